This design comes from an exercise in tuning for small area on the open sky130 flow, not from production work. Only simulation tests tie the RTL to the original design; equivalence was not proved. Order is by start time. A run may have started before the one above it ended, and the first run may already hold edits. Some runs may be left out. An edit can pass the tests and still lose a function that they never use. Power figures rest on the tool's default switching activity, not on a simulated workload.

==> design/flow/config.mk <==
export PLATFORM = sky130hd
export DESIGN_NAME = pm_irblock
export DESIGN_NICKNAME = pm_irblock
export VERILOG_FILES = /design/flow/design.v
export SDC_FILE = /design/flow/constraint.sdc
export NUM_CORES = 4
export LEC_CHECK = 0
export CAP_MARGIN = 20
export CORE_MARGIN = 2
export CORE_UTILIZATION = 40
export SLEW_MARGIN = 20
==> design/flow/constraint.sdc <==
create_clock -name core_clock -period 10.0 [get_ports {clk}]
set_input_delay 2.0000 -clock core_clock [delete_from_list [all_inputs] [get_ports {clk}]]
set_output_delay 2.0000 -clock core_clock [all_outputs]
set_load 0.01 [all_outputs]
==> design/flow/design.v <==
module pm_irblock (
    input  wire        clk,
    input  wire        rst,           
    input  wire        op_valid,
    input  wire [63:0] op_word,
    output reg         ev_frame,
    output reg  [7:0]  frame_addr,
    output reg  [7:0]  frame_cmd,
    output reg  [7:0]  frame_flags,
    output reg         ev_adc_soc,
    output reg         ev_read,
    output reg  [31:0] read_data,
    output wire        sensor_pwr,
    output wire        cha_active,
    output wire        chb_active,
    output wire        adc_enable,
    output wire        rx_ready,
    output wire        twk_ready
);
    localparam [31:0] P_T_HDR_MARK   = 32'd9000;
    localparam [31:0] P_T_HDR_SPACE  = 32'd4500;
    localparam [31:0] P_T_RPT_SPACE  = 32'd2250;
    localparam [31:0] P_T_UNIT       = 32'd560;
    localparam [31:0] P_T_ONE_SPACE  = 32'd1680;
    localparam integer P_TOL_HDR_LO  = 25;
    localparam integer P_TOL_HDR_HI  = 25;
    localparam integer P_TOL_BIT_LO  = 50;
    localparam integer P_TOL_BIT_HI  = 50;
    localparam [5:0]  P_N_BITS       = 6'd32;
    localparam [15:0] P_PERIOD_A     = 16'd100;
    localparam [15:0] P_PERIOD_B     = 16'd40;
    localparam [15:0] P_SENS_TH      = 16'd25;
    localparam        P_HAS_SENSOR   = 1'b1;
    localparam [7:0]  P_BRIGHT_INIT0 = 8'd20;
    localparam [7:0]  P_BRIGHT_INIT1 = 8'd10;
    localparam [31:0] RESYNC_SPACE   = 2 * P_T_HDR_MARK;
    localparam [31:0] ONE_THRESHOLD  = 2 * P_T_UNIT;
    localparam [31:0] HDR_MARK_LO  = (P_T_HDR_MARK  * (100 - P_TOL_HDR_LO)) / 100;
    localparam [31:0] HDR_MARK_HI  = (P_T_HDR_MARK  * (100 + P_TOL_HDR_HI)) / 100;
    localparam [31:0] HDR_SPACE_LO = (P_T_HDR_SPACE * (100 - P_TOL_HDR_LO)) / 100;
    localparam [31:0] HDR_SPACE_HI = (P_T_HDR_SPACE * (100 + P_TOL_HDR_HI)) / 100;
    localparam [31:0] RPT_SPACE_LO = (P_T_RPT_SPACE * (100 - P_TOL_HDR_LO)) / 100;
    localparam [31:0] RPT_SPACE_HI = (P_T_RPT_SPACE * (100 + P_TOL_HDR_HI)) / 100;
    localparam [31:0] UNIT_LO      = (P_T_UNIT      * (100 - P_TOL_BIT_LO)) / 100;
    localparam [31:0] UNIT_HI      = (P_T_UNIT      * (100 + P_TOL_BIT_HI)) / 100;
    localparam [31:0] ONE_SPACE_HI = (P_T_ONE_SPACE * (100 + P_TOL_BIT_HI)) / 100;
    localparam [7:0] OPC_NOP         = 8'h00;
    localparam [7:0] OPC_IR_EDGE     = 8'h01;
    localparam [7:0] OPC_TIMER_TICK  = 8'h02;
    localparam [7:0] OPC_SENSOR_EDGE = 8'h03;
    localparam [7:0] OPC_OVF_TICK    = 8'h04;
    localparam [7:0] OPC_MODE_WRITE  = 8'h05;
    localparam [7:0] OPC_RECONCILE   = 8'h06;
    localparam [7:0] OPC_FLAG_CLEAR  = 8'h07;
    localparam [7:0] OPC_BRIGHT_WRITE= 8'h08;
    localparam [7:0] OPC_REG_READ    = 8'h09;
    localparam [2:0] S_START_MARK  = 3'd0;
    localparam [2:0] S_START_SPACE = 3'd1;
    localparam [2:0] S_FIRST_MARK  = 3'd2;
    localparam [2:0] S_DATA_MARK   = 3'd3;
    localparam [2:0] S_DATA_SPACE  = 3'd4;
    localparam [1:0] M_STATIC  = 2'd0;
    localparam [1:0] M_TWINKLE = 2'd1;
    localparam [1:0] M_MUSIC   = 2'd2;
    localparam [1:0] M_NOTHING = 2'd3;
    reg [2:0]  dstate;
    reg [5:0]  bitcnt;
    reg [31:0] data;
    reg [31:0] mask;
    reg [7:0]  wflags;
    reg [31:0] last_ts;
    reg [31:0] rx_data;
    reg [7:0]  rx_flags;
    reg        rx_pending;
    reg [1:0]  mode_cur;
    reg [1:0]  mode_prev;
    reg [15:0] tcnt;
    reg [15:0] ocra;
    reg [15:0] ocrb;
    reg        cha_en;
    reg        chb_en;
    reg        adc_en;
    reg        twk_adv;
    reg [7:0]  bright0;
    reg [7:0]  bright1;
    reg [7:0]  saved0;
    reg [7:0]  saved1;
    reg [15:0] sens_cnt;
    reg        sens_pwr;
    reg        sens_armed;
    reg        err_valid;
    reg [3:0]  err_cause;
    reg [7:0]  err_opc;
    wire [7:0] opc = op_word[63:56];
    reg [63:0] fmt_mask;
    always @(*) begin
        case (opc)
            OPC_IR_EDGE:      fmt_mask = 64'hFFFFFFFE00000000;
            OPC_MODE_WRITE:   fmt_mask = 64'hFFFFFFFFFFFFFFFC;
            OPC_FLAG_CLEAR:   fmt_mask = 64'hFFFFFFFFFFFFFFFC;
            OPC_BRIGHT_WRITE: fmt_mask = 64'hFFFFFFFFFFFFFE00;
            OPC_REG_READ:     fmt_mask = 64'hFFFFFFFFFFFFFF00;
            default:          fmt_mask = 64'hFFFFFFFFFFFFFFFF;
        endcase
    end
    wire reserved_bits_set = ((op_word & fmt_mask) != {opc, 56'd0});
    reg       illegal;
    reg [3:0] cause;
    always @(*) begin
        illegal = 1'b1;
        cause   = 4'd0;
        if (opc > OPC_REG_READ)
            cause = 4'd1;
        else if ((opc == OPC_SENSOR_EDGE || opc == OPC_OVF_TICK) && !P_HAS_SENSOR)
            cause = 4'd5;
        else if (reserved_bits_set)
            cause = 4'd2;
        else if (opc == OPC_MODE_WRITE && op_word[1:0] == M_NOTHING)
            cause = 4'd6;
        else if (opc == OPC_BRIGHT_WRITE && op_word[7:0] > 8'd250)
            cause = 4'd4;
        else if (opc == OPC_REG_READ && (op_word[1:0] != 2'd0 || op_word[7:0] > 8'h38))
            cause = 4'd3;
        else
            illegal = 1'b0;
    end
    wire legal = op_valid && !illegal;
    wire        ir_lvl = op_word[32];
    wire [31:0] ir_t   = op_word[31:0];
    wire [31:0] dt     = ir_t - last_ts;
    wire win_hdr_mark  = (dt >= HDR_MARK_LO)  && (dt <= HDR_MARK_HI);
    wire win_hdr_space = (dt >= HDR_SPACE_LO) && (dt <= HDR_SPACE_HI);
    wire win_rpt_space = (dt >= RPT_SPACE_LO) && (dt <= RPT_SPACE_HI);
    wire win_unit      = (dt >= UNIT_LO)      && (dt <= UNIT_HI);
    wire win_data_sp   = (dt >= UNIT_LO)      && (dt <= ONE_SPACE_HI);
    wire bit_is_one    = (dt > ONE_THRESHOLD);
    wire force_resync  = (ir_lvl == 1'b0) && (dt > RESYNC_SPACE);
    reg [2:0]  ir_dstate_n;
    reg [5:0]  ir_bitcnt_n;
    reg [31:0] ir_data_n;
    reg [31:0] ir_mask_n;
    reg [7:0]  ir_wflags_n;
    reg        ir_accept_frame;
    reg        ir_accept_repeat;
    always @(*) begin
        ir_dstate_n      = dstate;
        ir_bitcnt_n      = bitcnt;
        ir_data_n        = data;
        ir_mask_n        = mask;
        ir_wflags_n      = wflags;
        ir_accept_frame  = 1'b0;
        ir_accept_repeat = 1'b0;
        if (force_resync) begin
            ir_dstate_n = S_START_MARK;
            ir_bitcnt_n = 6'd0;
            ir_data_n   = 32'd0;
            ir_mask_n   = 32'd1;
            ir_wflags_n = 8'd0;
        end else begin
            case (dstate)
                S_START_MARK: begin
                    if (ir_lvl && win_hdr_mark)
                        ir_dstate_n = S_START_SPACE;
                end
                S_START_SPACE: begin
                    if (!ir_lvl && win_hdr_space) begin
                        ir_dstate_n = S_FIRST_MARK;
                    end else if (!ir_lvl && win_rpt_space) begin
                        ir_wflags_n = 8'h01;
                        ir_dstate_n = S_FIRST_MARK;
                    end else begin
                        ir_dstate_n = S_START_MARK;
                        ir_bitcnt_n = 6'd0;
                        ir_data_n   = 32'd0;
                        ir_mask_n   = 32'd1;
                        ir_wflags_n = 8'd0;
                    end
                end
                S_FIRST_MARK: begin
                    if (ir_lvl && win_unit && !wflags[0]) begin
                        ir_dstate_n = S_DATA_SPACE;
                    end else begin
                        ir_accept_repeat = ir_lvl && win_unit && wflags[0];
                        ir_dstate_n = S_START_MARK;
                        ir_bitcnt_n = 6'd0;
                        ir_data_n   = 32'd0;
                        ir_mask_n   = 32'd1;
                        ir_wflags_n = 8'd0;
                    end
                end
                S_DATA_MARK: begin
                    if (ir_lvl && win_unit && bitcnt != P_N_BITS) begin
                        ir_dstate_n = S_DATA_SPACE;
                    end else begin
                        ir_accept_frame = ir_lvl && win_unit && bitcnt == P_N_BITS;
                        ir_dstate_n = S_START_MARK;
                        ir_bitcnt_n = 6'd0;
                        ir_data_n   = 32'd0;
                        ir_mask_n   = 32'd1;
                        ir_wflags_n = 8'd0;
                    end
                end
                S_DATA_SPACE: begin
                    if (!ir_lvl && win_data_sp) begin
                        if (bit_is_one)
                            ir_data_n = data | mask;
                        ir_mask_n   = {mask[30:0], 1'b0};
                        ir_bitcnt_n = bitcnt + 6'd1;
                        ir_dstate_n = S_DATA_MARK;
                    end else begin
                        ir_dstate_n = S_START_MARK;
                        ir_bitcnt_n = 6'd0;
                        ir_data_n   = 32'd0;
                        ir_mask_n   = 32'd1;
                        ir_wflags_n = 8'd0;
                    end
                end
                default: begin
                    ir_dstate_n = S_START_MARK;
                    ir_bitcnt_n = 6'd0;
                    ir_data_n   = 32'd0;
                    ir_mask_n   = 32'd1;
                    ir_wflags_n = 8'd0;
                end
            endcase
        end
    end
    wire [15:0] tcnt_inc = tcnt + 16'd1;
    wire        match_a  = cha_en && (tcnt_inc == ocra);
    wire        match_b  = chb_en && (tcnt_inc == ocrb);
    wire rc_disarm_a = (mode_prev == M_TWINKLE) && (mode_cur != M_TWINKLE) && cha_en;
    wire rc_arm_a    = (mode_cur == M_TWINKLE) && (mode_prev != M_TWINKLE) && !cha_en;
    wire rc_exit_mus = (mode_prev == M_MUSIC) && (mode_cur != M_MUSIC) && chb_en;
    wire rc_enter_mus= (mode_cur == M_MUSIC) && (mode_prev != M_MUSIC) && !chb_en;
    wire [15:0] sens_cnt_inc = (sens_cnt < P_SENS_TH) ? sens_cnt + 16'd1 : sens_cnt;
    reg [31:0] reg_rdata;
    always @(*) begin
        case (op_word[7:0])
            8'h00: reg_rdata = {8'd0, wflags, 2'd0, bitcnt, 5'd0, dstate};
            8'h04: reg_rdata = data;
            8'h08: reg_rdata = mask;
            8'h0C: reg_rdata = last_ts;
            8'h10: reg_rdata = rx_data;
            8'h14: reg_rdata = {16'd0, rx_flags, 7'd0, rx_pending};
            8'h18: reg_rdata = {26'd0, mode_prev, 2'd0, mode_cur};
            8'h1C: reg_rdata = {16'd0, tcnt};
            8'h20: reg_rdata = {16'd0, ocra};
            8'h24: reg_rdata = {16'd0, ocrb};
            8'h28: reg_rdata = {23'd0, twk_adv, 5'd0, adc_en, chb_en, cha_en};
            8'h2C: reg_rdata = {saved1, saved0, bright1, bright0};
            8'h30: reg_rdata = {14'd0, sens_armed, sens_pwr, sens_cnt};
            8'h34: reg_rdata = {16'd0, err_opc, err_cause, 3'd0, err_valid};
            8'h38: reg_rdata = {18'd0, P_N_BITS, 7'd0, P_HAS_SENSOR};
            default: reg_rdata = 32'd0;
        endcase
    end
    always @(posedge clk) begin
        if (rst) begin
            dstate      <= S_START_MARK;
            bitcnt      <= 6'd0;
            data        <= 32'd0;
            mask        <= 32'd1;
            wflags      <= 8'd0;
            last_ts     <= 32'd0;
            rx_data     <= 32'd0;
            rx_flags    <= 8'd0;
            rx_pending  <= 1'b0;
            mode_cur    <= M_NOTHING;
            mode_prev   <= M_NOTHING;
            tcnt        <= 16'd0;
            ocra        <= 16'd0;
            ocrb        <= 16'd0;
            cha_en      <= 1'b0;
            chb_en      <= 1'b0;
            adc_en      <= 1'b0;
            twk_adv     <= 1'b0;
            bright0     <= P_BRIGHT_INIT0;
            bright1     <= P_BRIGHT_INIT1;
            saved0      <= 8'd0;
            saved1      <= 8'd0;
            sens_cnt    <= 16'd0;
            sens_pwr    <= 1'b0;
            sens_armed  <= 1'b0;
            err_valid   <= 1'b0;
            err_cause   <= 4'd0;
            err_opc     <= 8'd0;
            ev_frame    <= 1'b0;
            frame_addr  <= 8'd0;
            frame_cmd   <= 8'd0;
            frame_flags <= 8'd0;
            ev_adc_soc  <= 1'b0;
            ev_read     <= 1'b0;
            read_data   <= 32'd0;
        end else begin
            ev_frame   <= 1'b0;
            ev_adc_soc <= 1'b0;
            ev_read    <= 1'b0;
            if (op_valid && illegal) begin
                if (!err_valid) begin
                    err_valid <= 1'b1;
                    err_cause <= cause;
                    err_opc   <= opc;
                end
            end
            if (legal) begin
                case (opc)
                    OPC_IR_EDGE: begin
                        last_ts <= ir_t;
                        dstate  <= ir_dstate_n;
                        bitcnt  <= ir_bitcnt_n;
                        data    <= ir_data_n;
                        mask    <= ir_mask_n;
                        wflags  <= ir_wflags_n;
                        if (ir_accept_frame) begin
                            rx_data     <= data;
                            rx_flags    <= 8'h00;
                            rx_pending  <= 1'b1;
                            ev_frame    <= 1'b1;
                            frame_addr  <= data[7:0];
                            frame_cmd   <= data[23:16];
                            frame_flags <= 8'h00;
                        end
                        if (ir_accept_repeat) begin
                            rx_flags    <= 8'h01;
                            rx_pending  <= 1'b1;
                            ev_frame    <= 1'b1;
                            frame_addr  <= rx_data[7:0];
                            frame_cmd   <= rx_data[23:16];
                            frame_flags <= 8'h01;
                        end
                    end
                    OPC_TIMER_TICK: begin
                        tcnt <= tcnt_inc;
                        if (match_a) begin
                            twk_adv <= 1'b1;
                            ocra    <= ocra + P_PERIOD_A;
                        end
                        if (match_b) begin
                            ocrb <= ocrb + P_PERIOD_B;
                            if (adc_en)
                                ev_adc_soc <= 1'b1;
                        end
                    end
                    OPC_SENSOR_EDGE: begin
                        sens_cnt <= 16'd0;
                        sens_pwr <= 1'b1;
                        if (!sens_armed)
                            sens_armed <= 1'b1;
                    end
                    OPC_OVF_TICK: begin
                        if (sens_armed) begin
                            sens_cnt <= sens_cnt_inc;
                            if (sens_cnt_inc == P_SENS_TH) begin
                                sens_pwr   <= 1'b1;
                                sens_armed <= 1'b0;
                            end
                        end
                    end
                    OPC_MODE_WRITE: begin
                        mode_prev <= mode_cur;
                        mode_cur  <= op_word[1:0];
                    end
                    OPC_RECONCILE: begin
                        if (rc_disarm_a)
                            cha_en <= 1'b0;
                        if (rc_arm_a) begin
                            ocra   <= tcnt + P_PERIOD_A;
                            cha_en <= 1'b1;
                        end
                        if (rc_exit_mus) begin
                            bright0 <= saved0;
                            bright1 <= saved1;
                            chb_en  <= 1'b0;
                            adc_en  <= 1'b0;
                        end
                        if (rc_enter_mus) begin
                            saved0 <= bright0;
                            saved1 <= bright1;
                            ocrb   <= tcnt + P_PERIOD_B;
                            chb_en <= 1'b1;
                            adc_en <= 1'b1;
                        end
                    end
                    OPC_FLAG_CLEAR: begin
                        if (op_word[0])
                            rx_pending <= 1'b0;
                        if (op_word[1])
                            twk_adv <= 1'b0;
                    end
                    OPC_BRIGHT_WRITE: begin
                        if (op_word[8])
                            bright1 <= op_word[7:0];
                        else
                            bright0 <= op_word[7:0];
                    end
                    OPC_REG_READ: begin
                        ev_read   <= 1'b1;
                        read_data <= reg_rdata;
                    end
                    default: ;   
                endcase
            end
        end
    end
    assign sensor_pwr = sens_pwr;
    assign cha_active = cha_en;
    assign chb_active = chb_en;
    assign adc_enable = adc_en;
    assign rx_ready   = rx_pending;
    assign twk_ready  = twk_adv;
endmodule
==> design/flow/run.sh <==
#!/bin/bash
# synth_recipe.tcl (not shown) runs the flow's synth.tcl, then flattens the netlist and writes it again
# the make line also repeats each setting of config.mk as NAME=value (left out here)
make -C /OpenROAD-flow-scripts/flow DESIGN_CONFIG=/design/flow/config.mk WORK_HOME=/design/flow/orfs CLKGATE_MAP_FILE= SYNTH_SCRIPT=/design/flow/synth_recipe.tcl finish
==> results of run 1 <==
-- layer usage --
metal | track usage | share of wire
met3 | 0.0660 | 0.098
met4 | 0.130 | 0.044
met5 | 0 | 0
met1 | 0.397 | 0.43
met2 | 0.437 | 0.43
-- worst max-delay path, stage by stage --
cell,delay [ns]
clkdlybuf4s50_1,0.74
inv_1,0.16
ha_1,0.18
inv_1,0.05
fa_1,0.44
a211oi_2,0.35
o31ai_4,0.17
a21oi_1,0.48
xnor2_1,0.30
or4_4,0.60
or3_1,0.52
o21a_1,0.25
a221oi_4,0.74
or2_2,0.72
o41ai_1,0.14
-- cell type report --
cell class	count	area, um2
timing repair buffer	162	1530
clock buffer	60	1150
sequential	308	6170
tap	600	751
fill	4511	24200
inverter	91	342
multi-input combinational	1762	11100
clock inverter	6	65.1
-- power by group through the flow --
stage               combinational, uW  clock, uW  sequential, uW
finish                            226       1380            1230
global route                      243       1440            1230
CTS                               220       1390            1230
detailed placement                219          0            1260
global placement                  218          0            1260
floorplan                         141          0            1260
-- metrics by stage --
stage / total power [uW] / utilization / area (um2) / setup slack, ns
3_3_place_gp: 1480 / 0.439 / 19900 / 2.22
2_1_floorplan: 1400 / - / 18300 / 3.77
3_5_place_dp: 1480 / 0.439 / 19900 / 2.12
5_1_grt: 2920 / 0.466 / 21100 / 2.26
4_1_cts: 2850 / 0.466 / 21100 / 2.66
6_report: 2840 / 0.466 / 21100 / 2.55
-- worst max-delay path by stage --
| stage | startpoint | to | cells past startpoint |
|---|---|---|---|
| global placement | op_word[0] | bitcnt[0] | 16 |
| floorplan | op_word[0] | frame_addr[0] | 18 |
| finish | op_word[0] | mask[27] | 15 |
| global route | op_word[3] | bitcnt[1] | 13 |
| detailed placement | op_word[0] | bitcnt[0] | 16 |
| CTS | op_word[0] | bitcnt[0] | 16 |
-- synth_stat cells (15+ instances only) --
cell type / instances / share of area
nor3_1: 31 / 0.0085
a22oi_1: 43 / 0.018
mux2i_1: 59 / 0.032
nand3_1: 90 / 0.025
buf_2: 20 / 0.0055
ha_1: 38 / 0.026
dfxtp_1: 308 / 0.34
a221oi_1: 36 / 0.017
buf_4: 17 / 0.0070
a211oi_1: 23 / 0.0094
a222oi_1: 43 / 0.024
nor2_1: 178 / 0.037
inv_1: 91 / 0.019
o21ai_0: 96 / 0.026
a21oi_1: 178 / 0.049
o211ai_1: 42 / 0.017
and2_1: 15 / 0.0051
nor4_1: 78 / 0.027
o41ai_1: 33 / 0.016
and3_1: 28 / 0.0096
xnor2_1: 41 / 0.020
o21a_1: 43 / 0.018
nand2_1: 324 / 0.066
clkbuf_1: 153 / 0.031
nor2b_1: 15 / 0.0051
nand4_1: 42 / 0.014
xor2_1: 34 / 0.016
-- kinds of logic after synthesis --
| group | synth area share |
|---|---|
| AND/OR/NAND/NOR | 0.233 |
| buffers and inverters | 0.0651 |
| adder cells (fa/ha/maj) | 0.0271 |
| flip-flops | 0.337 |
| XOR/XNOR | 0.0383 |
| multiplexers | 0.0372 |
| other | 0.000205 |
| AO/OA/AOI/OAI | 0.262 |
-- registers in the layout (all words and copies together) (netlist names), 3 cells and up --
| name | count |
|---|---|
| bitcnt | 6 |
| bright0 | 8 |
| bright1 | 8 |
| data | 32 |
| dstate | 3 |
| err_cause | 3 |
| err_opc | 8 |
| frame_addr | 8 |
| frame_cmd | 8 |
| last_ts | 32 |
| mask | 32 |
| ocra | 16 |
| ocrb | 16 |
| read_data | 32 |
| rx_data | 32 |
| saved0 | 8 |
| saved1 | 8 |
| sens_cnt | 16 |
| tcnt | 16 |
==> impl_metrics.env, run 1 <==
export IMPL_cp_arrival_ns=7.85
export IMPL_setup_violations=0
export IMPL_vias_per_cell=6.38
export IMPL_grt_pass1_wl_mm=107
export IMPL_ys_seq_elements=308
export IMPL_powerDensity_nw_per_um2=135
export IMPL_tns_ns=0
export IMPL_antenna_found_initial=0
export IMPL_hp_start="rx_data[11]"
export IMPL_die_w_um=218
export IMPL_clk_path_buf_depth=3
export IMPL_fin_cells=2989
export IMPL_slew_headroom=0.282
export IMPL_io_buffers=124
export IMPL_num_vias=19065
export IMPL_htreeDepth=2
export IMPL_hold_violations=0
export IMPL_final_cell_mix="nand2_1, dfxtp_1, a21oi_1"
export IMPL_path_max_fanout=32
export IMPL_cp_start_kind="input pin"
export IMPL_vdd_drop_max_v=0.0000812
export IMPL_critPathKind="input pin to flop"
export IMPL_worst_slew_pin_slew_ns=1.07
export IMPL_finalMaxSlewViolations=0
export IMPL_final_antenna_net_count=0
export IMPL_synth_seq_area_share=0.337
export IMPL_hp_class="flop to flop"
export IMPL_syn_area_um2=18300
export IMPL_initial_core_util=0.404
export IMPL_cts_buffers=37
export IMPL_syn_inst=2356
export IMPL_switchingPower_uw=714
export IMPL_insertion_delay_ns=0.56
export IMPL_mostFrequentLayoutCell="nand2_1"
export IMPL_cts_reportedPaths_clkPinSlew_ns=0.06
export IMPL_place_inst=2922
export IMPL_clkPwrFrac=0.486
export IMPL_min_period_over_period=0.745
export IMPL_ff2ff_setup_slack_ns=4.20
export IMPL_synth_cell_types=90
export IMPL_avgRoutedWirePerCell_um=23.8
export IMPL_p_int_uw=2120
export IMPL_maxCapViolCount=0
export IMPL_p_leak_uw=0.00676
export IMPL_status="complete, no violations"
export IMPL_core_um2=45300
export IMPL_grtUsageTotal=0.291
export IMPL_die_area_um2=47500
export IMPL_ys_async_sr_fraction=0
export IMPL_swShare=0.251
export IMPL_r2r_start="last_ts[14]"
export IMPL_placementRows=78
export IMPL_p_seq_frac=0.435
export IMPL_totalWireLength_mm=71.2
export IMPL_drc=0
export IMPL_cts_tree="built"
export IMPL_worst_ep_required_time_ns=10.40
export IMPL_drive_gt1_frac=0.0632
export IMPL_synth_ff_type="dfxtp_1"
export IMPL_fin_skew_ns=0.0185
export IMPL_period_needed_ns=7.45
export IMPL_drtIter0Drc=2404
export IMPL_max_freq_mhz=134
export IMPL_n_antenna_cell=0
export IMPL_area_delta_synth_final_pct=15.2
export IMPL_grt_max_degree=78
export IMPL_end_kind="flop"
export IMPL_syn_area_per_cell_um2=7.77
export IMPL_dr_pass1_iters=6
export IMPL_die_y_um=218
export IMPL_place_congestion=0.967
export IMPL_cts_resized=0
export IMPL_grt_pass1_vias=17353
export IMPL_io_pins=132
export IMPL_layout_nets=2468
export IMPL_yosys_warnings=1
export IMPL_rsz0062_at_grt="false"
export IMPL_synth_edf_count=0
export IMPL_clockRootBuffer="clkbuf_16"
export IMPL_dp_hpwl_mm=51.2
export IMPL_p_comb_frac=0.080
export IMPL_rr_worst_depth=13
export IMPL_hold_buffers=0
export IMPL_hold_depth=2
export IMPL_overflow=0
export IMPL_whs_ns=0.458
export IMPL_hold_end="rx_data[11]"
export IMPL_timing_rr_end="mask[27]"
export IMPL_post_cts_repair_setup_buffers=0
export IMPL_cts_sinks=308
==> inputs of run 2 (changes only) <==
==> design/flow/design.v (replaced) <==
module pm_irblock (
    input  wire        clk,
    input  wire        rst,           
    input  wire        op_valid,
    input  wire [63:0] op_word,
    output reg         ev_frame,
    output wire [7:0]  frame_addr,
    output wire [7:0]  frame_cmd,
    output wire [7:0]  frame_flags,
    output reg         ev_adc_soc,
    output reg         ev_read,
    output reg  [31:0] read_data,
    output wire        sensor_pwr,
    output wire        cha_active,
    output wire        chb_active,
    output wire        adc_enable,
    output wire        rx_ready,
    output wire        twk_ready
);
    localparam [2:0] S0 = 3'd0, S1 = 3'd1, S2 = 3'd2, S3 = 3'd3, S4 = 3'd4,
                     S2R = 3'd6, S3F = 3'd7;
    reg [2:0]  ist;
    reg [4:0]  bc;           
    reg [31:0] data;
    reg [31:0] last_ts;
    reg [31:0] rx_data;
    reg        rx_flag;
    reg        rx_pending;
    reg [1:0]  mode_cur;
    reg [1:0]  mode_prev;
    reg [15:0] tcnt;
    reg [15:0] ocra;
    reg [15:0] ocrb;
    reg        cha_en;
    reg        chb_en;       
    reg        twk_adv;
    reg [7:0]  bright0;
    reg [7:0]  bright1;
    reg [7:0]  saved0;
    reg [7:0]  saved1;
    reg [4:0]  sq;
    reg [2:0]  err_cause;    
    reg [7:0]  err_opc;
    reg [3:0]  ra;           
    wire [7:0] opc = op_word[63:56];
    wire z_55_33 = ~|op_word[55:33];
    wire z_32_9  = ~|op_word[32:9];
    wire z_8     = ~op_word[8];
    wire z_7_2   = ~|op_word[7:2];
    wire z_1_0   = ~|op_word[1:0];
    wire o_ir  = (opc == 8'h01);
    wire o_tt  = (opc == 8'h02);
    wire o_se  = (opc == 8'h03);
    wire o_ovf = (opc == 8'h04);
    wire o_mw  = (opc == 8'h05);
    wire o_rc  = (opc == 8'h06);
    wire o_fc  = (opc == 8'h07);
    wire o_bw  = (opc == 8'h08);
    wire o_rr  = (opc == 8'h09);
    wire bad_opc = (opc > 8'h09);
    wire res_ok  = z_55_33 & (o_ir | (z_32_9 & (o_bw | (z_8 & (o_rr |
                   (z_7_2 & (o_mw | o_fc | z_1_0)))))));
    wire bad_mode = o_mw & (op_word[1:0] == 2'd3);
    wire bad_br   = o_bw & (op_word[7:0] > 8'd250);
    wire bad_ra   = o_rr & ((op_word[1:0] != 2'd0) | (op_word[7:0] > 8'h38));
    reg [2:0] cause;
    always @(*) begin
        if (bad_opc)      cause = 3'd1;
        else if (!res_ok) cause = 3'd2;
        else if (bad_mode) cause = 3'd6;
        else if (bad_br)  cause = 3'd4;
        else if (bad_ra)  cause = 3'd3;
        else              cause = 3'd0;
    end
    wire illegal = (cause != 3'd0);
    wire legal   = op_valid & ~illegal;
    wire        lvl = op_word[32];
    wire [31:0] dt  = op_word[31:0] - last_ts;
    wire win_hm = (dt >= 32'd6750) && (dt <= 32'd11250);
    wire win_hs = (dt >= 32'd3375) && (dt <= 32'd5625);
    wire win_rs = (dt >= 32'd1687) && (dt <= 32'd2812);
    wire win_u  = (dt >= 32'd280)  && (dt <= 32'd840);
    wire win_ds = (dt >= 32'd280)  && (dt <= 32'd2520);
    wire is_one = (dt > 32'd1120);
    wire resync_f = ~lvl & (dt > 32'd18000);
    wire mark_ok  = lvl & win_u;
    wire space_ok = ~lvl & win_ds;
    reg [2:0] ist_n;
    reg       adv_bit;     
    reg       acc_frame;
    reg       acc_rep;
    always @(*) begin
        ist_n     = S0;
        adv_bit   = 1'b0;
        acc_frame = 1'b0;
        acc_rep   = 1'b0;
        if (!resync_f) begin
            case (ist)
                S0:  ist_n = (lvl & win_hm) ? S1 : S0;
                S1:  ist_n = (~lvl & win_hs) ? S2 : (~lvl & win_rs) ? S2R : S0;
                S2:  ist_n = mark_ok ? S4 : S0;
                S2R: acc_rep = mark_ok;
                S3:  ist_n = mark_ok ? S4 : S0;
                S3F: acc_frame = mark_ok;
                S4:  begin
                         adv_bit = space_ok;
                         ist_n = space_ok ? ((&bc) ? S3F : S3) : S0;
                     end
                default: ist_n = S0;
            endcase
        end
    end
    wire [31:0] bsel = 32'd1 << bc;
    wire [15:0] tcnt_inc = tcnt + 16'd1;
    wire match_a = cha_en & (tcnt_inc[6:0] == ocra[6:0]);
    wire match_b = chb_en & (tcnt_inc[5:0] == ocrb[5:0]);
    wire [16:0] sum_a = {tcnt, 1'b1} + {16'd100, o_tt};
    wire [16:0] sum_b = {tcnt, 1'b1} + {16'd40,  o_tt};
    wire p_tw = (mode_prev == 2'd1);
    wire c_tw = (mode_cur  == 2'd1);
    wire p_mu = (mode_prev == 2'd2);
    wire c_mu = (mode_cur  == 2'd2);
    wire rc_disarm_a  = p_tw & ~c_tw;
    wire rc_arm_a     = c_tw & ~p_tw & ~cha_en;
    wire rc_exit_mus  = p_mu & ~c_mu & chb_en;
    wire rc_enter_mus = c_mu & ~p_mu & ~chb_en;
    wire sq_armed = (sq < 5'd25);
    always @(posedge clk) begin
        ra <= op_word[5:2];
        if (rst) begin
            ist        <= S0;
            bc         <= 5'd0;
            data       <= 32'd0;
            last_ts    <= 32'd0;
            rx_data    <= 32'd0;
            rx_flag    <= 1'b0;
            rx_pending <= 1'b0;
            mode_cur   <= 2'd3;
            mode_prev  <= 2'd3;
            tcnt       <= 16'd0;
            ocra       <= 16'd0;
            ocrb       <= 16'd0;
            cha_en     <= 1'b0;
            chb_en     <= 1'b0;
            twk_adv    <= 1'b0;
            bright0    <= 8'd20;
            bright1    <= 8'd10;
            saved0     <= 8'd0;
            saved1     <= 8'd0;
            sq         <= 5'd31;
            err_cause  <= 3'd0;
            err_opc    <= 8'd0;
            ev_frame   <= 1'b0;
            ev_adc_soc <= 1'b0;
            ev_read    <= 1'b0;
        end else begin
            ev_frame   <= legal & o_ir & (acc_frame | acc_rep);
            ev_adc_soc <= legal & o_tt & match_b;
            ev_read    <= legal & o_rr;
            if (op_valid && illegal && err_cause == 3'd0) begin
                err_cause <= cause;
                err_opc   <= opc;
            end
            if (legal && o_ir) begin
                last_ts <= op_word[31:0];
                ist     <= ist_n;
                if (ist_n == S0) begin
                    bc   <= 5'd0;
                    data <= 32'd0;
                end else if (adv_bit) begin
                    bc <= bc + 5'd1;
                    if (is_one)
                        data <= data | bsel;
                end
                if (acc_frame) begin
                    rx_data    <= data;
                    rx_flag    <= 1'b0;
                    rx_pending <= 1'b1;
                end
                if (acc_rep) begin
                    rx_flag    <= 1'b1;
                    rx_pending <= 1'b1;
                end
            end
            if (legal && o_tt) begin
                tcnt <= tcnt_inc;
                if (match_a) begin
                    twk_adv <= 1'b1;
                    ocra    <= sum_a[16:1];
                end
                if (match_b)
                    ocrb <= sum_b[16:1];
            end
            if (legal && o_se)
                sq <= 5'd0;
            if (legal && o_ovf && sq_armed)
                sq <= sq + 5'd1;
            if (legal && o_mw) begin
                mode_prev <= mode_cur;
                mode_cur  <= op_word[1:0];
            end
            if (legal && o_rc) begin
                if (rc_disarm_a)
                    cha_en <= 1'b0;
                if (rc_arm_a) begin
                    ocra   <= sum_a[16:1];
                    cha_en <= 1'b1;
                end
                if (rc_exit_mus) begin
                    bright0 <= saved0;
                    bright1 <= saved1;
                    chb_en  <= 1'b0;
                end
                if (rc_enter_mus) begin
                    saved0 <= bright0;
                    saved1 <= bright1;
                    ocrb   <= sum_b[16:1];
                    chb_en <= 1'b1;
                end
            end
            if (legal && o_fc) begin
                if (op_word[0]) rx_pending <= 1'b0;
                if (op_word[1]) twk_adv    <= 1'b0;
            end
            if (legal && o_bw) begin
                if (op_word[8]) bright1 <= op_word[7:0];
                else            bright0 <= op_word[7:0];
            end
        end
    end
    wire [2:0] dstate_r = {ist[2] & ~ist[1], ist[1], ist[0]};
    wire       wflag_r  = (ist == S2R);
    wire       bc32     = (ist == S3F);
    wire       sens_init = (sq == 5'd31);
    always @(*) begin
        case (ra)
            4'h0: read_data = {8'd0, 7'd0, wflag_r, 2'd0, bc32, bc, 5'd0, dstate_r};
            4'h1: read_data = data;
            4'h2: read_data = bc32 ? 32'd0 : bsel;
            4'h3: read_data = last_ts;
            4'h4: read_data = rx_data;
            4'h5: read_data = {16'd0, 7'd0, rx_flag, 7'd0, rx_pending};
            4'h6: read_data = {26'd0, mode_prev, 2'd0, mode_cur};
            4'h7: read_data = {16'd0, tcnt};
            4'h8: read_data = {16'd0, ocra};
            4'h9: read_data = {16'd0, ocrb};
            4'hA: read_data = {23'd0, twk_adv, 5'd0, chb_en, chb_en, cha_en};
            4'hB: read_data = {saved1, saved0, bright1, bright0};
            4'hC: read_data = {14'd0, sq_armed, ~sens_init, 11'd0, sens_init ? 5'd0 : sq};
            4'hD: read_data = {16'd0, err_opc, 1'b0, err_cause, 3'd0, err_cause != 3'd0};
            4'hE: read_data = 32'h00002001;
            default: read_data = 32'd0;
        endcase
    end
    assign frame_addr  = rx_data[7:0];
    assign frame_cmd   = rx_data[23:16];
    assign frame_flags = {7'd0, rx_flag};
    assign sensor_pwr = ~sens_init;
    assign cha_active = cha_en;
    assign chb_active = chb_en;
    assign adc_enable = chb_en;
    assign rx_ready   = rx_pending;
    assign twk_ready  = twk_adv;
endmodule
==> run 2 against run 1 <==
Worst hold slack improved by 0.025 ns; register-to-register slack improved by 0.85 ns; clock-buffer cell count decreased by 21; sequential power decreased by 29%; clock power decreased by 31%; core utilization about the same; synthesized cell count decreased by 25%; combinational power increased by 4%.
==> impl_metrics.env, run 2 <==
export IMPL_status="complete, no violations"
export IMPL_place_congestion=0.948
export IMPL_die_y_um=190
export IMPL_synth_most_common_cell="dfxtp_1"
export IMPL_ff2ff_setup_slack_ns=5.05
export IMPL_clk_path_buf_depth=3
export IMPL_hp_class="flop to flop"
export IMPL_setup_violations=0
export IMPL_drive_gt1_frac=0.0546
export IMPL_dp_worst_setup_slack_ns=3.02
export IMPL_whs_ns=0.482
export IMPL_hold_violations=0
export IMPL_num_vias=13541
export IMPL_cts_buffers=26
export IMPL_rsz0062_at_grt="false"
export IMPL_clockRootBuffer="clkbuf_16"
export IMPL_initial_core_util=0.403
export IMPL_use_met1=0.384
export IMPL_final_antenna_net_count=0
export IMPL_io_pins=132
export IMPL_synth_area_leader_cell="dfxtp_1"
export IMPL_area_delta_synth_final_pct=15.6
export IMPL_grt_busiest_layer="met2"
export IMPL_path_max_fanout=16
export IMPL_tns_ns=0
export IMPL_insertion_delay_ns=0.54
export IMPL_synth_seq_area_share=0.313
export IMPL_core_um2=34300
export IMPL_maxCapViolCount=0
export IMPL_htreeDepth=1
export IMPL_cts_sinks=216
export IMPL_fin_ws_ns=3.48
export IMPL_totalWireLength_mm=53.0
export IMPL_p_leak_uw=0.00559
export IMPL_post_cts_repair_setup_buffers=0
export IMPL_hp_start="last_ts[17]"
export IMPL_fin_skew_ns=0.0188
export IMPL_antenna_found_initial=0
export IMPL_max_freq_mhz=153
export IMPL_syn_area_per_cell_um2=7.84
export IMPL_dr_pass1_iters=6
export IMPL_fill_cells=3344
export IMPL_hold_buffers=0
export IMPL_mostFrequentLayoutCell="dfxtp_1"
export IMPL_placementRows=68
export IMPL_hold_end="last_ts[17]"
export IMPL_avgRoutedWirePerCell_um=23.4
export IMPL_n_antenna_cell=0
export IMPL_ys_async_sr_fraction=0
export IMPL_vias_per_cell=5.97
export IMPL_timing_rr_end="rx_data[15]"
export IMPL_ys_seq_elements=216
export IMPL_rr_worst_depth=14
export IMPL_top_regs="data x32, last_ts x32, rx_data x32"
export IMPL_grtUsageMet2=0.475
export IMPL_io_buffers=124
export IMPL_worst_ep_required_time_ns=10.43
export IMPL_syn_area_um2=13800
export IMPL_powerDensity_nw_per_um2=129
export IMPL_cts_reportedPaths_clkPinSlew_ns=0.06
export IMPL_cp_arrival_ns=6.95
export IMPL_critPathKind="input pin to flop"
export IMPL_finalMaxSlewViolations=0
export IMPL_ys_top_cells_by_area="dfxtp_1, mux2i_1, nor2_1"
export IMPL_grt_pass1_wl_mm=80.1
export IMPL_path_cells="clkdlybuf4s50_1 -> inv_1 -> ha_1 -> nand2b_1 -> a211oi_4 -> o21ai_2 -> o21bai_1 -> xor2_1 -> nand4_1 -> a2111oi_2 -> nand2_1 -> nor4_4 -> nand3b_1 -> o22ai_1"
export IMPL_yosys_warnings=1
export IMPL_worst_slew_pin_slew_ns=1.05
export IMPL_synth_edf_count=0
export IMPL_overflow=0
export IMPL_die_area_um2=36100
export IMPL_synth_ff_type="dfxtp_1"
export IMPL_max_stage_delay_ns=0.66
export IMPL_final_cell_mix="dfxtp_1, nor2_1, nand2_1"
export IMPL_synth_top_area_share=0.313
export IMPL_drc=0
export IMPL_layout_nets=1909
export IMPL_r2r_start="last_ts[6]"
export IMPL_hold_depth=2
export IMPL_period_needed_ns=6.52
export IMPL_grtUsageTotal=0.287
export IMPL_cts_resized=0
export IMPL_slew_headroom=0.296
export IMPL_cp_start_kind="input pin"
export IMPL_syn_inst=1764
export IMPL_grt_pass1_vias=13047
export IMPL_vdd_drop_max_v=0.000118
export IMPL_end_kind="flop"
export IMPL_drtIter0Drc=1132
export IMPL_slowest_stage="clkdlybuf4s50_1"
export IMPL_synth_cell_types=92
export IMPL_grt_max_degree=100
export IMPL_cts_tree="built"
export IMPL_dp_hpwl_mm=40.3
export IMPL_synth_commonest_cells="dfxtp_1, nor2_1, nand2_1"
export IMPL_min_period_over_period=0.652
export IMPL_die_w_um=190
export IMPL_grtUsageMet3=0.0354
==> run 2: cell types whose count changed after synthesis, sizes merged, moves of 36 or more <==
cell / change
a21oi: -72
nand3: -44
nand2: -144
clkbuf: -70
dfxtp: -92
mux2i: +36
a222oi: -36
nor4: -48
o21ai: -49
==> run 2: how the worst max path moves through the flow <==
stage / end / from / slack (ns) / cells past startpoint
floorplan: rx_data[10] / op_word[0] / 4.48 / 15
CTS: data[4] / op_word[0] / 3.52 / 14
detailed placement: data[4] / op_word[0] / 3.02 / 14
finish: data[4] / op_word[0] / 3.48 / 14
global placement: rx_data[21] / op_word[0] / 3.15 / 17
global route: data[4] / op_word[0] / 3.10 / 14
==> run 2: report_power, final <==
group | switching [uW] | leakage [uW] | internal (uW)
sequential | 7.84 | 0.00174 | 864
clock | 384 | 0.000429 | 566
combinational | 149 | 0.00342 | 86.1
total | 541 | 0.00559 | 1520
==> run 2: logic make-up (layout without fill, tap and decap cells) <==
| group | Yosys count | after routing | share of synthesized area |
|---|---|---|---|
| buffers and inverters | 237 | 280 | 0.0768 |
| AND/OR/NAND/NOR | 633 | 633 | 0.218 |
| adder cells (fa/ha/maj) | 44 | 44 | 0.0404 |
| XOR/XNOR | 81 | 81 | 0.0519 |
| other | 1 | 7 | 0.000271 |
| AO/OA/AOI/OAI | 455 | 455 | 0.229 |
| multiplexers | 97 | 97 | 0.0704 |
| flip-flops | 216 | 216 | 0.313 |
==> run 2: metrics by stage <==
stage                util  std cells  total power (uW)  area (um2)
floorplan               -       1770              1030       13800
global placement    0.441       2225              1120       15100
detailed placement  0.441       2225              1120       15100
CTS                 0.466       2268              2060       16000
global route        0.466       2268              2120       16000
finish              0.466       2268              2060       16000
==> run 2: cell type report <==
type                       instances  area, um2  area share
tap                              455        569      0.0356
timing repair buffer             142       1380      0.0862
clock buffer                      39        831      0.0520
multi-input combinational       1317       8500       0.532
inverter                          95        357      0.0223
clock inverter                     4       23.8     0.00149
sequential                       216       4320       0.271
==> run 2: worst max-delay path, delay by kind of cell <==
| kind | cells | cell delay, ns |
|---|---|---|
| buf+inv | 2 | 0.77 |
| fa+ha+maj | 1 | 0.22 |
| compound gates | 5 | 1.80 |
| simple gates | 5 | 1.52 |
| xor+xnor | 1 | 0.62 |
==> run 2: metal layers <==
metal  routed length, um  up-vias
li1                    -     6417
met1               23000     6483
met2               24400      548
met3                3570       93
met4                2060        0
met5                   0        -
==> inputs of run 3 (changes only) <==
--- a/design/flow/design.v
+++ b/design/flow/design.v
@@ -42,6 +42,78 @@
     reg [2:0]  err_cause;    
     reg [7:0]  err_opc;
     reg [3:0]  ra;           
+    function automatic ge15(input [14:0] x, input [14:0] k);
+        integer i;
+        reg r;
+        begin
+            r = 1'b1;
+            for (i = 0; i < 15; i = i + 1)
+                r = (x[i] & ~k[i]) | (~(x[i] ^ k[i]) & r);
+            ge15 = r;
+        end
+    endfunction
+    function automatic gt8(input [7:0] x, input [7:0] k);
+        integer i;
+        reg r;
+        begin
+            r = 1'b0;
+            for (i = 0; i < 8; i = i + 1)
+                r = (x[i] & ~k[i]) | (~(x[i] ^ k[i]) & r);
+            gt8 = r;
+        end
+    endfunction
+    function automatic [31:0] sub32(input [31:0] a, input [31:0] b);
+        integer i;
+        reg br;
+        reg [31:0] d;
+        begin
+            br = 1'b0;
+            for (i = 0; i < 32; i = i + 1) begin
+                d[i] = a[i] ^ b[i] ^ br;
+                br   = (~a[i] & b[i]) | (~(a[i] ^ b[i]) & br);
+            end
+            sub32 = d;
+        end
+    endfunction
+    function automatic [15:0] inc16(input [15:0] x);
+        integer i;
+        reg c;
+        reg [15:0] y;
+        begin
+            c = 1'b1;
+            for (i = 0; i < 16; i = i + 1) begin
+                y[i] = x[i] ^ c;
+                c    = x[i] & c;
+            end
+            inc16 = y;
+        end
+    endfunction
+    function automatic [4:0] inc5(input [4:0] x);
+        integer i;
+        reg c;
+        reg [4:0] y;
+        begin
+            c = 1'b1;
+            for (i = 0; i < 5; i = i + 1) begin
+                y[i] = x[i] ^ c;
+                c    = x[i] & c;
+            end
+            inc5 = y;
+        end
+    endfunction
+    function automatic [15:0] addk16(input [15:0] x, input [15:0] k, input ci);
+        integer i;
+        reg c;
+        reg [15:0] y;
+        begin
+            c = ci;
+            for (i = 0; i < 16; i = i + 1) begin
+                y[i] = x[i] ^ k[i] ^ c;
+                c    = (x[i] & k[i]) | ((x[i] ^ k[i]) & c);
+            end
+            addk16 = y;
+        end
+    endfunction
     wire [7:0] opc = op_word[63:56];
     wire z_55_33 = ~|op_word[55:33];
     wire z_32_9  = ~|op_word[32:9];
@@ -57,12 +129,12 @@
     wire o_fc  = (opc == 8'h07);
     wire o_bw  = (opc == 8'h08);
     wire o_rr  = (opc == 8'h09);
-    wire bad_opc = (opc > 8'h09);
+    wire bad_opc = gt8(opc, 8'h09);
     wire res_ok  = z_55_33 & (o_ir | (z_32_9 & (o_bw | (z_8 & (o_rr |
                    (z_7_2 & (o_mw | o_fc | z_1_0)))))));
     wire bad_mode = o_mw & (op_word[1:0] == 2'd3);
-    wire bad_br   = o_bw & (op_word[7:0] > 8'd250);
-    wire bad_ra   = o_rr & ((op_word[1:0] != 2'd0) | (op_word[7:0] > 8'h38));
+    wire bad_br   = o_bw & gt8(op_word[7:0], 8'd250);
+    wire bad_ra   = o_rr & ((op_word[1:0] != 2'd0) | gt8(op_word[7:0], 8'h38));
     reg [2:0] cause;
     always @(*) begin
         if (bad_opc)      cause = 3'd1;
@@ -75,14 +147,16 @@
     wire illegal = (cause != 3'd0);
     wire legal   = op_valid & ~illegal;
     wire        lvl = op_word[32];
-    wire [31:0] dt  = op_word[31:0] - last_ts;
-    wire win_hm = (dt >= 32'd6750) && (dt <= 32'd11250);
-    wire win_hs = (dt >= 32'd3375) && (dt <= 32'd5625);
-    wire win_rs = (dt >= 32'd1687) && (dt <= 32'd2812);
-    wire win_u  = (dt >= 32'd280)  && (dt <= 32'd840);
-    wire win_ds = (dt >= 32'd280)  && (dt <= 32'd2520);
-    wire is_one = (dt > 32'd1120);
-    wire resync_f = ~lvl & (dt > 32'd18000);
+    wire [31:0] dt  = sub32(op_word[31:0], last_ts);
+    wire [14:0] d15 = dt[14:0];
+    wire        dsm = ~|dt[31:15];      
+    wire win_hm = dsm & ge15(d15, 15'd6750) & ~ge15(d15, 15'd11251);
+    wire win_hs = dsm & ge15(d15, 15'd3375) & ~ge15(d15, 15'd5626);
+    wire win_rs = dsm & ge15(d15, 15'd1687) & ~ge15(d15, 15'd2813);
+    wire win_u  = dsm & ge15(d15, 15'd280)  & ~ge15(d15, 15'd841);
+    wire win_ds = dsm & ge15(d15, 15'd280)  & ~ge15(d15, 15'd2521);
+    wire is_one = ge15(d15, 15'd1121);      
+    wire resync_f = ~lvl & (~dsm | ge15(d15, 15'd18001));
     wire mark_ok  = lvl & win_u;
     wire space_ok = ~lvl & win_ds;
     reg [2:0] ist_n;
@@ -111,11 +185,11 @@
         end
     end
     wire [31:0] bsel = 32'd1 << bc;
-    wire [15:0] tcnt_inc = tcnt + 16'd1;
+    wire [15:0] tcnt_inc = inc16(tcnt);
     wire match_a = cha_en & (tcnt_inc[6:0] == ocra[6:0]);
     wire match_b = chb_en & (tcnt_inc[5:0] == ocrb[5:0]);
-    wire [16:0] sum_a = {tcnt, 1'b1} + {16'd100, o_tt};
-    wire [16:0] sum_b = {tcnt, 1'b1} + {16'd40,  o_tt};
+    wire [15:0] sum_a = addk16(tcnt, 16'd100, o_tt);
+    wire [15:0] sum_b = addk16(tcnt, 16'd40,  o_tt);
     wire p_tw = (mode_prev == 2'd1);
     wire c_tw = (mode_cur  == 2'd1);
     wire p_mu = (mode_prev == 2'd2);
@@ -124,7 +198,7 @@
     wire rc_arm_a     = c_tw & ~p_tw & ~cha_en;
     wire rc_exit_mus  = p_mu & ~c_mu & chb_en;
     wire rc_enter_mus = c_mu & ~p_mu & ~chb_en;
-    wire sq_armed = (sq < 5'd25);
+    wire sq_armed = ~(sq[4] & sq[3] & (sq[2] | sq[1] | sq[0]));   
     always @(posedge clk) begin
         ra <= op_word[5:2];
         if (rst) begin
@@ -168,7 +242,7 @@
                     bc   <= 5'd0;
                     data <= 32'd0;
                 end else if (adv_bit) begin
-                    bc <= bc + 5'd1;
+                    bc <= inc5(bc);
                     if (is_one)
                         data <= data | bsel;
                 end
@@ -186,15 +260,15 @@
                 tcnt <= tcnt_inc;
                 if (match_a) begin
                     twk_adv <= 1'b1;
-                    ocra    <= sum_a[16:1];
+                    ocra    <= sum_a;
                 end
                 if (match_b)
-                    ocrb <= sum_b[16:1];
+                    ocrb <= sum_b;
             end
             if (legal && o_se)
                 sq <= 5'd0;
             if (legal && o_ovf && sq_armed)
-                sq <= sq + 5'd1;
+                sq <= inc5(sq);
             if (legal && o_mw) begin
                 mode_prev <= mode_cur;
                 mode_cur  <= op_word[1:0];
@@ -203,7 +277,7 @@
                 if (rc_disarm_a)
                     cha_en <= 1'b0;
                 if (rc_arm_a) begin
-                    ocra   <= sum_a[16:1];
+                    ocra   <= sum_a;
                     cha_en <= 1'b1;
                 end
                 if (rc_exit_mus) begin
@@ -214,7 +288,7 @@
                 if (rc_enter_mus) begin
                     saved0 <= bright0;
                     saved1 <= bright1;
-                    ocrb   <= sum_b[16:1];
+                    ocrb   <= sum_b;
                     chb_en <= 1'b1;
                 end
             end
==> design/flow/flow/run.sh (new file) <==
#!/bin/bash
# Own layout flow: the standard synthesis, then an area re-mapping of
# the logic between the (unchanged) registers, then the standard
# layout with small port buffers and a clock tree of small buffers.
set -euo pipefail
W=$(pwd)
R=$W/orfs/results/$FLOW_PLATFORM/pm_irblock/base
LIB=$FLOW_HOME/platforms/$FLOW_PLATFORM/lib/sky130_fd_sc_hd__tt_025C_1v80.lib

bash standard.sh synth > $W/synth.log 2>&1

cp $R/1_2_yosys.v $W/standard_synth.v
LIB=$LIB IN=$W/standard_synth.v OUT=$W/remapped.v SCRIPT=$W/flow/remap.abc TOP=$FLOW_TOP \
  ${YOSYS_EXE:-yosys} -c $W/flow/remap.tcl > $W/remap.log 2>&1
cp $W/remapped.v $R/1_2_yosys.v
rm -f $R/1_synth.odb $R/1_synth.sdc

export BUFFER_PORTS_ARGS="-buffer_cell sky130_fd_sc_hd__buf_1"
export CTS_ARGS="-sink_clustering_enable -repair_clock_nets -dont_use_dummy_load -buf_list sky130_fd_sc_hd__clkbuf_4"
bash standard.sh > $W/layout.log 2>&1
==> design/flow/flow/remap.abc (new file) <==
strash
balance -l; resub -K 6 -l; rewrite -l; resub -K 6 -N 2 -l; refactor -l; resub -K 8 -l; balance -l; resub -K 8 -N 2 -l; rewrite -l; resub -K 10 -l; rewrite -z -l; resub -K 10 -N 2 -l; balance -l; resub -K 12 -l; refactor -z -l; resub -K 12 -N 2 -l; rewrite -z -l; balance -l
balance -l; resub -K 6 -l; rewrite -l; resub -K 6 -N 2 -l; refactor -l; resub -K 8 -l; balance -l; resub -K 8 -N 2 -l; rewrite -l; resub -K 10 -l; rewrite -z -l; resub -K 10 -N 2 -l; balance -l; resub -K 12 -l; refactor -z -l; resub -K 12 -N 2 -l; rewrite -z -l; balance -l
&get -n
&deepsyn -T 120
&put
balance -l; resub -K 6 -l; rewrite -l; resub -K 6 -N 2 -l; refactor -l; resub -K 8 -l; balance -l; resub -K 8 -N 2 -l; rewrite -l; resub -K 10 -l; rewrite -z -l; resub -K 10 -N 2 -l; balance -l; resub -K 12 -l; refactor -z -l; resub -K 12 -N 2 -l; rewrite -z -l; balance -l
dch -f
amap
==> design/flow/flow/remap.tcl (new file) <==
# Re-map the combinational logic of the standard synthesis netlist for
# area. The flip-flop instances (and the nets they drive) are kept as they
# are; only the logic between them is re-optimised with ABC.
# env: LIB (liberty), IN (netlist), OUT (netlist), SCRIPT (ABC script)
yosys -import
set lib $::env(LIB)
read_liberty -overwrite -ignore_miss_func -setattr liberty_cell $lib
foreach m {sky130_fd_sc_hd__dfxtp_1 sky130_fd_sc_hd__dfxtp_2 sky130_fd_sc_hd__dfxtp_4} {
  catch {setattr -mod -set keep_hierarchy 1 $m}
}
read_verilog -overwrite $::env(IN)
hierarchy -top $::env(TOP)
flatten
yosys rename -hide w:*.*
opt_clean -purge
opt -purge
abc -liberty $lib -script $::env(SCRIPT) -dont_use *probe* -dont_use *lpflow* -dont_use *clkbuf* -dont_use *clkdly* -dont_use *clkinv*
opt_clean -purge
hilomap -singleton -hicell sky130_fd_sc_hd__conb_1 HI -locell sky130_fd_sc_hd__conb_1 LO
splitnets
opt_clean -purge
insbuf -buf sky130_fd_sc_hd__buf_1 A X
select -module $::env(TOP)
tee -o $::env(OUT).stat stat -liberty $lib
select -clear
write_verilog -noattr -nohex -nodec -selected $::env(OUT)
==> design/flow/standard.sh (new file) <==
#!/bin/bash
# synth_recipe.tcl (not shown) runs the flow's synth.tcl, then flattens the netlist and writes it again
# the make line also repeats each setting of config.mk as NAME=value (left out here)
make -C /OpenROAD-flow-scripts/flow DESIGN_CONFIG=/design/flow/config.mk WORK_HOME=/design/flow/orfs CLKGATE_MAP_FILE= SYNTH_SCRIPT=/design/flow/synth_recipe.tcl "${@:-finish}"
removed: design/flow/run.sh
==> run 3 against run 2 <==
The flow now stops in netlist read-in after synthesis.
==> impl_metrics.env, run 3 <==
export IMPL_status="aborted with a tool error"
export IMPL_haltStage="netlist read-in after synthesis"
export IMPL_yosys_warnings=1
export IMPL_stop_error="[ERROR STA-0171] /design/flow/orfs/results/sky130hd/pm_irblock/base/1_2_yosys.v line 9176, syntax error"
==> inputs of run 4 (changes only) <==
--- a/design/flow/flow/remap.tcl
+++ b/design/flow/flow/remap.tcl
@@ -20,7 +20,6 @@
 splitnets
 opt_clean -purge
 insbuf -buf sky130_fd_sc_hd__buf_1 A X
-select -module $::env(TOP)
-tee -o $::env(OUT).stat stat -liberty $lib
-select -clear
+tee -o $::env(OUT).stat stat -liberty $lib $::env(TOP)
+select $::env(TOP)
 write_verilog -noattr -nohex -nodec -selected $::env(OUT)
==> run 4 against run 3 <==
The run now finishes clean.
==> impl_metrics.env, run 4 <==
export IMPL_worst_ep_required_time_ns=10.55
export IMPL_clockRootBuffer="clkbuf_4"
export IMPL_cp_num_buf_inv=5
export IMPL_die_w_um=166
export IMPL_swShare=0.268
export IMPL_vias_per_cell=6.06
export IMPL_worst_slew_pin_slew_ns=1.27
export IMPL_placementRows=59
export IMPL_min_period_over_period=0.768
export IMPL_syn_area_per_cell_um2=7.45
export IMPL_status="complete, no violations"
export IMPL_crit_family="simple AND/OR/NAND/NOR gates"
export IMPL_syn_inst=1404
export IMPL_hold_violations=0
export IMPL_avgRoutedWirePerCell_um=21.7
export IMPL_final_cell_mix="inv_1, dfxtp_1, o22ai_1"
export IMPL_grt_pass1_wl_mm=63.0
export IMPL_cts_tree="built"
export IMPL_drtIter0Drc=1371
export IMPL_grt_pass1_vias=10885
export IMPL_initial_core_util=0.405
export IMPL_p_leak_uw=0.00409
export IMPL_post_cts_repair_setup_buffers=0
export IMPL_switchingPower_uw=425
export IMPL_cts_resized=0
export IMPL_grt_max_degree=38
export IMPL_p_int_uw=1160
export IMPL_drc=0
export IMPL_maxCapViolCount=0
export IMPL_num_vias=11658
export IMPL_hold_buffers=0
export IMPL_p_seq_frac=0.547
export IMPL_finalMaxSlewViolations=0
export IMPL_setup_violations=0
export IMPL_overflow=0
export IMPL_drive_gt1_frac=0.0485
export IMPL_syn_area_um2=10500
export IMPL_antenna_found_initial=3
export IMPL_hp_start="saved1[3]"
export IMPL_io_pins=132
export IMPL_slowest_stage="nor3_1"
export IMPL_cts_buffers=60
export IMPL_insertion_delay_ns=0.76
export IMPL_cts_reportedPaths_clkPinSlew_ns=0.06
export IMPL_yosys_warnings=1
export IMPL_max_stage_delay_ns=0.56
export IMPL_htreeDepth=2
export IMPL_cts_sinks=216
export IMPL_p_comb_frac=0.068
export IMPL_vdd_drop_max_v=0.0000682
export IMPL_cpMostUsedCell="nand2_1"
export IMPL_area_delta_synth_final_pct=13.4
export IMPL_place_congestion=1.00
export IMPL_dp_hpwl_mm=31.6
export IMPL_layout_nets=1655
export IMPL_period_needed_ns=7.68
export IMPL_max_freq_mhz=130
export IMPL_io_buffers=124
export IMPL_startpoint="op_word[1]"
export IMPL_fin_skew_ns=0.0875
export IMPL_die_area_um2=27500
export IMPL_hp_class="flop to flop"
export IMPL_cp_arrival_ns=8.23
export IMPL_path_max_fanout=33
export IMPL_tns_ns=0
export IMPL_whs_ns=0.465
export IMPL_mostFrequentLayoutCell="inv_1"
export IMPL_cp_start_kind="input pin"
export IMPL_top_regs="data x32, last_ts x32, rx_data x32"
export IMPL_die_y_um=166
export IMPL_clk_path_buf_depth=3
export IMPL_clkPwrFrac=0.385
export IMPL_grtUsageTotal=0.294
export IMPL_powerDensity_nw_per_um2=134
export IMPL_critPathKind="input pin to flop"
export IMPL_final_antenna_net_count=0
export IMPL_rsz0062_at_grt="false"
export IMPL_end_kind="flop"
export IMPL_slew_headroom=0.149
export IMPL_dr_pass1_iters=9
export IMPL_totalWireLength_mm=41.8
export IMPL_r2r_start="last_ts[1]"
export IMPL_ff2ff_setup_slack_ns=3.56
export IMPL_core_um2=25800
-- run 4: worst reg2reg max path, delay by kind of cell, from the launching register on --
| kind | cells | cell delay [ns] |
|---|---|---|
| buffers and inverters | 4 | 0.84 |
| flip-flops | 1 | 0.31 |
| AO/OA/AOI/OAI | 14 | 1.91 |
| AND/OR/NAND/NOR | 18 | 3.28 |
-- run 4: layer usage --
| layer | vias to the layer above | track usage | part of all wire |
|---|---|---|---|
| met2 | 745 | 0.411 | 0.40 |
| met5 | - | 0.0139 | 0 |
| met1 | 5371 | 0.405 | 0.42 |
| li1 | 5417 | - | - |
| met3 | 125 | 0.108 | 0.14 |
| met4 | 0 | 0.126 | 0.043 |
-- run 4: through the flow --
stage	power (uW)	worst slack (ns)	std cells	cell area, um2	util
floorplan	944	2.80	1410	10500	-
global placement	990	2.12	1860	11400	0.441
detailed placement	990	1.82	1861	11400	0.442
CTS	1590	2.50	1921	11900	0.459
global route	1650	1.56	1923	11900	0.459
finish	1590	2.32	1923	11900	0.459
-- run 4: power by group through the flow --
stage                     Combinational [uW]  Clock (uW)  Sequential [uW]
after floorplan                         58.8           0              886
after global placement                   104           0              886
after detailed placement                 104           0              886
after CTS                                104         619              868
after global routing                     117         664              868
final                                    108         611              868
-- run 4: layout make-up --
cell class,instances,area [um2]
fillers,2710,14000
multi-input cells,890,5020
flip-flops and latches,216,4320
inverters,280,1050
repair buffers,140,593
clock buffers,60,450
well taps,335,419
diodes,2,5.00
-- run 4: path summary, 6_finish.rpt --
kind	to	cells after the start
min	bright1[3]	2
max	rx_data[6]	37
min reg2reg	bright1[3]	2
max reg2reg	rx_data[6]	36
==> inputs of run 5 (changes only) <==
--- a/design/flow/design.v
+++ b/design/flow/design.v
@@ -156,7 +156,6 @@
     wire win_u  = dsm & ge15(d15, 15'd280)  & ~ge15(d15, 15'd841);
     wire win_ds = dsm & ge15(d15, 15'd280)  & ~ge15(d15, 15'd2521);
     wire is_one = ge15(d15, 15'd1121);      
-    wire resync_f = ~lvl & (~dsm | ge15(d15, 15'd18001));
     wire mark_ok  = lvl & win_u;
     wire space_ok = ~lvl & win_ds;
     reg [2:0] ist_n;
@@ -168,7 +167,7 @@
         adv_bit   = 1'b0;
         acc_frame = 1'b0;
         acc_rep   = 1'b0;
-        if (!resync_f) begin
+        begin
             case (ist)
                 S0:  ist_n = (lvl & win_hm) ? S1 : S0;
                 S1:  ist_n = (~lvl & win_hs) ? S2 : (~lvl & win_rs) ? S2R : S0;
@@ -188,8 +187,9 @@
     wire [15:0] tcnt_inc = inc16(tcnt);
     wire match_a = cha_en & (tcnt_inc[6:0] == ocra[6:0]);
     wire match_b = chb_en & (tcnt_inc[5:0] == ocrb[5:0]);
-    wire [15:0] sum_a = addk16(tcnt, 16'd100, o_tt);
-    wire [15:0] sum_b = addk16(tcnt, 16'd40,  o_tt);
+    wire [15:0] tbase = o_tt ? tcnt_inc : tcnt;
+    wire [15:0] sum_a = addk16(tbase, 16'd100, 1'b0);
+    wire [15:0] sum_b = addk16(tbase, 16'd40, 1'b0);
     wire p_tw = (mode_prev == 2'd1);
     wire c_tw = (mode_cur  == 2'd1);
     wire p_mu = (mode_prev == 2'd2);
==> design/flow/flow/run.sh (replaced) <==
#!/bin/bash
# Own layout flow: the standard synthesis, then an area re-mapping of
# the logic between the (unchanged) registers, then the standard
# layout with small port buffers and a clock tree of small buffers.
set -euo pipefail
W=$(pwd)
R=$W/orfs/results/$FLOW_PLATFORM/pm_irblock/base
LIB=$FLOW_HOME/platforms/$FLOW_PLATFORM/lib/sky130_fd_sc_hd__tt_025C_1v80.lib
YOSYS=${YOSYS_EXE:-yosys}

bash standard.sh synth > $W/synth.log 2>&1
cp $R/1_2_yosys.v $W/standard_synth.v

# Re-map with four ABC scripts in parallel; keep the smallest netlist.
for i in 0 1 2 3; do
  ( LIB=$LIB IN=$W/standard_synth.v OUT=$W/remap$i.v SCRIPT=$W/flow/remap$i.abc TOP=$FLOW_TOP \
      timeout 900 $YOSYS -c $W/flow/remap.tcl > $W/remap$i.log 2>&1 || true ) &
done
wait
best=""; best_area=""
for i in 0 1 2 3; do
  if [[ -s $W/remap$i.v && -s $W/remap$i.v.stat ]]; then
    a=$(awk '/Chip area/ {print $NF}' $W/remap$i.v.stat)
    echo "remap$i area $a" >> $W/remap_choice.log
    if [[ -z "$best" ]] || awk -v a="$a" -v b="$best_area" 'BEGIN{exit !(a<b)}'; then
      best=$i; best_area=$a
    fi
  fi
done
if [[ -n "$best" ]]; then
  echo "chosen remap$best ($best_area)" >> $W/remap_choice.log
  cp $W/remap$best.v $R/1_2_yosys.v
  rm -f $R/1_synth.odb $R/1_synth.sdc
else
  echo "no remap; standard netlist kept" >> $W/remap_choice.log
fi

export BUFFER_PORTS_ARGS="-buffer_cell sky130_fd_sc_hd__buf_1"
export CTS_ARGS="-sink_clustering_enable -repair_clock_nets -dont_use_dummy_load -buf_list sky130_fd_sc_hd__clkbuf_4 -sink_clustering_size 8 -sink_clustering_max_diameter 60"
bash standard.sh > $W/layout.log 2>&1
==> design/flow/flow/remap0.abc (new file) <==
strash
balance -l; resub -K 6 -l; rewrite -l; resub -K 6 -N 2 -l; refactor -l; resub -K 8 -l; balance -l; resub -K 8 -N 2 -l; rewrite -l; resub -K 10 -l; rewrite -z -l; resub -K 10 -N 2 -l; balance -l; resub -K 12 -l; refactor -z -l; resub -K 12 -N 2 -l; rewrite -z -l; balance -l
balance -l; resub -K 6 -l; rewrite -l; resub -K 6 -N 2 -l; refactor -l; resub -K 8 -l; balance -l; resub -K 8 -N 2 -l; rewrite -l; resub -K 10 -l; rewrite -z -l; resub -K 10 -N 2 -l; balance -l; resub -K 12 -l; refactor -z -l; resub -K 12 -N 2 -l; rewrite -z -l; balance -l
&get -n
&deepsyn -T 100 -S 0
&put
balance -l; resub -K 6 -l; rewrite -l; resub -K 6 -N 2 -l; refactor -l; resub -K 8 -l; balance -l; resub -K 8 -N 2 -l; rewrite -l; resub -K 10 -l; rewrite -z -l; resub -K 10 -N 2 -l; balance -l; resub -K 12 -l; refactor -z -l; resub -K 12 -N 2 -l; rewrite -z -l; balance -l
&get -n
&st
&dch -f
&nf -a -R 1000
&put
==> design/flow/flow/remap1.abc (new file) <==
strash
balance -l; resub -K 6 -l; rewrite -l; resub -K 6 -N 2 -l; refactor -l; resub -K 8 -l; balance -l; resub -K 8 -N 2 -l; rewrite -l; resub -K 10 -l; rewrite -z -l; resub -K 10 -N 2 -l; balance -l; resub -K 12 -l; refactor -z -l; resub -K 12 -N 2 -l; rewrite -z -l; balance -l
balance -l; resub -K 6 -l; rewrite -l; resub -K 6 -N 2 -l; refactor -l; resub -K 8 -l; balance -l; resub -K 8 -N 2 -l; rewrite -l; resub -K 10 -l; rewrite -z -l; resub -K 10 -N 2 -l; balance -l; resub -K 12 -l; refactor -z -l; resub -K 12 -N 2 -l; rewrite -z -l; balance -l
&get -n
&deepsyn -T 100 -S 1
&put
balance -l; resub -K 6 -l; rewrite -l; resub -K 6 -N 2 -l; refactor -l; resub -K 8 -l; balance -l; resub -K 8 -N 2 -l; rewrite -l; resub -K 10 -l; rewrite -z -l; resub -K 10 -N 2 -l; balance -l; resub -K 12 -l; refactor -z -l; resub -K 12 -N 2 -l; rewrite -z -l; balance -l
&get -n
&st
&dch -f
&nf -a -R 1000
&put
==> design/flow/flow/remap2.abc (new file) <==
strash
balance -l; resub -K 6 -l; rewrite -l; resub -K 6 -N 2 -l; refactor -l; resub -K 8 -l; balance -l; resub -K 8 -N 2 -l; rewrite -l; resub -K 10 -l; rewrite -z -l; resub -K 10 -N 2 -l; balance -l; resub -K 12 -l; refactor -z -l; resub -K 12 -N 2 -l; rewrite -z -l; balance -l
balance -l; resub -K 6 -l; rewrite -l; resub -K 6 -N 2 -l; refactor -l; resub -K 8 -l; balance -l; resub -K 8 -N 2 -l; rewrite -l; resub -K 10 -l; rewrite -z -l; resub -K 10 -N 2 -l; balance -l; resub -K 12 -l; refactor -z -l; resub -K 12 -N 2 -l; rewrite -z -l; balance -l
&get -n
&deepsyn -T 100 -S 2
&put
balance -l; resub -K 6 -l; rewrite -l; resub -K 6 -N 2 -l; refactor -l; resub -K 8 -l; balance -l; resub -K 8 -N 2 -l; rewrite -l; resub -K 10 -l; rewrite -z -l; resub -K 10 -N 2 -l; balance -l; resub -K 12 -l; refactor -z -l; resub -K 12 -N 2 -l; rewrite -z -l; balance -l
&get -n
&st
&dch -f
&nf -a -R 1000
&put
==> design/flow/flow/remap3.abc (new file) <==
strash
balance -l; resub -K 6 -l; rewrite -l; resub -K 6 -N 2 -l; refactor -l; resub -K 8 -l; balance -l; resub -K 8 -N 2 -l; rewrite -l; resub -K 10 -l; rewrite -z -l; resub -K 10 -N 2 -l; balance -l; resub -K 12 -l; refactor -z -l; resub -K 12 -N 2 -l; rewrite -z -l; balance -l
balance -l; resub -K 6 -l; rewrite -l; resub -K 6 -N 2 -l; refactor -l; resub -K 8 -l; balance -l; resub -K 8 -N 2 -l; rewrite -l; resub -K 10 -l; rewrite -z -l; resub -K 10 -N 2 -l; balance -l; resub -K 12 -l; refactor -z -l; resub -K 12 -N 2 -l; rewrite -z -l; balance -l
&get -n
&deepsyn -T 100 -S 3
&put
balance -l; resub -K 6 -l; rewrite -l; resub -K 6 -N 2 -l; refactor -l; resub -K 8 -l; balance -l; resub -K 8 -N 2 -l; rewrite -l; resub -K 10 -l; rewrite -z -l; resub -K 10 -N 2 -l; balance -l; resub -K 12 -l; refactor -z -l; resub -K 12 -N 2 -l; rewrite -z -l; balance -l
dch -f
amap
--- a/design/flow/config.mk
+++ b/design/flow/config.mk
@@ -7,5 +7,5 @@
 export LEC_CHECK = 0
 export CAP_MARGIN = 20
 export CORE_MARGIN = 2
-export CORE_UTILIZATION = 40
+export CORE_UTILIZATION = 60
 export SLEW_MARGIN = 20
removed: design/flow/flow/remap.abc
==> run 5 against run 4 <==
Clock skew fell by 0.012 ns; first-iteration DRC count up 6.2%; fmax up 5.4%; synthesized area shrank 0.90%; clock power decreased by 28%; critical path type unchanged.
==> impl_metrics.env, run 5 <==
export IMPL_period_needed_ns=7.29
export IMPL_num_vias=10580
export IMPL_grt_max_degree=41
export IMPL_fill_cells=1524
export IMPL_fin_skew_ns=0.0756
export IMPL_status="complete, no violations"
export IMPL_setup_violations=0
export IMPL_min_period_over_period=0.729
export IMPL_die_area_um2=18300
export IMPL_tns_ns=0
export IMPL_core_um2=17100
export IMPL_slowest_stage="maj3_1"
export IMPL_io_pins=132
export IMPL_area_delta_synth_final_pct=10.4
export IMPL_final_cell_mix="dfxtp_1, nand2_1, buf_1"
export IMPL_cpMostUsedCell="a21oi_1"
export IMPL_finalMaxSlewViolations=0
export IMPL_top_regs="data x32, last_ts x32, rx_data x32"
export IMPL_cts_buffers=31
export IMPL_vdd_drop_max_v=0.0000984
export IMPL_htreeDepth=1
export IMPL_die_y_um=135
export IMPL_cp_arrival_ns=7.87
export IMPL_vias_per_cell=6.66
export IMPL_syn_area_um2=10400
export IMPL_dp_worst_setup_slack_ns=2.09
export IMPL_drive_gt1_frac=0.0419
export IMPL_drc=0
export IMPL_startpoint="op_word[1]"
export IMPL_multi_input_area_um2=5920
export IMPL_avgRoutedWirePerCell_um=22.6
export IMPL_layout_nets=1430
export IMPL_cts_sinks=216
export IMPL_hp_start="saved0[0]"
export IMPL_totalWireLength_mm=36.0
export IMPL_dr_pass1_iters=10
export IMPL_hold_buffers=0
export IMPL_placementRows=48
export IMPL_io_buffers=124
export IMPL_max_freq_mhz=137
export IMPL_grt_pass1_vias=9642
export IMPL_clockRootBuffer="clkbuf_4"
export IMPL_place_congestion=0.957
export IMPL_post_cts_repair_setup_buffers=0
export IMPL_insertion_delay_ns=0.72
export IMPL_hold_violations=0
export IMPL_seq_area_um2=4320
export IMPL_overflow=0
export IMPL_dp_hpwl_mm=26.2
export IMPL_final_antenna_net_count=0
export IMPL_worst_slew_pin_slew_ns=1.06
export IMPL_ff2ff_setup_slack_ns=3.97
export IMPL_fin_ws_ns=2.71
export IMPL_cp_start_kind="input pin"
export IMPL_critPathKind="input pin to flop"
export IMPL_rsz0062_at_grt="false"
export IMPL_powerDensity_nw_per_um2=123
export IMPL_max_stage_delay_ns=0.42
export IMPL_drtIter0Drc=1456
export IMPL_r2r_start="last_ts[1]"
export IMPL_path_max_fanout=33
export IMPL_syn_inst=1208
export IMPL_cts_tree="built"
export IMPL_end_kind="flop"
export IMPL_slew_headroom=0.289
export IMPL_yosys_warnings=1
export IMPL_clk_path_buf_depth=3
export IMPL_cts_reportedPaths_clkPinSlew_ns=0.10
export IMPL_grtUsageTotal=0.384
export IMPL_die_w_um=135
export IMPL_grt_pass1_wl_mm=54.6
export IMPL_cts_resized=0
export IMPL_antenna_found_initial=2
export IMPL_maxCapViolCount=0
export IMPL_hp_class="flop to flop"
export IMPL_worst_ep_required_time_ns=10.59
export IMPL_initial_core_util=0.606
export IMPL_p_leak_uw=0.00399
export IMPL_syn_area_per_cell_um2=8.58
export IMPL_mostFrequentLayoutCell="dfxtp_1"
[run 5: worst paths after layout]
| kind | endpoint | cells past startpoint |
|---|---|---|
| setup reg to reg | rx_data[4] | 30 |
| hold / removal | bright0[0] | 2 |
| hold reg to reg | bright0[0] | 2 |
| setup / recovery | rx_data[4] | 31 |
[run 5: through the flow]
step           std cells   util  power [uW]  cell area [um2]  hold WS [ns]
3_3_place_gp        1555  0.655         988            11200         0.442
6_report            1588  0.668        1410            11400         0.464
4_1_cts             1586  0.668        1400            11400         0.458
5_1_grt             1587  0.668        1450            11400         0.498
2_1_floorplan       1214      -         939            10400         0.424
3_5_place_dp        1555  0.655         989            11200         0.450
[run 5: final cells by class]
type	instances	area share
tap	225	0.0246
sequential	216	0.378
timing repair buffer	140	0.0513
antenna	2	0.000437
multi-input combinational	951	0.518
clock buffer	31	0.0203
inverter	23	0.00755
[run 5: metal layers]
metal,wire (um),up-vias,GRT usage
met5,0,-,0
met4,1080,0,0.127
met3,4070,90,0.0730
met2,16300,659,0.616
met1,14500,4957,0.523
li1,-,4874,-
[run 5: critical path, delay by kind of cell]
family                   cells  cell delay (ns)
XOR/XNOR                     2             0.51
buffers and inverters        2             0.66
AND/OR/NAND/NOR             15             2.24
adder cells (fa/ha/maj)      3             1.24
AO/OA/AOI/OAI                9             1.19
[run 5: power breakdown]
group          internal (uW)  switching, uW  total, uW
Clock                    141            296        437
Sequential               863           3.89        867
Combinational           30.9           74.6        105
==> inputs of run 6 (changes only) <==
--- a/design/flow/design.v
+++ b/design/flow/design.v
@@ -120,15 +120,15 @@
     wire z_8     = ~op_word[8];
     wire z_7_2   = ~|op_word[7:2];
     wire z_1_0   = ~|op_word[1:0];
-    wire o_ir  = (opc == 8'h01);
-    wire o_tt  = (opc == 8'h02);
-    wire o_se  = (opc == 8'h03);
-    wire o_ovf = (opc == 8'h04);
-    wire o_mw  = (opc == 8'h05);
-    wire o_rc  = (opc == 8'h06);
-    wire o_fc  = (opc == 8'h07);
-    wire o_bw  = (opc == 8'h08);
-    wire o_rr  = (opc == 8'h09);
+    wire o_ir  = (opc[3:0] == 4'h1);    
+    wire o_tt  = (opc[3:0] == 4'h2);    
+    wire o_se  = (opc[3:0] == 4'h3);    
+    wire o_ovf = (opc[3:0] == 4'h4);    
+    wire o_mw  = (opc[3:0] == 4'h5);    
+    wire o_rc  = (opc[3:0] == 4'h6);    
+    wire o_fc  = (opc[3:0] == 4'h7);    
+    wire o_bw  = (opc[3:0] == 4'h8);    
+    wire o_rr  = (opc[3:0] == 4'h9);    
     wire bad_opc = gt8(opc, 8'h09);
     wire res_ok  = z_55_33 & (o_ir | (z_32_9 & (o_bw | (z_8 & (o_rr |
                    (z_7_2 & (o_mw | o_fc | z_1_0)))))));
--- a/design/flow/flow/run.sh
+++ b/design/flow/flow/run.sh
@@ -11,14 +11,16 @@
 bash standard.sh synth > $W/synth.log 2>&1
 cp $R/1_2_yosys.v $W/standard_synth.v
 
-# Re-map with four ABC scripts in parallel; keep the smallest netlist.
-for i in 0 1 2 3; do
-  ( LIB=$LIB IN=$W/standard_synth.v OUT=$W/remap$i.v SCRIPT=$W/flow/remap$i.abc TOP=$FLOW_TOP \
-      timeout 900 $YOSYS -c $W/flow/remap.tcl > $W/remap$i.log 2>&1 || true ) &
+# Re-map with eight ABC scripts (four at a time); keep the smallest netlist.
+for batch in "0 1 2 3" "4 5 6 7"; do
+  for i in $batch; do
+    ( LIB=$LIB IN=$W/standard_synth.v OUT=$W/remap$i.v SCRIPT=$W/flow/remap$i.abc TOP=$FLOW_TOP \
+        timeout 900 $YOSYS -c $W/flow/remap.tcl > $W/remap$i.log 2>&1 || true ) &
+  done
+  wait
 done
-wait
 best=""; best_area=""
-for i in 0 1 2 3; do
+for i in 0 1 2 3 4 5 6 7; do
   if [[ -s $W/remap$i.v && -s $W/remap$i.v.stat ]]; then
     a=$(awk '/Chip area/ {print $NF}' $W/remap$i.v.stat)
     echo "remap$i area $a" >> $W/remap_choice.log
==> design/flow/flow/remap4.abc (new file) <==
strash
balance -l; resub -K 6 -l; rewrite -l; resub -K 6 -N 2 -l; refactor -l; resub -K 8 -l; balance -l; resub -K 8 -N 2 -l; rewrite -l; resub -K 10 -l; rewrite -z -l; resub -K 10 -N 2 -l; balance -l; resub -K 12 -l; refactor -z -l; resub -K 12 -N 2 -l; rewrite -z -l; balance -l
balance -l; resub -K 6 -l; rewrite -l; resub -K 6 -N 2 -l; refactor -l; resub -K 8 -l; balance -l; resub -K 8 -N 2 -l; rewrite -l; resub -K 10 -l; rewrite -z -l; resub -K 10 -N 2 -l; balance -l; resub -K 12 -l; refactor -z -l; resub -K 12 -N 2 -l; rewrite -z -l; balance -l
&get -n
&deepsyn -T 100 -S 4
&put
balance -l; resub -K 6 -l; rewrite -l; resub -K 6 -N 2 -l; refactor -l; resub -K 8 -l; balance -l; resub -K 8 -N 2 -l; rewrite -l; resub -K 10 -l; rewrite -z -l; resub -K 10 -N 2 -l; balance -l; resub -K 12 -l; refactor -z -l; resub -K 12 -N 2 -l; rewrite -z -l; balance -l
&get -n
&st
&dch -f
&nf -a -R 1000
&put
==> design/flow/flow/remap5.abc (new file) <==
strash
balance -l; resub -K 6 -l; rewrite -l; resub -K 6 -N 2 -l; refactor -l; resub -K 8 -l; balance -l; resub -K 8 -N 2 -l; rewrite -l; resub -K 10 -l; rewrite -z -l; resub -K 10 -N 2 -l; balance -l; resub -K 12 -l; refactor -z -l; resub -K 12 -N 2 -l; rewrite -z -l; balance -l
balance -l; resub -K 6 -l; rewrite -l; resub -K 6 -N 2 -l; refactor -l; resub -K 8 -l; balance -l; resub -K 8 -N 2 -l; rewrite -l; resub -K 10 -l; rewrite -z -l; resub -K 10 -N 2 -l; balance -l; resub -K 12 -l; refactor -z -l; resub -K 12 -N 2 -l; rewrite -z -l; balance -l
&get -n
&deepsyn -T 100 -S 5
&put
balance -l; resub -K 6 -l; rewrite -l; resub -K 6 -N 2 -l; refactor -l; resub -K 8 -l; balance -l; resub -K 8 -N 2 -l; rewrite -l; resub -K 10 -l; rewrite -z -l; resub -K 10 -N 2 -l; balance -l; resub -K 12 -l; refactor -z -l; resub -K 12 -N 2 -l; rewrite -z -l; balance -l
&get -n
&st
&dch -f
&nf -a -R 1000
&put
==> design/flow/flow/remap6.abc (new file) <==
strash
balance -l; resub -K 6 -l; rewrite -l; resub -K 6 -N 2 -l; refactor -l; resub -K 8 -l; balance -l; resub -K 8 -N 2 -l; rewrite -l; resub -K 10 -l; rewrite -z -l; resub -K 10 -N 2 -l; balance -l; resub -K 12 -l; refactor -z -l; resub -K 12 -N 2 -l; rewrite -z -l; balance -l
balance -l; resub -K 6 -l; rewrite -l; resub -K 6 -N 2 -l; refactor -l; resub -K 8 -l; balance -l; resub -K 8 -N 2 -l; rewrite -l; resub -K 10 -l; rewrite -z -l; resub -K 10 -N 2 -l; balance -l; resub -K 12 -l; refactor -z -l; resub -K 12 -N 2 -l; rewrite -z -l; balance -l
&get -n
&deepsyn -T 100 -S 6
&put
balance -l; resub -K 6 -l; rewrite -l; resub -K 6 -N 2 -l; refactor -l; resub -K 8 -l; balance -l; resub -K 8 -N 2 -l; rewrite -l; resub -K 10 -l; rewrite -z -l; resub -K 10 -N 2 -l; balance -l; resub -K 12 -l; refactor -z -l; resub -K 12 -N 2 -l; rewrite -z -l; balance -l
&get -n
&st
&dch -f
&nf -a -R 1000
&put
==> design/flow/flow/remap7.abc (new file) <==
strash
balance -l; resub -K 6 -l; rewrite -l; resub -K 6 -N 2 -l; refactor -l; resub -K 8 -l; balance -l; resub -K 8 -N 2 -l; rewrite -l; resub -K 10 -l; rewrite -z -l; resub -K 10 -N 2 -l; balance -l; resub -K 12 -l; refactor -z -l; resub -K 12 -N 2 -l; rewrite -z -l; balance -l
balance -l; resub -K 6 -l; rewrite -l; resub -K 6 -N 2 -l; refactor -l; resub -K 8 -l; balance -l; resub -K 8 -N 2 -l; rewrite -l; resub -K 10 -l; rewrite -z -l; resub -K 10 -N 2 -l; balance -l; resub -K 12 -l; refactor -z -l; resub -K 12 -N 2 -l; rewrite -z -l; balance -l
&get -n
&deepsyn -T 100 -S 7
&put
balance -l; resub -K 6 -l; rewrite -l; resub -K 6 -N 2 -l; refactor -l; resub -K 8 -l; balance -l; resub -K 8 -N 2 -l; rewrite -l; resub -K 10 -l; rewrite -z -l; resub -K 10 -N 2 -l; balance -l; resub -K 12 -l; refactor -z -l; resub -K 12 -N 2 -l; rewrite -z -l; balance -l
dch -f
amap
==> run 6 against run 5 <==
Still clean on timing, DRC and antenna; worst hold slack lost 0.024 ns; power is 0.67% higher; register-to-register slack worse by 0.68 ns; cell area up 0.59%; fmax decreased by 9.3%; sequential share of layout area decreased by 0.22 points; sequential cell count unchanged; core utilization grew 0.63 points; wire length rose by 0.83%; largest power group unchanged.
==> impl_metrics.env, run 6 <==
export IMPL_grt_pass1_wl_mm=54.1
export IMPL_cp_start_kind="input pin"
export IMPL_max_stage_delay_ns=0.63
export IMPL_setup_violations=0
export IMPL_grt_max_degree=48
export IMPL_fin_skew_ns=0.101
export IMPL_seq_area_um2=4320
export IMPL_swShare=0.266
export IMPL_maxCapViolCount=0
export IMPL_cts_resized=0
export IMPL_place_congestion=1.01
export IMPL_place_inst=1564
export IMPL_hold_buffers=0
export IMPL_critPathKind="input pin to flop"
export IMPL_io_buffers=124
export IMPL_min_period_over_period=0.804
export IMPL_status="complete, no violations"
export IMPL_clk_path_buf_depth=3
export IMPL_drtIter0Drc=1535
export IMPL_die_area_um2=18300
export IMPL_antenna_found_initial=1
export IMPL_initial_core_util=0.607
export IMPL_cts_buffers=31
export IMPL_slew_headroom=0.196
export IMPL_cts_tree="built"
export IMPL_p_leak_uw=0.00417
export IMPL_post_cts_repair_setup_buffers=0
export IMPL_drive_gt1_frac=0.0496
export IMPL_finalMaxSlewViolations=0
export IMPL_cp_arrival_ns=8.67
export IMPL_clockRootBuffer="clkbuf_4"
export IMPL_die_w_um=135
export IMPL_worst_ep_required_time_ns=10.63
export IMPL_cts_sinks=216
export IMPL_worst_slew_pin_slew_ns=1.20
export IMPL_path_max_fanout=12
export IMPL_hp_class="flop to flop"
export IMPL_placementRows=48
export IMPL_fill_cells=1522
export IMPL_max_freq_mhz=124
export IMPL_top_regs="data x32, last_ts x32, rx_data x32"
export IMPL_cts_reportedPaths_clkPinSlew_ns=0.09
export IMPL_area_delta_synth_final_pct=11.2
export IMPL_drc=0
export IMPL_io_pins=132
export IMPL_vdd_drop_max_v=0.000105
export IMPL_final_antenna_net_count=0
export IMPL_hold_violations=0
export IMPL_avgRoutedWirePerCell_um=22.7
export IMPL_final_cell_mix="dfxtp_1, nand2_1, buf_1"
export IMPL_p_seq_frac=0.612
export IMPL_dr_pass1_iters=10
export IMPL_p_int_uw=1040
export IMPL_core_um2=17100
export IMPL_mostFrequentLayoutCell="dfxtp_1"
export IMPL_overflow=0
export IMPL_totalWireLength_mm=36.3
export IMPL_syn_inst=1212
export IMPL_htreeDepth=1
export IMPL_grt_pass1_vias=9657
export IMPL_rsz0062_at_grt="false"
export IMPL_ff2ff_setup_slack_ns=3.29
export IMPL_grtUsageTotal=0.382
export IMPL_slowest_stage="nor3_1"
export IMPL_multi_input_area_um2=5840
export IMPL_p_comb_frac=0.082
export IMPL_die_y_um=135
export IMPL_num_vias=10708
export IMPL_clkPwrFrac=0.306
export IMPL_vias_per_cell=6.71
export IMPL_layout_nets=1439
export IMPL_period_needed_ns=8.04
export IMPL_tns_ns=0
export IMPL_powerDensity_nw_per_um2=123
export IMPL_dp_hpwl_mm=26.5
export IMPL_syn_area_per_cell_um2=8.54
export IMPL_yosys_warnings=1
export IMPL_end_kind="flop"
export IMPL_switchingPower_uw=378
export IMPL_syn_area_um2=10400
export IMPL_insertion_delay_ns=0.71
export IMPL_fin_cells=1596
[run 6: cell type report]
type                    count  area share
repair buffers            145      0.0543
diodes                      1    0.000217
flip-flops and latches    216       0.376
well taps                 225      0.0245
multi-input cells         925       0.508
inverters                  53      0.0173
clock buffers              31      0.0202
[run 6: path summary, 6_finish.rpt]
check             start  cells past startpoint       end
max          op_word[0]                     32  data[11]
min             ocrb[6]                      2   ocrb[6]
max reg2reg  last_ts[1]                     31  data[11]
min reg2reg     ocrb[6]                      2   ocrb[6]
[run 6: through the flow]
step,util,setup WS [ns],power (uW),area [um2],hold WS [ns]
finish,0.675,1.96,1420,11500,0.440
global route,0.675,1.42,1460,11500,0.459
CTS,0.674,2.07,1420,11500,0.442
floorplan,-,0.305,947,10400,0.415
detailed placement,0.660,1.35,1000,11300,0.430
global placement,0.660,1.51,1000,11300,0.426
[run 6: metal layers]
metal / share of wire / GRT usage / vias up
li1: - / - / 4907
met1: 0.40 / 0.510 / 5050
met2: 0.45 / 0.611 / 640
met3: 0.11 / 0.0715 / 111
met4: 0.041 / 0.156 / 0
met5: 0 / 0 / -
[run 6: critical path, delay by kind of cell]
family	cells	cell delay, ns
simple gates	15	2.95
compound gates	11	2.01
fa+ha+maj	3	1.18
buf+inv	2	0.33
xor+xnor	1	0.17
[run 6: power by group through the flow]
stage / sequential (uW) / clock (uW) / combinational (uW)
6_report: 868 / 434 / 117
3_5_place_dp: 888 / 0 / 113
5_1_grt: 869 / 470 / 124
3_3_place_gp: 888 / 0 / 113
4_1_cts: 868 / 438 / 113
2_1_floorplan: 886 / 0 / 61.0
==> inputs of run 7 (changes only) <==
--- a/design/flow/flow/remap0.abc
+++ b/design/flow/flow/remap0.abc
@@ -8,5 +8,5 @@
 &get -n
 &st
 &dch -f
-&nf -a -R 1000
+&nf -a -R 1000 -F 16 -A 16 -C 32 -E 50
 &put
--- a/design/flow/flow/remap1.abc
+++ b/design/flow/flow/remap1.abc
@@ -8,5 +8,5 @@
 &get -n
 &st
 &dch -f
-&nf -a -R 1000
+&nf -a -R 1000 -F 16 -A 16 -C 32 -E 50
 &put
--- a/design/flow/flow/remap2.abc
+++ b/design/flow/flow/remap2.abc
@@ -8,5 +8,5 @@
 &get -n
 &st
 &dch -f
-&nf -a -R 1000
+&nf -a -R 1000 -F 16 -A 16 -C 32 -E 50
 &put
--- a/design/flow/flow/remap3.abc
+++ b/design/flow/flow/remap3.abc
@@ -5,5 +5,8 @@
 &deepsyn -T 100 -S 3
 &put
 balance -l; resub -K 6 -l; rewrite -l; resub -K 6 -N 2 -l; refactor -l; resub -K 8 -l; balance -l; resub -K 8 -N 2 -l; rewrite -l; resub -K 10 -l; rewrite -z -l; resub -K 10 -N 2 -l; balance -l; resub -K 12 -l; refactor -z -l; resub -K 12 -N 2 -l; rewrite -z -l; balance -l
-dch -f
-amap
+&get -n
+&st
+&dch -f
+&nf -a -R 1000 -F 16 -A 16 -C 32 -E 50
+&put
==> design/flow/flow/remap4.abc (replaced) <==
strash
balance -l; resub -K 6 -l; rewrite -l; resub -K 6 -N 2 -l; refactor -l; resub -K 8 -l; balance -l; resub -K 8 -N 2 -l; rewrite -l; resub -K 10 -l; rewrite -z -l; resub -K 10 -N 2 -l; balance -l; resub -K 12 -l; refactor -z -l; resub -K 12 -N 2 -l; rewrite -z -l; balance -l
balance -l; resub -K 6 -l; rewrite -l; resub -K 6 -N 2 -l; refactor -l; resub -K 8 -l; balance -l; resub -K 8 -N 2 -l; rewrite -l; resub -K 10 -l; rewrite -z -l; resub -K 10 -N 2 -l; balance -l; resub -K 12 -l; refactor -z -l; resub -K 12 -N 2 -l; rewrite -z -l; balance -l
&get -n
&deepsyn -T 100 -S 0
&put
balance -l; resub -K 6 -l; rewrite -l; resub -K 6 -N 2 -l; refactor -l; resub -K 8 -l; balance -l; resub -K 8 -N 2 -l; rewrite -l; resub -K 10 -l; rewrite -z -l; resub -K 10 -N 2 -l; balance -l; resub -K 12 -l; refactor -z -l; resub -K 12 -N 2 -l; rewrite -z -l; balance -l
&get -n
&st
&dch -f
&nf -a -R 1000 -F 16 -A 16 -C 32 -E 30
&put
==> design/flow/flow/remap5.abc (replaced) <==
strash
balance -l; resub -K 6 -l; rewrite -l; resub -K 6 -N 2 -l; refactor -l; resub -K 8 -l; balance -l; resub -K 8 -N 2 -l; rewrite -l; resub -K 10 -l; rewrite -z -l; resub -K 10 -N 2 -l; balance -l; resub -K 12 -l; refactor -z -l; resub -K 12 -N 2 -l; rewrite -z -l; balance -l
balance -l; resub -K 6 -l; rewrite -l; resub -K 6 -N 2 -l; refactor -l; resub -K 8 -l; balance -l; resub -K 8 -N 2 -l; rewrite -l; resub -K 10 -l; rewrite -z -l; resub -K 10 -N 2 -l; balance -l; resub -K 12 -l; refactor -z -l; resub -K 12 -N 2 -l; rewrite -z -l; balance -l
&get -n
&deepsyn -T 100 -S 0
&put
balance -l; resub -K 6 -l; rewrite -l; resub -K 6 -N 2 -l; refactor -l; resub -K 8 -l; balance -l; resub -K 8 -N 2 -l; rewrite -l; resub -K 10 -l; rewrite -z -l; resub -K 10 -N 2 -l; balance -l; resub -K 12 -l; refactor -z -l; resub -K 12 -N 2 -l; rewrite -z -l; balance -l
&get -n
&st
&dch -f
&nf -a -R 1000 -F 16 -A 16 -C 32
&put
==> design/flow/flow/remap6.abc (replaced) <==
strash
balance -l; resub -K 6 -l; rewrite -l; resub -K 6 -N 2 -l; refactor -l; resub -K 8 -l; balance -l; resub -K 8 -N 2 -l; rewrite -l; resub -K 10 -l; rewrite -z -l; resub -K 10 -N 2 -l; balance -l; resub -K 12 -l; refactor -z -l; resub -K 12 -N 2 -l; rewrite -z -l; balance -l
balance -l; resub -K 6 -l; rewrite -l; resub -K 6 -N 2 -l; refactor -l; resub -K 8 -l; balance -l; resub -K 8 -N 2 -l; rewrite -l; resub -K 10 -l; rewrite -z -l; resub -K 10 -N 2 -l; balance -l; resub -K 12 -l; refactor -z -l; resub -K 12 -N 2 -l; rewrite -z -l; balance -l
&get -n
&deepsyn -T 100 -S 0
&put
balance -l; resub -K 6 -l; rewrite -l; resub -K 6 -N 2 -l; refactor -l; resub -K 8 -l; balance -l; resub -K 8 -N 2 -l; rewrite -l; resub -K 10 -l; rewrite -z -l; resub -K 10 -N 2 -l; balance -l; resub -K 12 -l; refactor -z -l; resub -K 12 -N 2 -l; rewrite -z -l; balance -l
&get -n
&st
&dch -f
&nf -a -R 1000 -F 16 -A 16 -C 32 -E 10
&put
==> design/flow/flow/remap7.abc (replaced) <==
strash
balance -l; resub -K 6 -l; rewrite -l; resub -K 6 -N 2 -l; refactor -l; resub -K 8 -l; balance -l; resub -K 8 -N 2 -l; rewrite -l; resub -K 10 -l; rewrite -z -l; resub -K 10 -N 2 -l; balance -l; resub -K 12 -l; refactor -z -l; resub -K 12 -N 2 -l; rewrite -z -l; balance -l
balance -l; resub -K 6 -l; rewrite -l; resub -K 6 -N 2 -l; refactor -l; resub -K 8 -l; balance -l; resub -K 8 -N 2 -l; rewrite -l; resub -K 10 -l; rewrite -z -l; resub -K 10 -N 2 -l; balance -l; resub -K 12 -l; refactor -z -l; resub -K 12 -N 2 -l; rewrite -z -l; balance -l
&get -n
&deepsyn -T 100 -S 0
&put
balance -l; resub -K 6 -l; rewrite -l; resub -K 6 -N 2 -l; refactor -l; resub -K 8 -l; balance -l; resub -K 8 -N 2 -l; rewrite -l; resub -K 10 -l; rewrite -z -l; resub -K 10 -N 2 -l; balance -l; resub -K 12 -l; refactor -z -l; resub -K 12 -N 2 -l; rewrite -z -l; balance -l
&get -n
&st
&dch -f
&nf -a -R 1000 -F 16 -A 16 -C 32 -E 100
&put
==> run 7 against run 6 <==
Via count shrank 0.64%; fmax shrank 1.5%; cell count shrank 3.1%; sequential cell count is the same; register-to-register slack lost 0.25 ns; worst hold slack gained 0.018 ns; still clean; critical path type unchanged; largest cell class unchanged.
==> impl_metrics.env, run 7 <==
export IMPL_placed_cell_area_um2=11100
export IMPL_overflow=0
export IMPL_num_vias=10639
export IMPL_htreeDepth=1
export IMPL_fin_skew_ns=0.0469
export IMPL_initial_core_util=0.615
export IMPL_end_kind="flop"
export IMPL_setup_violations=0
export IMPL_maxCapViolCount=0
export IMPL_hold_buffers=0
export IMPL_yosys_warnings=1
export IMPL_rsz0062_at_grt="false"
export IMPL_slew_headroom=0.229
export IMPL_finalMaxSlewViolations=0
export IMPL_worst_ep_required_time_ns=10.63
export IMPL_cts_tree="built"
export IMPL_core_um2=16600
export IMPL_cts_sinks=216
export IMPL_area_delta_synth_final_pct=11.1
export IMPL_cts_reportedPaths_clkPinSlew_ns=0.10
export IMPL_grtUsageMet2=0.594
export IMPL_grt_max_degree=39
export IMPL_powerDensity_nw_per_um2=126
export IMPL_hp_class="flop to flop"
export IMPL_dr_pass1_iters=9
export IMPL_top_regs="data x32, last_ts x32, rx_data x32"
export IMPL_slowest_stage="a31oi_4"
export IMPL_drc=0
export IMPL_dp_hpwl_mm=26.1
export IMPL_clockRootBuffer="clkbuf_4"
export IMPL_critPathKind="input pin to flop"
export IMPL_grtUsageTotal=0.388
export IMPL_period_needed_ns=8.16
export IMPL_antenna_found_initial=1
export IMPL_layout_nets=1395
export IMPL_grt_pass1_vias=9649
export IMPL_place_congestion=0.980
export IMPL_design_area_um2=11300
export IMPL_final_cell_mix="dfxtp_1, nand2_1, buf_1"
export IMPL_tns_ns=0
export IMPL_vdd_drop_max_v=0.000107
export IMPL_max_stage_delay_ns=0.82
export IMPL_die_w_um=134
export IMPL_syn_area_um2=10200
export IMPL_path_max_fanout=38
export IMPL_placementRows=47
export IMPL_vias_per_cell=6.88
export IMPL_p_leak_uw=0.00395
export IMPL_min_period_over_period=0.816
export IMPL_worst_slew_pin_slew_ns=1.13
export IMPL_hold_violations=0
export IMPL_io_pins=132
export IMPL_grt_pass1_wl_mm=54.7
export IMPL_status="complete, no violations"
export IMPL_syn_area_per_cell_um2=8.73
export IMPL_fill_cells=1455
export IMPL_cts_resized=0
export IMPL_cp_start_kind="input pin"
export IMPL_final_antenna_net_count=0
export IMPL_drive_gt1_frac=0.0490
export IMPL_totalWireLength_mm=36.2
export IMPL_avgRoutedWirePerCell_um=23.4
export IMPL_syn_inst=1168
export IMPL_cpMostUsedCell="a21oi_1"
export IMPL_drtIter0Drc=1569
export IMPL_max_freq_mhz=122
export IMPL_grt_busiest_layer="met2"
export IMPL_cp_arrival_ns=8.80
export IMPL_cts_buffers=31
export IMPL_mostFrequentLayoutCell="dfxtp_1"
export IMPL_use_met1=0.527
export IMPL_insertion_delay_ns=0.72
export IMPL_io_buffers=124
export IMPL_die_area_um2=18100
export IMPL_die_y_um=134
export IMPL_grtUsageMet3=0.0801
export IMPL_clk_path_buf_depth=3
export IMPL_post_cts_repair_setup_buffers=0
-- run 7: cell type report --
type | instances | area [um2] | share of cell area
Multi-Input combinational cell | 879 | 5660 | 0.500
Sequential cell | 216 | 4320 | 0.382
Timing Repair Buffer | 145 | 624 | 0.0551
Tap cell | 220 | 275 | 0.0243
Clock buffer | 31 | 233 | 0.0205
Inverter | 55 | 206 | 0.0182
Antenna cell | 1 | 2.50 | 0.000221
-- run 7: per-layer routing --
metal  vias up  part of all wire
met5         -                 0
li1       4813                 -
met1      5017              0.40
met3       129              0.12
met4         0             0.048
met2       680              0.44
-- run 7: through the flow --
stage | instances | utilization | power (uW) | hold slack (ns) | worst slack, ns
6_report | 1547 | 0.683 | 1420 | 0.458 | 1.84
4_1_cts | 1544 | 0.682 | 1410 | 0.446 | 2.00
5_1_grt | 1547 | 0.683 | 1460 | 0.488 | 1.26
3_3_place_gp | 1513 | 0.668 | 997 | 0.427 | 1.49
2_1_floorplan | 1174 | - | 946 | 0.415 | 0.445
3_5_place_dp | 1513 | 0.668 | 997 | 0.432 | 1.28
-- run 7: final timing paths --
kind,from,slack (ns),end,cells after the start
min reg2reg,ocrb[6],0.46,ocrb[6],2
max,op_word[0],1.84,data[28],31
max reg2reg,last_ts[0],3.04,data[28],29
min,ocrb[6],0.46,ocrb[6],2
-- run 7: power by group --
part | leakage [uW] | internal, uW | switching (uW) | total (uW)
sequential | 0.00174 | 864 | 4.64 | 868
combinational | 0.00206 | 34.4 | 79.8 | 114
clock | 0.000143 | 141 | 299 | 440
-- run 7: worst max-delay path: cells and delay by family --
| family | cells | cell delay (ns) |
|---|---|---|
| adder cells (fa/ha/maj) | 3 | 1.05 |
| XOR/XNOR | 1 | 0.17 |
| buffers and inverters | 2 | 0.25 |
| AND/OR/NAND/NOR | 12 | 2.24 |
| AO/OA/AOI/OAI | 13 | 3.09 |
==> inputs of run 8 (changes only) <==
--- a/design/flow/config.mk
+++ b/design/flow/config.mk
@@ -5,7 +5,7 @@
 export SDC_FILE = /design/flow/constraint.sdc
 export NUM_CORES = 4
 export LEC_CHECK = 0
-export CAP_MARGIN = 20
+export CAP_MARGIN = 5
 export CORE_MARGIN = 2
 export CORE_UTILIZATION = 60
-export SLEW_MARGIN = 20
+export SLEW_MARGIN = 5
==> run 8 against run 7 <==
Wire length about the same; first-iteration DRC count up 7.5%; clock-buffer cell count unchanged; clock power about the same; sequential share of layout area up 0.051 points; cell count down 0.13%; sequential cell count unchanged; worst setup slack better by 0.030 ns; fmax up 0.37%; core utilization down 0.091 points; largest cell class unchanged; largest power group unchanged.
==> impl_metrics.env, run 8 <==
export IMPL_status="complete, no violations"
export IMPL_final_cell_mix="dfxtp_1, nand2_1, buf_1"
export IMPL_syn_area_um2=10200
export IMPL_grtUsageTotal=0.388
export IMPL_cp_arrival_ns=8.77
export IMPL_cp_start_kind="input pin"
export IMPL_setup_violations=0
export IMPL_powerDensity_nw_per_um2=126
export IMPL_drive_gt1_frac=0.0476
export IMPL_io_pins=132
export IMPL_vdd_drop_max_v=0.000109
export IMPL_dp_hpwl_mm=26.1
export IMPL_grt_pass1_wl_mm=54.7
export IMPL_fin_skew_ns=0.0495
export IMPL_hold_buffers=0
export IMPL_p_leak_uw=0.00394
export IMPL_finalMaxSlewViolations=0
export IMPL_p_comb_frac=0.080
export IMPL_placed_cell_area_um2=11100
export IMPL_overflow=0
export IMPL_rsz0062_at_grt="false"
export IMPL_worst_ep_required_time_ns=10.64
export IMPL_drc=0
export IMPL_maxCapViolCount=0
export IMPL_slew_headroom=0.210
export IMPL_fill_cells=1457
export IMPL_fin_cells=1545
export IMPL_grt_pass1_vias=9649
export IMPL_worst_slew_pin_slew_ns=1.15
export IMPL_path_max_fanout=38
export IMPL_post_cts_repair_setup_buffers=0
export IMPL_slowest_stage="a31oi_4"
export IMPL_insertion_delay_ns=0.72
export IMPL_area_delta_synth_final_pct=10.9
export IMPL_tns_ns=0
export IMPL_final_antenna_net_count=0
export IMPL_die_area_um2=18100
export IMPL_vias_per_cell=6.87
export IMPL_clk_path_buf_depth=3
export IMPL_whs_ns=0.450
export IMPL_cpMostUsedCell="a21oi_1"
export IMPL_place_inst=1513
export IMPL_io_buffers=124
export IMPL_clkPwrFrac=0.309
export IMPL_min_period_over_period=0.813
export IMPL_core_um2=16600
export IMPL_totalWireLength_mm=36.1
export IMPL_place_congestion=0.980
export IMPL_switchingPower_uw=383
export IMPL_yosys_warnings=1
export IMPL_layout_nets=1393
export IMPL_hp_class="flop to flop"
export IMPL_fin_util=0.682
export IMPL_end_kind="flop"
export IMPL_critPathKind="input pin to flop"
export IMPL_die_w_um=134
export IMPL_num_vias=10608
export IMPL_hold_violations=0
export IMPL_cts_sinks=216
export IMPL_period_needed_ns=8.13
export IMPL_dr_pass1_iters=8
export IMPL_top_regs="data x32, last_ts x32, rx_data x32"
export IMPL_drtIter0Drc=1687
export IMPL_p_seq_frac=0.611
export IMPL_avgRoutedWirePerCell_um=23.4
export IMPL_mostFrequentLayoutCell="dfxtp_1"
export IMPL_grt_max_degree=39
export IMPL_htreeDepth=1
export IMPL_p_int_uw=1040
export IMPL_cts_resized=0
export IMPL_cts_buffers=31
export IMPL_syn_inst=1168
export IMPL_clockRootBuffer="clkbuf_4"
export IMPL_max_stage_delay_ns=0.80
export IMPL_cts_tree="built"
export IMPL_initial_core_util=0.615
export IMPL_design_area_um2=11300
export IMPL_cts_reportedPaths_clkPinSlew_ns=0.10
export IMPL_max_freq_mhz=123
export IMPL_swShare=0.269
export IMPL_placementRows=47
export IMPL_die_y_um=134
export IMPL_syn_area_per_cell_um2=8.73
export IMPL_antenna_found_initial=1
[run 8: final cells by class]
type / count / area (um2) / share of cell area
Tap cell: 220 / 275 / 0.0243
Clock buffer: 31 / 233 / 0.0206
Inverter: 55 / 206 / 0.0183
Antenna cell: 1 / 2.50 / 0.000221
Timing Repair Buffer: 143 / 609 / 0.0539
Sequential cell: 216 / 4320 / 0.382
Multi-Input combinational cell: 879 / 5660 / 0.500
[run 8: through the flow]
step / setup slack (ns) / total power, uW
floorplan: 0.445 / 946
global placement: 1.49 / 997
detailed placement: 1.28 / 997
CTS: 2.00 / 1410
global route: 1.26 / 1460
finish: 1.87 / 1420
[run 8: final timing paths]
kind,start,endpoint,slack [ns],cells after the start
worst max-delay path,op_word[0],data[28],1.87,31
worst min-delay path,ocrb[6],ocrb[6],0.45,2
worst max register to register,last_ts[0],data[28],3.06,29
worst min register to register,ocrb[6],ocrb[6],0.45,2
[run 8: power by group through the flow]
| stage | clock network (uW) | logic [uW] | registers (uW) |
|---|---|---|---|
| after detailed placement | 0 | 109 | 888 |
| after global placement | 0 | 109 | 888 |
| after global routing | 473 | 122 | 869 |
| after CTS | 435 | 110 | 868 |
| after floorplan | 0 | 59.7 | 886 |
| final | 440 | 114 | 868 |
[run 8: worst max-delay path, delay by kind of cell]
family | cells | cell delay [ns]
adder cells (fa/ha/maj) | 3 | 1.05
AND/OR/NAND/NOR | 12 | 2.23
XOR/XNOR | 1 | 0.17
buffers and inverters | 2 | 0.25
AO/OA/AOI/OAI | 13 | 3.07
[run 8: layer usage]
| metal | part of all wire | vias up | GRT usage |
|---|---|---|---|
| met3 | 0.12 | 113 | 0.0801 |
| met4 | 0.046 | 0 | 0.177 |
| met5 | 0 | - | 0 |
| met1 | 0.40 | 5000 | 0.527 |
| met2 | 0.43 | 687 | 0.594 |
| li1 | - | 4808 | - |
==> inputs of run 9 (changes only) <==
--- a/design/flow/config.mk
+++ b/design/flow/config.mk
@@ -7,5 +7,5 @@
 export LEC_CHECK = 0
 export CAP_MARGIN = 5
 export CORE_MARGIN = 2
-export CORE_UTILIZATION = 60
+export CORE_UTILIZATION = 70
 export SLEW_MARGIN = 5
==> run 9 against run 8 <==
Sequential cell count unchanged; power decreased by 0.65%; worst setup slack got worse by 0.36 ns; via count increased by 2.0%; clock skew increased by 0.030 ns; worst hold slack improved by 0.012 ns; die area decreased by 14%; core utilization increased by 10 points; critical endpoint is now data[19]; largest power group unchanged; sequential power about the same.
==> impl_metrics.env, run 9 <==
export IMPL_maxCapViolCount=0
export IMPL_place_congestion=1.01
export IMPL_cts_resized=0
export IMPL_syn_area_per_cell_um2=8.73
export IMPL_dp_worst_setup_slack_ns=0.998
export IMPL_io_buffers=124
export IMPL_fin_util=0.783
export IMPL_grt_max_degree=39
export IMPL_insertion_delay_ns=0.72
export IMPL_drc=0
export IMPL_cpMostUsedCell="a21oi_1"
export IMPL_period_needed_ns=8.49
export IMPL_htreeDepth=1
export IMPL_vias_per_cell=7.17
export IMPL_max_stage_delay_ns=0.81
export IMPL_cts_tree="built"
export IMPL_cts_sinks=216
export IMPL_fin_ws_ns=1.51
export IMPL_final_antenna_net_count=0
export IMPL_area_delta_synth_final_pct=10.4
export IMPL_die_w_um=125
export IMPL_layout_nets=1392
export IMPL_top_regs="data x32, last_ts x32, rx_data x32"
export IMPL_post_cts_repair_setup_buffers=0
export IMPL_cts_reportedPaths_clkPinSlew_ns=0.09
export IMPL_hold_violations=0
export IMPL_end_kind="flop"
export IMPL_core_um2=14400
export IMPL_status="complete, no violations"
export IMPL_cts_buffers=30
export IMPL_num_vias=10815
export IMPL_final_cell_mix="dfxtp_1, nand2_1, buf_1"
export IMPL_hold_buffers=0
export IMPL_dp_hpwl_mm=25.7
export IMPL_mostFrequentLayoutCell="dfxtp_1"
export IMPL_max_freq_mhz=118
export IMPL_clockRootBuffer="clkbuf_4"
export IMPL_tns_ns=0
export IMPL_cp_start_kind="input pin"
export IMPL_finalMaxSlewViolations=0
export IMPL_initial_core_util=0.710
export IMPL_setup_violations=0
export IMPL_vdd_drop_max_v=0.000127
export IMPL_grt_pass1_wl_mm=55.9
export IMPL_syn_inst=1168
export IMPL_die_y_um=125
export IMPL_avgRoutedWirePerCell_um=23.7
export IMPL_dr_pass1_iters=11
export IMPL_worst_slew_pin_slew_ns=1.20
export IMPL_clk_path_buf_depth=3
export IMPL_rsz0062_at_grt="false"
export IMPL_grt_pass1_vias=10024
export IMPL_slew_headroom=0.199
export IMPL_slowest_stage="a31oi_4"
export IMPL_syn_area_um2=10200
export IMPL_antenna_found_initial=2
export IMPL_worst_ep_required_time_ns=10.55
export IMPL_placementRows=44
export IMPL_fin_skew_ns=0.0792
export IMPL_critPathKind="input pin to flop"
export IMPL_totalWireLength_mm=35.8
export IMPL_io_pins=132
export IMPL_min_period_over_period=0.849
export IMPL_path_max_fanout=38
export IMPL_overflow=0
export IMPL_powerDensity_nw_per_um2=125
export IMPL_drive_gt1_frac=0.0461
export IMPL_p_leak_uw=0.00393
export IMPL_hp_class="flop to flop"
export IMPL_grtUsageTotal=0.446
export IMPL_drtIter0Drc=1851
export IMPL_yosys_warnings=1
export IMPL_die_area_um2=15500
export IMPL_cp_arrival_ns=9.04
==> run 9: metal layers <==
layer,part of all wire,global-route usage
met1,0.37,0.606
met2,0.44,0.680
met3,0.14,0.0911
met4,0.061,0.216
met5,0.00036,0
==> run 9: worst paths after layout <==
check	from	endpoint	slack [ns]	depth (start not counted)
worst max-delay path	op_word[0]	data[19]	1.51	30
worst min-delay path	ocrb[6]	ocrb[6]	0.46	2
worst max register to register	last_ts[0]	data[19]	2.90	29
worst min register to register	ocrb[6]	ocrb[6]	0.46	2
==> run 9: report_power, final <==
group | total [uW] | switching [uW] | internal [uW]
clock network | 430 | 293 | 137
logic | 115 | 80.9 | 33.8
registers | 868 | 4.71 | 864
total | 1410 | 378 | 1030
==> run 9: stage by stage <==
step / instance area (um2) / total power (uW) / hold WS (ns) / instances
2_1_floorplan: 10200 / 946 / 0.415 / 1174
3_3_place_gp: 11000 / 996 / 0.430 / 1477
3_5_place_dp: 11000 / 997 / 0.448 / 1477
4_1_cts: 11300 / 1400 / 0.460 / 1507
5_1_grt: 11300 / 1450 / 0.483 / 1508
6_report: 11300 / 1410 / 0.462 / 1508
==> run 9: worst max-delay path, delay by kind of cell <==
kind                       cells  cell delay (ns)
AOI/OAI and AO/OA             13             3.17
xor gates and xnor gates       1             0.17
adders and majority gates      3             1.03
buffers and inverters          1             0.27
and+or+nand+nor               12             2.39
==> run 9: final cells by class <==
class	count	area, um2
diodes	1	2.50
repair buffers	143	608
flip-flops and latches	216	4320
multi-input cells	879	5660
fillers	1012	3110
clock buffers	30	225
inverters	55	206
well taps	184	230
==> inputs of run 10 (changes only) <==
--- a/design/flow/config.mk
+++ b/design/flow/config.mk
@@ -7,5 +7,5 @@
 export LEC_CHECK = 0
 export CAP_MARGIN = 5
 export CORE_MARGIN = 2
-export CORE_UTILIZATION = 70
+export CORE_UTILIZATION = 80
 export SLEW_MARGIN = 5
==> run 10 against run 9 <==
Still clean on timing, DRC and antenna; power grew 0.17%; synthesized cell count is the same; worst setup slack gained 0.36 ns; critical path depth grew 1; worst hold slack gained 0.0055 ns; fmax grew 4.4%; sequential power is essentially flat; largest cell class unchanged; highest routed layer is now met4.
==> impl_metrics.env, run 10 <==
export IMPL_worst_slew_pin_slew_ns=1.17
export IMPL_cts_tree="built"
export IMPL_cts_reportedPaths_clkPinSlew_ns=0.09
export IMPL_status="complete, no violations"
export IMPL_final_antenna_net_count=0
export IMPL_top_regs="data x32, last_ts x32, rx_data x32"
export IMPL_drive_gt1_frac=0.0439
export IMPL_slowest_stage="nor4b_1"
export IMPL_fin_skew_ns=0.0466
export IMPL_period_needed_ns=8.14
export IMPL_grt_max_degree=39
export IMPL_clockRootBuffer="clkbuf_4"
export IMPL_cts_buffers=30
export IMPL_max_stage_delay_ns=0.56
export IMPL_powerDensity_nw_per_um2=126
export IMPL_layout_nets=1390
export IMPL_vdd_drop_max_v=0.000125
export IMPL_cp_arrival_ns=8.76
export IMPL_worst_ep_required_time_ns=10.62
export IMPL_die_w_um=117
export IMPL_dp_hpwl_mm=25.4
export IMPL_p_leak_uw=0.00392
export IMPL_fin_util=0.896
export IMPL_clk_path_buf_depth=3
export IMPL_setup_violations=0
export IMPL_area_delta_synth_final_pct=10.0
export IMPL_post_cts_repair_setup_buffers=0
export IMPL_end_kind="flop"
export IMPL_fin_ws_ns=1.86
export IMPL_power_total_uw=1420
export IMPL_place_congestion=1.04
export IMPL_mostFrequentLayoutCell="dfxtp_1"
export IMPL_die_area_um2=13700
export IMPL_avgRoutedWirePerCell_um=24.7
export IMPL_initial_core_util=0.815
export IMPL_grt_pass1_vias=10313
export IMPL_antenna_found_initial=2
export IMPL_min_period_over_period=0.814
export IMPL_yosys_warnings=1
export IMPL_io_buffers=124
export IMPL_vias_per_cell=7.67
export IMPL_num_vias=11473
export IMPL_insertion_delay_ns=0.72
export IMPL_dp_worst_setup_slack_ns=1.46
export IMPL_syn_area_um2=10200
export IMPL_finalMaxSlewViolations=0
export IMPL_htreeDepth=1
export IMPL_hold_buffers=0
export IMPL_overflow=0
export IMPL_drtIter0Drc=2986
export IMPL_slew_headroom=0.216
export IMPL_tns_ns=0
export IMPL_syn_area_per_cell_um2=8.73
export IMPL_totalWireLength_mm=36.9
export IMPL_syn_inst=1168
export IMPL_drc=0
export IMPL_maxCapViolCount=0
export IMPL_hold_violations=0
export IMPL_critPathKind="input pin to flop"
export IMPL_max_freq_mhz=123
export IMPL_hp_class="flop to flop"
export IMPL_io_pins=132
export IMPL_die_y_um=117
export IMPL_final_cell_mix="dfxtp_1, nand2_1, buf_1"
export IMPL_whs_ns=0.467
export IMPL_rsz0062_at_grt="false"
export IMPL_cts_sinks=216
export IMPL_core_um2=12500
export IMPL_path_max_fanout=38
export IMPL_dr_pass1_iters=17
export IMPL_cpMostUsedCell="a21oi_1"
export IMPL_cp_start_kind="input pin"
export IMPL_grt_pass1_wl_mm=55.5
export IMPL_grtUsageTotal=0.532
export IMPL_cts_resized=0
export IMPL_placementRows=41
export IMPL_fill_cells=642
run 10: cell count changes in the layout (fill, tap and decap cells not counted):
cell | previous run | this run
a31oi_2 | 0 | 1
a31oi_4 | 1 | 0
buf_4 | 19 | 17
diode_2 | 1 | 3
nor4_1 | 20 | 21
nor4_2 | 2 | 1
run 10: routing by layer:
layer / GRT usage / vias up / routed length, um
li1: - / 4803 / -
met1: 0.662 / 5188 / 12200
met2: 0.797 / 1173 / 15400
met3: 0.203 / 309 / 6270
met4: 0.298 / 0 / 3000
met5: 0 / - / 0
run 10: worst paths after layout:
check | from | endpoint | slack (ns) | cells past startpoint
max reg2reg | last_ts[0] | data[14] | 3.21 | 30
min | ocrb[6] | ocrb[6] | 0.47 | 2
max | op_word[0] | data[14] | 1.86 | 31
min reg2reg | ocrb[6] | ocrb[6] | 0.47 | 2
run 10: critical path: cells and delay by family:
family                     cells  cell delay, ns
xor gates and xnor gates       1            0.17
adders and majority gates      3            1.06
and+or+nand+nor               12            2.37
AOI/OAI and AO/OA             13            2.49
buffers and inverters          2            0.66
run 10: power breakdown:
part / switching, uW / total (uW) / internal [uW]
Clock: 295 / 432 / 137
Combinational: 81.6 / 115 / 33.5
Sequential: 4.40 / 868 / 864
Total: 381 / 1420 / 1030
run 10: metrics by stage:
step | cells | instance area (um2)
final | 1496 | 11200
after global routing | 1494 | 11200
after CTS | 1493 | 11200
after detailed placement | 1463 | 11000
after global placement | 1463 | 11000
after floorplan | 1174 | 10200
run 10: layout make-up:
class | count | area, um2 | area share
diodes | 3 | 7.51 | 0.000669
clock buffers | 30 | 225 | 0.0201
inverters | 55 | 206 | 0.0184
multi-input cells | 879 | 5650 | 0.503
flip-flops and latches | 216 | 4320 | 0.385
well taps | 172 | 215 | 0.0192
repair buffers | 141 | 593 | 0.0529
==> inputs of run 11 (changes only) <==
--- a/design/flow/config.mk
+++ b/design/flow/config.mk
@@ -7,5 +7,6 @@
 export LEC_CHECK = 0
 export CAP_MARGIN = 5
 export CORE_MARGIN = 2
-export CORE_UTILIZATION = 80
+export CORE_UTILIZATION = 70
+export GPL_TIMING_DRIVEN = 0
 export SLEW_MARGIN = 5
==> run 11 against run 10 <==
Sequential power is essentially flat; synthesized cell count stayed put; power increased by 0.27%; clock-buffer cell count grew 1; synthesized area unchanged; via count decreased by 4.5%; register-to-register slack lost 0.69 ns; worst setup slack worse by 0.76 ns; critical path depth unchanged; worst hold slack worse by 0.019 ns.
==> impl_metrics.env, run 11 <==
export IMPL_seq_area_um2=4320
export IMPL_insertion_delay_ns=0.73
export IMPL_powerDensity_nw_per_um2=124
export IMPL_worst_slew_pin_slew_ns=1.23
export IMPL_drive_gt1_frac=0.0461
export IMPL_ff2ff_setup_slack_ns=2.52
export IMPL_cp_start_kind="input pin"
export IMPL_p_seq_frac=0.612
export IMPL_avgRoutedWirePerCell_um=23.0
export IMPL_grt_busiest_layer="met2"
export IMPL_clockRootBuffer="clkbuf_4"
export IMPL_grtUsageTotal=0.436
export IMPL_area_delta_synth_final_pct=11.9
export IMPL_p_int_uw=1040
export IMPL_antenna_found_initial=1
export IMPL_multi_input_area_um2=5690
export IMPL_die_y_um=125
export IMPL_hold_buffers=0
export IMPL_cpMostUsedCell="a21oi_1"
export IMPL_num_vias=10954
export IMPL_p_leak_uw=0.00397
export IMPL_initial_core_util=0.710
export IMPL_max_stage_delay_ns=0.64
export IMPL_hold_end="ocrb[6]"
export IMPL_drtIter0Drc=1921
export IMPL_layout_nets=1413
export IMPL_fin_skew_ns=0.0924
export IMPL_maxCapViolCount=0
export IMPL_io_pins=132
export IMPL_clkPwrFrac=0.305
export IMPL_max_freq_mhz=112
export IMPL_fin_ws_ns=1.10
export IMPL_core_um2=14400
export IMPL_top_regs="data x32, last_ts x32, rx_data x32"
export IMPL_hold_violations=0
export IMPL_whs_ns=0.448
export IMPL_dp_hpwl_mm=25.3
export IMPL_p_comb_frac=0.083
export IMPL_htreeDepth=1
export IMPL_vias_per_cell=7.16
export IMPL_overflow=0
export IMPL_place_inst=1497
export IMPL_vdd_drop_max_v=0.0000999
export IMPL_yosys_warnings=1
export IMPL_end_kind="flop"
export IMPL_slew_headroom=0.176
export IMPL_critPathKind="input pin to flop"
export IMPL_fill_cells=1071
export IMPL_drc=0
export IMPL_totalWireLength_mm=35.1
export IMPL_switchingPower_uw=379
export IMPL_slowest_stage="o311ai_0"
export IMPL_r2r_start="last_ts[0]"
export IMPL_use_met1=0.574
export IMPL_min_period_over_period=0.890
export IMPL_syn_area_um2=10200
export IMPL_clk_path_buf_depth=3
export IMPL_timing_rr_end="data[4]"
export IMPL_post_cts_repair_setup_buffers=0
export IMPL_cts_tree="built"
export IMPL_grt_pass1_wl_mm=54.8
export IMPL_cp_arrival_ns=9.41
export IMPL_syn_area_per_cell_um2=8.73
export IMPL_grtUsageMet3=0.100
export IMPL_worst_ep_required_time_ns=10.51
export IMPL_setup_violations=0
export IMPL_placementRows=44
export IMPL_fin_cells=1529
export IMPL_grt_max_degree=33
export IMPL_final_cell_mix="dfxtp_1, buf_1, nand2_1"
export IMPL_cts_reportedPaths_clkPinSlew_ns=0.09
export IMPL_grt_pass1_vias=10127
export IMPL_place_congestion=0.969
export IMPL_cts_sinks=216
export IMPL_dr_pass1_iters=11
export IMPL_tns_ns=0
export IMPL_status="complete, no violations"
export IMPL_cts_buffers=31
export IMPL_finalMaxSlewViolations=0
export IMPL_rr_worst_depth=30
export IMPL_period_needed_ns=8.90
export IMPL_die_w_um=125
export IMPL_hp_class="flop to flop"
export IMPL_die_area_um2=15500
export IMPL_hold_depth=2
export IMPL_hp_start="ocrb[6]"
export IMPL_path_max_fanout=21
export IMPL_rsz0062_at_grt="false"
export IMPL_cts_resized=0
export IMPL_syn_inst=1168
export IMPL_final_antenna_net_count=0
export IMPL_io_buffers=124
export IMPL_mostFrequentLayoutCell="dfxtp_1"
export IMPL_dp_worst_setup_slack_ns=0.709
export IMPL_swShare=0.267
export IMPL_grtUsageMet2=0.677
## run 11: worst max path at each step
stage,cells after the start,slack (ns),start,to
6_report,31,1.10,op_word[0],data[4]
3_3_place_gp,29,-4.01,op_word[0],rx_data[14]
5_1_grt,31,0.63,op_word[0],data[23]
3_5_place_dp,31,0.71,op_word[0],data[4]
4_1_cts,31,1.35,op_word[0],data[4]
2_1_floorplan,28,0.44,op_word[0],rx_data[0]
## run 11: critical path, delay by kind of cell
kind | cells | cell delay [ns]
AND/OR/NAND/NOR | 12 | 2.33
AO/OA/AOI/OAI | 13 | 3.20
adder cells (fa/ha/maj) | 3 | 1.08
XOR/XNOR | 1 | 0.20
buffers and inverters | 2 | 0.58
## run 11: layout make-up
cell class,count,share of cell area
diodes,1,0.000219
plain buffers,24,0.00790
clock buffers,31,0.0204
inverters,55,0.0181
multi-input cells,879,0.499
flip-flops and latches,216,0.379
well taps,184,0.0202
repair buffers,139,0.0552
## run 11: power groups by stage
stage	sequential (uW)	clock (uW)	combinational (uW)
after detailed placement	888	0	113
after global routing	868	461	125
final	868	433	118
after floorplan	886	0	59.7
after CTS	868	427	113
after global placement	887	0	106
## run 11: metrics by stage
stage / utilization / total power (uW) / area (um2)
global placement: 0.760 / 993 / 10900
global route: 0.794 / 1450 / 11400
floorplan: - / 946 / 10200
CTS: 0.793 / 1410 / 11400
detailed placement: 0.777 / 1000 / 11200
finish: 0.794 / 1420 / 11400
## run 11: routing by layer
metal | part of all wire | wire, um | vias to the layer above
met4 | 0.057 | 1990 | 0
met1 | 0.37 | 12900 | 5046
li1 | - | - | 4849
met3 | 0.13 | 4730 | 169
met5 | 0 | 0 | -
met2 | 0.44 | 15500 | 890
==> inputs of run 12 (changes only) <==
==> design/flow/config.mk (replaced) <==
export PLATFORM = sky130hd
export DESIGN_NAME = pm_irblock
export DESIGN_NICKNAME = pm_irblock
export VERILOG_FILES = /design/flow/design.v
export SDC_FILE = /design/flow/constraint.sdc
export NUM_CORES = 4
export LEC_CHECK = 0
export CAP_MARGIN = 0
export CORE_MARGIN = 2
export CORE_UTILIZATION = 70
export SLEW_MARGIN = 0
==> run 12 against run 11 <==
Still clean; fmax up 4.8%; critical path depth fell by 1; first-iteration DRC count fell by 3.6%; clock skew is 0.013 ns lower; global-route usage increased by 0.95 points; worst setup slack better by 0.40 ns; sequential cell count stayed put.
==> impl_metrics.env, run 12 <==
export IMPL_setup_violations=0
export IMPL_place_congestion=1.01
export IMPL_rr_worst_depth=29
export IMPL_hp_start="ocrb[6]"
export IMPL_cts_reportedPaths_clkPinSlew_ns=0.09
export IMPL_fin_skew_ns=0.0792
export IMPL_max_freq_mhz=118
export IMPL_fin_ws_ns=1.51
export IMPL_num_vias=10815
export IMPL_cp_start_kind="input pin"
export IMPL_worst_ep_required_time_ns=10.55
export IMPL_rsz0062_at_grt="false"
export IMPL_p_leak_uw=0.00393
export IMPL_cp_arrival_ns=9.04
export IMPL_drive_gt1_frac=0.0461
export IMPL_area_delta_synth_final_pct=10.4
export IMPL_fill_cells=1012
export IMPL_grt_pass1_wl_mm=55.9
export IMPL_grt_max_degree=39
export IMPL_grtUsageTotal=0.446
export IMPL_antenna_found_initial=2
export IMPL_slowest_stage="a31oi_4"
export IMPL_die_y_um=125
export IMPL_status="complete, no violations"
export IMPL_hold_violations=0
export IMPL_die_area_um2=15500
export IMPL_yosys_warnings=1
export IMPL_tns_ns=0
export IMPL_insertion_delay_ns=0.72
export IMPL_path_max_fanout=38
export IMPL_powerDensity_nw_per_um2=125
export IMPL_die_w_um=125
export IMPL_min_period_over_period=0.849
export IMPL_vias_per_cell=7.17
export IMPL_initial_core_util=0.710
export IMPL_cpMostUsedCell="a21oi_1"
export IMPL_clk_path_buf_depth=3
export IMPL_cts_buffers=30
export IMPL_dp_hpwl_mm=25.7
export IMPL_hp_class="flop to flop"
export IMPL_worst_slew_pin_slew_ns=1.20
export IMPL_io_pins=132
export IMPL_overflow=0
export IMPL_io_buffers=124
export IMPL_dr_pass1_iters=11
export IMPL_core_um2=14400
export IMPL_syn_area_per_cell_um2=8.73
export IMPL_syn_area_um2=10200
export IMPL_cts_resized=0
export IMPL_r2r_start="last_ts[0]"
export IMPL_cts_sinks=216
export IMPL_hold_buffers=0
export IMPL_dp_worst_setup_slack_ns=0.998
export IMPL_finalMaxSlewViolations=0
export IMPL_critPathKind="input pin to flop"
export IMPL_final_cell_mix="dfxtp_1, nand2_1, buf_1"
export IMPL_totalWireLength_mm=35.8
export IMPL_end_kind="flop"
export IMPL_syn_inst=1168
export IMPL_fin_util=0.783
export IMPL_mostFrequentLayoutCell="dfxtp_1"
export IMPL_period_needed_ns=8.49
export IMPL_post_cts_repair_setup_buffers=0
export IMPL_clockRootBuffer="clkbuf_4"
export IMPL_startpoint="op_word[0]"
export IMPL_top_regs="data x32, last_ts x32, rx_data x32"
export IMPL_drtIter0Drc=1851
export IMPL_avgRoutedWirePerCell_um=23.7
export IMPL_hold_depth=2
export IMPL_cts_tree="built"
export IMPL_layout_nets=1392
export IMPL_final_antenna_net_count=0
export IMPL_maxCapViolCount=0
export IMPL_slew_headroom=0.199
export IMPL_grt_pass1_vias=10024
export IMPL_htreeDepth=1
export IMPL_placementRows=44
export IMPL_drc=0
export IMPL_vdd_drop_max_v=0.000127
export IMPL_max_stage_delay_ns=0.81
[run 12: final timing paths]
| path | slack [ns] | endpoint |
|---|---|---|
| min | 0.46 | ocrb[6] |
| min reg2reg | 0.46 | ocrb[6] |
| max reg2reg | 2.90 | data[19] |
| max | 1.51 | data[19] |
[run 12: worst max-delay path: cells and delay by family]
family          cells  cell delay (ns)
compound gates     13             3.17
simple gates       12             2.39
fa+ha+maj           3             1.03
buf+inv             1             0.27
xor+xnor            1             0.17
[run 12: report_power, final]
part           internal (uW)  leakage (uW)  switching [uW]  total, uW
clock                    137      0.000138             293        430
combinational           33.8       0.00205            80.9        115
sequential               864       0.00174            4.71        868
[run 12: layer usage]
metal,wire (um),part of all wire,up-vias,track usage
li1,-,-,4820,-
met1,13200,0.37,4988,0.606
met2,15600,0.44,827,0.680
met3,4830,0.14,178,0.0911
met4,2170,0.061,2,0.216
met5,13,0.00036,-,0
[run 12: layout make-up]
type	count	area [um2]	share of cell area
antenna	1	2.50	0.000222
timing repair buffer	143	608	0.0540
inverter	55	206	0.0183
multi-input combinational	879	5660	0.503
tap	184	230	0.0205
clock buffer	30	225	0.0200
sequential	216	4320	0.384
[run 12: stage by stage]
stage               cell area (um2)  total power [uW]  hold WS, ns  instances
floorplan                     10200               946        0.415       1174
global placement              11000               996        0.430       1477
detailed placement            11000               997        0.448       1477
CTS                           11300              1400        0.460       1507
global route                  11300              1450        0.483       1508
finish                        11300              1410        0.462       1508

-- re-timing with driven ports --
The results above use ideal ports. As a check the final layouts listed here were re-extracted and re-timed, cells and wires unchanged.
Step 1, drivers: a clkbuf_16 drives clk and a buf_2 each remaining input, both assumed.
Step 2 also shifts input and output timing later by t, the mid clock arrival at the registers, as if the neighbouring blocks saw the same clock.
Three values: no drivers, after step 1, after step 2; two values: the first two.
run | t (ns) | slack for setup (ns) | worst setup path at the end
run 1 | 0.609 | 2.550 / 2.577 / 1.968 | input to register
run 2 | 0.581 | 3.478 / 3.504 / 2.924 | input to register
run 4 | 0.752 | 2.320 / 2.343 / 1.590 | input to register
run 5 | 0.727 | 2.712 / 2.731 / 2.004 | input to register
run 6 | 0.703 | 1.960 / 1.978 / 1.276 | input to register
run 7 | 0.739 | 1.836 / 1.853 / 1.114 | input to register
run 8 | 0.738 | 1.866 / 1.882 / 1.143 | input to register
run 9 | 0.720 | 1.506 / 1.526 / 0.806 | input to register
run 10 | 0.738 | 1.865 / 1.886 / 1.148 | input to register
run 11 | 0.724 | 1.101 / 1.117 / 0.393 | input to register
run 12 | 0.720 | 1.506 / 1.526 / 0.806 | input to register
After both steps setup and hold are still met in every run listed. The setup slack of run 4, which loses most, moves by +0.023 ns with the drivers and by -0.730 ns with both steps.
